This design comes from an exercise in tuning for small area, a short achievable clock period and few clock cycles on the open sky130 flow, not from production work. Function was checked by simulation only, so behaviour that the tests miss may differ from the original. The runs stand in the order in which they began. Some may have run side by side, so a run need not build on the results above it, and the first need not be the original design. Not every run is shown, and edits may drop behaviour that the tests do not exercise. Power is estimated from default activity; no workload was simulated.

[design/flow/design.v]
module raa (
    input  wire         clk,
    input  wire         rst,           
    input  wire         cmd_valid,
    output wire         cmd_ready,
    input  wire [7:0]   cmd,
    input  wire [15:0]  sa_temp,       
    input  wire [15:0]  sa_hum,
    input  wire [191:0] sb,            
    input  wire [7:0]   sx,
    output wire [15:0]  ava_temp,
    output wire [15:0]  ava_hum,
    output wire [191:0] avb,
    output wire [7:0]   avx,
    output wire [3:0]   status,
    output wire         fatal,
    output wire [3:0]   fatal_code,
    output wire [3:0]   off,
    output wire [3:0]   cnt_a,
    output wire [3:0]   cnt_b,
    output wire [3:0]   cnt_x
);
    localparam [3:0] ST_OK           = 4'd0;
    localparam [3:0] ST_EMPTY_WINDOW = 4'd7;
    localparam [3:0] ST_ILLEGAL_OP   = 4'd15;
    localparam [1:0] S_IDLE = 2'd0;
    localparam [1:0] S_ACC  = 2'd1;
    localparam [1:0] S_DIV  = 2'd2;
    localparam [1:0] S_DONE = 2'd3;
    localparam NL = 12;    
    localparam AW = 21;    
    reg [32*10-1:0]  hist_a;
    reg [192*10-1:0] hist_b;
    reg [8*10-1:0]   hist_x;
    reg [3:0]  off_r;
    reg [3:0]  cnt_a_r, cnt_b_r, cnt_x_r;
    reg [31:0]  ava_r;
    reg [191:0] avb_r;
    reg [7:0]   avx_r;
    reg [3:0]  status_r;
    reg        fatal_r;
    reg [3:0]  fatal_code_r;
    reg [1:0]  state;
    reg [1:0]  ch;           
    reg [3:0]  m;            
    reg [3:0]  j;            
    reg [4:0]  step;         
    reg [AW-1:0] acc [0:NL-1];
    reg [19:0] quo [0:NL-1];
    reg [4:0]  rem [0:NL-1];
    reg        neg;          
    assign cmd_ready = (state == S_IDLE);
    wire accept = cmd_valid && cmd_ready;
    wire is_push = (cmd[7:4] == 4'h4) && (cmd[3:2] == 2'b00) && (cmd[1:0] != 2'b11);
    wire is_avg  = (cmd[7:4] == 4'h5) && (cmd[3:2] == 2'b00) && (cmd[1:0] != 2'b11);
    wire is_adv  = (cmd == 8'h60);
    wire [1:0] cmd_ch = cmd[1:0];
    reg [3:0] cmd_cnt;
    always @(*) begin
        case (cmd_ch)
            2'd0:    cmd_cnt = cnt_a_r;
            2'd1:    cmd_cnt = cnt_b_r;
            default: cmd_cnt = cnt_x_r;
        endcase
    end
    wire [31:0]  ent_a = hist_a[j*32 +: 32];
    wire [191:0] ent_b = hist_b[j*192 +: 192];
    wire [7:0]   ent_x = hist_x[j*8 +: 8];
    reg [AW-1:0] lane_in [0:NL-1];
    integer l;
    always @(*) begin
        for (l = 0; l < NL; l = l + 1)
            lane_in[l] = {AW{1'b0}};
        case (ch)
            2'd0: begin
                lane_in[0] = {{(AW-16){ent_a[15]}}, ent_a[15:0]};
                lane_in[1] = {{(AW-16){1'b0}}, ent_a[31:16]};
            end
            2'd1: begin
                for (l = 0; l < NL; l = l + 1)
                    lane_in[l] = {{(AW-16){1'b0}}, ent_b[16*l +: 16]};
            end
            default: begin
                lane_in[0] = {{(AW-8){1'b0}}, ent_x};
            end
        endcase
    end
    reg [4:0]  trial [0:NL-1];
    reg [19:0] dividend [0:NL-1];
    always @(*) begin
        for (l = 0; l < NL; l = l + 1) begin
            dividend[l] = acc[l][19:0];
            trial[l]    = {rem[l][3:0], dividend[l][19]};
        end
    end
    reg [15:0] res [0:NL-1];
    reg [19:0] q0;
    always @(*) begin
        for (l = 0; l < NL; l = l + 1)
            res[l] = quo[l][15:0];
        q0 = quo[0] + ((rem[0] != 5'd0) ? 20'd1 : 20'd0);
        if (ch == 2'd0 && neg)
            res[0] = 16'd0 - q0[15:0];
    end
    integer k;
    always @(posedge clk) begin
        if (rst) begin
            hist_a       <= {(32*10){1'b0}};
            hist_b       <= {(192*10){1'b0}};
            hist_x       <= {(8*10){1'b0}};
            off_r        <= 4'd0;
            cnt_a_r      <= 4'd0;
            cnt_b_r      <= 4'd0;
            cnt_x_r      <= 4'd0;
            ava_r        <= 32'd0;
            avb_r        <= 192'd0;
            avx_r        <= 8'd0;
            status_r     <= ST_OK;
            fatal_r      <= 1'b0;
            fatal_code_r <= 4'd0;
            state        <= S_IDLE;
            ch           <= 2'd0;
            m            <= 4'd0;
            j            <= 4'd0;
            step         <= 5'd0;
            neg          <= 1'b0;
            for (k = 0; k < NL; k = k + 1) begin
                acc[k] <= {AW{1'b0}};
                quo[k] <= 20'd0;
                rem[k] <= 5'd0;
            end
        end else begin
            case (state)
                S_IDLE: if (accept) begin
                    if (is_push) begin
                        for (k = 0; k < 10; k = k + 1) begin
                            if (off_r == k) begin
                                case (cmd_ch)
                                    2'd0:    hist_a[k*32 +: 32]   <= {sa_hum, sa_temp};
                                    2'd1:    hist_b[k*192 +: 192] <= sb;
                                    default: hist_x[k*8 +: 8]     <= sx;
                                endcase
                            end
                        end
                        case (cmd_ch)
                            2'd0:    if (cnt_a_r != 4'd10) cnt_a_r <= cnt_a_r + 4'd1;
                            2'd1:    if (cnt_b_r != 4'd10) cnt_b_r <= cnt_b_r + 4'd1;
                            default: if (cnt_x_r != 4'd10) cnt_x_r <= cnt_x_r + 4'd1;
                        endcase
                        status_r <= ST_OK;
                    end else if (is_avg) begin
                        if (cmd_cnt == 4'd0) begin
                            status_r <= ST_EMPTY_WINDOW;
                            if (!fatal_r) begin
                                fatal_r      <= 1'b1;
                                fatal_code_r <= ST_EMPTY_WINDOW;
                            end
                        end else begin
                            ch    <= cmd_ch;
                            m     <= cmd_cnt;
                            j     <= 4'd0;
                            for (k = 0; k < NL; k = k + 1)
                                acc[k] <= {AW{1'b0}};
                            state <= S_ACC;
                        end
                    end else if (is_adv) begin
                        off_r    <= (off_r == 4'd9) ? 4'd0 : off_r + 4'd1;
                        status_r <= ST_OK;
                    end else begin
                        status_r <= ST_ILLEGAL_OP;
                        if (!fatal_r) begin
                            fatal_r      <= 1'b1;
                            fatal_code_r <= ST_ILLEGAL_OP;
                        end
                    end
                end
                S_ACC: begin
                    for (k = 0; k < NL; k = k + 1)
                        acc[k] <= acc[k] + lane_in[k];
                    if (j == m - 4'd1) begin
                        state <= S_DIV;
                        step  <= 5'd0;
                    end
                    j <= j + 4'd1;
                end
                S_DIV: begin
                    if (step == 5'd0) begin
                        neg <= acc[0][AW-1];
                        if (acc[0][AW-1])
                            acc[0] <= {AW{1'b0}} - acc[0];
                        for (k = 0; k < NL; k = k + 1) begin
                            quo[k] <= 20'd0;
                            rem[k] <= 5'd0;
                        end
                        step <= 5'd1;
                    end else begin
                        for (k = 0; k < NL; k = k + 1) begin
                            if (trial[k] >= {1'b0, m}) begin
                                rem[k] <= trial[k] - {1'b0, m};
                                quo[k] <= {quo[k][18:0], 1'b1};
                            end else begin
                                rem[k] <= trial[k];
                                quo[k] <= {quo[k][18:0], 1'b0};
                            end
                            acc[k] <= {acc[k][AW-1:20], acc[k][18:0], 1'b0};
                        end
                        if (step == 5'd20)
                            state <= S_DONE;
                        step <= step + 5'd1;
                    end
                end
                S_DONE: begin
                    case (ch)
                        2'd0: ava_r <= {res[1], res[0]};
                        2'd1: for (k = 0; k < NL; k = k + 1)
                                  avb_r[16*k +: 16] <= res[k];
                        default: avx_r <= res[0][7:0];
                    endcase
                    status_r <= ST_OK;
                    state    <= S_IDLE;
                end
            endcase
        end
    end
    assign ava_temp   = ava_r[15:0];
    assign ava_hum    = ava_r[31:16];
    assign avb        = avb_r;
    assign avx        = avx_r;
    assign status     = status_r;
    assign fatal      = fatal_r;
    assign fatal_code = fatal_code_r;
    assign off        = off_r;
    assign cnt_a      = cnt_a_r;
    assign cnt_b      = cnt_b_r;
    assign cnt_x      = cnt_x_r;
endmodule
[design/flow/run.sh]
#!/bin/bash
# synth_recipe.tcl (not shown) runs the flow's synth.tcl, then flattens the netlist and writes it again
# the make line also repeats each setting of config.mk as NAME=value (left out here)
make -C /OpenROAD-flow-scripts/flow DESIGN_CONFIG=/design/flow/config.mk WORK_HOME=/design/flow/orfs CLKGATE_MAP_FILE= SYNTH_SCRIPT=/design/flow/synth_recipe.tcl finish
[design/flow/config.mk]
export PLATFORM = sky130hd
export DESIGN_NAME = raa
export DESIGN_NICKNAME = raa
export VERILOG_FILES = /design/flow/design.v
export SDC_FILE = /design/flow/constraint.sdc
export NUM_CORES = 4
export LEC_CHECK = 0
export CAP_MARGIN = 20
export CORE_MARGIN = 2
export CORE_UTILIZATION = 40
export SLEW_MARGIN = 20
[design/flow/constraint.sdc]
create_clock -name core_clock -period 5.5 [get_ports {clk}]
set_input_delay 1.1000 -clock core_clock [delete_from_list [all_inputs] [get_ports {clk}]]
set_output_delay 1.1000 -clock core_clock [all_outputs]
set_load 0.01 [all_outputs]
==> impl_metrics.xml, run 1 <==
<?xml version="1.0" encoding="UTF-8"?>
<metrics>
  <group name="synth">
    <metric name="synth-main-ff-cell" unit="">dfxtp_1</metric>
    <metric name="synth_seq_cells" unit="">3073</metric>
    <metric name="ys.warnings.count" unit="">8</metric>
    <metric name="main_combinational_cell_family_by_area_after_synthesis" unit="">simple AND/OR/NAND/NOR gates</metric>
    <metric name="synthesized_area_per_cell" unit="sq um">8.15</metric>
    <metric name="post_synth_inst_count" unit="">17000</metric>
    <metric name="synth-edff-count" unit="">0</metric>
    <metric name="yosys.area_share.xor_xnor" unit="%">1.33</metric>
    <metric name="async_reset_ff_share" unit="%">0</metric>
    <metric name="synthSimpleGateAreaFrac" unit="%">19.4</metric>
    <metric name="synth.net_count" unit="">17600</metric>
    <metric name="synth-adder-area-share" unit="%">2.85</metric>
    <metric name="synth-seq-area-share" unit="%">44.4</metric>
    <metric name="synth.mux.area_fraction" unit="%">11.4</metric>
    <metric name="synth_area" unit="sq um">139000</metric>
    <metric name="synth_cell_type_count" unit="">87</metric>
    <metric name="compound_gate_portion_of_the_synthesized_area" unit="%">16.1</metric>
  </group>
  <group name="finish">
    <metric name="drive_gt1_share" unit="%">8.84</metric>
    <metric name="final_nets" unit="">17200</metric>
    <metric name="multi_input_logic_area" unit="sq um">71200</metric>
    <metric name="mostFrequentLayoutCells" unit="">5466 x nand2_1, 3068 x dfxtp_1, 3004 x a21oi_1</metric>
    <metric name="mostFrequentLayoutCell" unit="">nand2_1</metric>
    <metric name="layout_filler_cell_count" unit="">33400</metric>
    <metric name="syn_to_final_growth" unit="%">15.2</metric>
    <metric name="area_used_by_sequential_logic_in_the_layout" unit="sq um">61500</metric>
    <metric name="finish.utilization" unit="%">46.2</metric>
    <metric name="finalNonFillerCells" unit="">21600</metric>
  </group>
  <group name="cts">
    <metric name="cts-buffers-inserted" unit="">344</metric>
    <metric name="postCtsHoldBufs" unit="">0</metric>
    <metric name="max-clock-path-buffers" unit="">4</metric>
    <metric name="clock_latency" unit="ns">0.98</metric>
    <metric name="tritoncts" unit="">done</metric>
    <metric name="h-tree-depth" unit="">5</metric>
    <metric name="cts_root_buffer" unit="">clkbuf_16</metric>
    <metric name="clkTransAtPathRegs" unit="ns">0.06</metric>
    <metric name="numClockSinks" unit="">3073</metric>
  </group>
  <group name="routing">
    <metric name="initialDrtViolationCount" unit="">11600</metric>
    <metric name="routedWlPerCell" unit="microns">21.8</metric>
    <metric name="drt.antenna.violating_nets" unit="">0</metric>
    <metric name="post-route-drc-count" unit="">0</metric>
    <metric name="drt_first_pass_iters" unit="">8</metric>
    <metric name="vias" unit="">121000</metric>
    <metric name="route.final.wire_length" unit="microns">471000</metric>
    <metric name="vias_per_cell" unit="">5.59</metric>
  </group>
  <group name="worst_setup_path">
    <metric name="regToRegSetupSlack" unit="ns">0.33</metric>
    <metric name="crit_slowest_cell" unit="">dfxtp_4</metric>
    <metric name="critical_path.cell_chain" unit="">buf_12 &gt; buf_12 &gt; buf_4 &gt; mux4_2 &gt; mux2i_1 &gt; o221ai_1 &gt; and3_1 &gt; ha_1 &gt; a21oi_1 &gt; o211ai_1 &gt; a31o_2 &gt; o311a_1 &gt; o41ai_2 &gt; o211ai_1 &gt; xor2_1 &gt; nand2_1 &gt; a221oi_1</metric>
    <metric name="critical_path_required" unit="ns">6.32</metric>
    <metric name="critical_path.startpoint_type" unit="">flip-flop</metric>
    <metric name="path_class" unit="">flip-flop to flip-flop</metric>
    <metric name="max_stage_delay" unit="ns">0.59</metric>
    <metric name="cp_max_fo" unit="">16</metric>
    <metric name="timing.critical_path.to_type" unit="">flip-flop</metric>
    <metric name="cp_data_arrival_time" unit="ns">5.99</metric>
  </group>
  <group name="timing">
    <metric name="grt_setup_unrepaired" unit="">false</metric>
    <metric name="setup_viol_count_final" unit="">0</metric>
    <metric name="final-hold-violation-count" unit="">0</metric>
    <metric name="fin_crit_sh" unit="%">94.1</metric>
    <metric name="timing.slew.headroom" unit="%">21.4</metric>
    <metric name="timing.final.max_slew_violations" unit="">0</metric>
    <metric name="fmax" unit="MHz">193</metric>
    <metric name="worst_slew_pin_slew" unit="ns">1.18</metric>
    <metric name="fin_skew" unit="ns">0.0661</metric>
    <metric name="timing.setup.tns" unit="ns">0</metric>
    <metric name="post_layout_min_period" unit="ns">5.17</metric>
    <metric name="postLayoutSetupSlackWorst" unit="ns">0.327</metric>
  </group>
  <group name="floorplanning">
    <metric name="rows" unit="">216</metric>
    <metric name="dieWidth" unit="microns">593</metric>
    <metric name="core_region_area" unit="sq um">346000</metric>
    <metric name="die-height" unit="microns">593</metric>
    <metric name="floorplan.die_area" unit="sq um">351000</metric>
    <metric name="start_util" unit="%">40.1</metric>
    <metric name="floorplan.io_pins" unit="">501</metric>
  </group>
  <group name="grt">
    <metric name="vias_in_the_first_global_route" unit="">113000</metric>
    <metric name="grt.overflow.total" unit="">0</metric>
    <metric name="grt_start_max_net_pins" unit="">211</metric>
    <metric name="groute.usage.overall" unit="%">25.9</metric>
    <metric name="initial_antenna_violation_count" unit="">60</metric>
    <metric name="first_pass_grt_wire_length" unit="microns">713000</metric>
  </group>
  <group name="power">
    <metric name="power_leakage" unit="nW">51.9</metric>
    <metric name="power_density" unit="nW/um^2">302</metric>
    <metric name="maximum_vdd_drop" unit="V">0.000262</metric>
    <metric name="power" unit="W">0.0482</metric>
  </group>
  <group name="place">
    <metric name="dpl.cell_count" unit="">20900</metric>
    <metric name="place_congestion" unit="">0.867</metric>
    <metric name="placement.io_buffers" unit="">500</metric>
    <metric name="detailedPlacementHpwl" unit="microns">287000</metric>
    <metric name="pre_cts_ws" unit="ns">0.267</metric>
  </group>
  <group name="run_status">
    <metric name="status" unit="">finished clean</metric>
  </group>
  <group name="min_path">
    <metric name="holdCritPathClass" unit="">flip-flop to flip-flop</metric>
  </group>
  <group name="run">
    <metric name="drv.max_cap_violation_count" unit="">0</metric>
  </group>
</metrics>
## logic make-up (layout without fill, tap and decap cells)
| group | count (synthesis) | after routing |
|---|---|---|
| compound gates | 4063 | 4063 |
| xor+xnor | 210 | 210 |
| fa+ha+maj | 301 | 301 |
| buf+inv | 1660 | 1599 |
| flops | 3073 | 3073 |
| mux | 975 | 975 |
| other cells | 0 | 32 |
| simple gates | 6731 | 6731 |
## worst paths after layout
kind	start	end	depth (start not counted)
setup / recovery	j[0]$_SDFFE_PP0P_	acc[0][18]$_SDFFE_PP0P_	17
hold / removal	hist_b[1213]$_SDFFE_PP0P_	hist_b[1213]$_SDFFE_PP0P_	2
setup reg to reg	j[0]$_SDFFE_PP0P_	acc[0][18]$_SDFFE_PP0P_	17
hold reg to reg	hist_b[1213]$_SDFFE_PP0P_	hist_b[1213]$_SDFFE_PP0P_	2
## through the flow
| stage | hold WS, ns | area (sq um) |
|---|---|---|
| final | 0.449 | 160000 |
| after global routing | 0.464 | 160000 |
| after CTS | 0.451 | 160000 |
| after detailed placement | 0.443 | 148000 |
| after global placement | 0.438 | 148000 |
| after floorplan | 0.432 | 139000 |
## worst max-delay path: cells and delay by family, from the launching register on
| kind | cells | cell delay (ns) |
|---|---|---|
| AO/OA/AOI/OAI | 8 | 2.23 |
| buffers and inverters | 3 | 0.76 |
| flip-flops | 1 | 0.59 |
| multiplexers | 2 | 0.51 |
| AND/OR/NAND/NOR | 2 | 0.41 |
| adder cells (fa/ha/maj) | 1 | 0.33 |
| XOR/XNOR | 1 | 0.17 |
## flip-flops by register name, indices dropped and copies added (netlist names), 5 cells and up
name    flops
hist_b   1920
hist_a    320
acc       241
avb_r     192
quo       192
hist_x     80
rem        49
ava_r      32
avx_r       8
step        5
## final cells by class
type / instances / share of cell area (%)
inverters: 114 / 0.274
clock inverters: 115 / 0.947
clock buffers: 515 / 6.39
flip-flops and latches: 3073 / 38.5
repair buffers: 855 / 5.71
multi-input cells: 12300 / 44.5
diodes: 32 / 0.0501
well taps: 4578 / 3.58
## Yosys cell counts (all sizes together), types with 11 or more instances
library cell | n | area (sq um)
a211oi | 47 | 358
a21o | 102 | 766
a21oi | 3004 | 15000
a221oi | 28 | 245
a222oi | 13 | 130
a22oi | 120 | 901
a31o | 12 | 105
a31oi | 37 | 231
and2 | 187 | 1170
and3 | 32 | 200
buf | 183 | 800
clkbuf | 1363 | 5120
dfxtp | 3073 | 61500
fa | 24 | 480
ha | 277 | 3470
inv | 113 | 424
mux2i | 479 | 4790
mux4 | 488 | 11000
nand2 | 5481 | 20600
nand2b | 41 | 257
nand3 | 357 | 1790
nand4 | 19 | 119
nor2 | 412 | 1550
nor2b | 20 | 125
nor3 | 91 | 460
nor4 | 12 | 90.1
o211ai | 21 | 158
o21a | 24 | 180
o21ai | 301 | 1510
o21bai | 22 | 165
o221ai | 22 | 193
o22ai | 191 | 1190
o31ai | 13 | 97.6
or3 | 31 | 199
or4 | 11 | 90.1
xnor2 | 104 | 911
xor2 | 106 | 928
## routing by layer
metal	up-vias	part of all wire, %	GRT usage, %
li1	57200	-	-
met1	58400	44	36.3
met2	4270	46	41.2
met3	747	7.1	3.38
met4	22	2.9	8.00
met5	-	0.033	0
## power breakdown
group | switching [W] | internal [W] | total, W
combinational | 0.00142 | 0.000481 | 0.00190
clock | 0.00991 | 0.0140 | 0.0239
sequential | 0.0000662 | 0.0223 | 0.0224
## repair_timing
action,in CTS,in global routing
gates resized for setup,0,1
setup endpoints to repair,0,1
setup buffers,0,0
Testbench counts, summed over its fixed seeds: cycles 31,553.
==> run 2, diff against run 1 <==
==> design/flow/design.v (replaced) <==
module raa (
    input  wire         clk,
    input  wire         rst,           
    input  wire         cmd_valid,
    output wire         cmd_ready,
    input  wire [7:0]   cmd,
    input  wire [15:0]  sa_temp,       
    input  wire [15:0]  sa_hum,
    input  wire [191:0] sb,            
    input  wire [7:0]   sx,
    output wire [15:0]  ava_temp,
    output wire [15:0]  ava_hum,
    output wire [191:0] avb,
    output wire [7:0]   avx,
    output wire [3:0]   status,
    output wire         fatal,
    output wire [3:0]   fatal_code,
    output wire [3:0]   off,
    output wire [3:0]   cnt_a,
    output wire [3:0]   cnt_b,
    output wire [3:0]   cnt_x
);
    localparam [3:0] ST_OK           = 4'd0;
    localparam [3:0] ST_EMPTY_WINDOW = 4'd7;
    localparam [3:0] ST_ILLEGAL_OP   = 4'd15;
    reg [32*10-1:0]  ha;             
    reg [192*10-1:0] hb;
    reg [8*10-1:0]   hx;
    reg [9:0]        va, vb, vx;     
    reg [3:0]  off_r;
    reg [3:0]  cnt_a_r, cnt_b_r, cnt_x_r;
    reg [31:0]  ava_r;
    reg [191:0] avb_r;
    reg [7:0]   avx_r;
    reg [3:0]  status_r;
    reg        fatal_r;
    reg [3:0]  fatal_code_r;
    reg [19:0]  sum_t, sum_h;
    reg [20*12-1:0] sum_b;
    reg [11:0]  sum_x;
    reg [1:0]   step_a, step_b, step_x;    
    reg [3:0]   rem_t, rem_h;
    reg [11:0]  qh_t, qh_h;
    reg [4*12-1:0]  rem_b;
    reg [12*12-1:0] qh_b;
    reg [3:0]   rem_x;
    reg [5:0]   qh_x;
    reg         pend;                      
    reg [1:0]   pend_ch;
    assign cmd_ready = ~pend;
    wire accept = cmd_valid & ~pend;
    wire c_push = (cmd[7:2] == 6'b010000) & (cmd[1:0] != 2'b11);
    wire c_avg  = (cmd[7:2] == 6'b010100) & (cmd[1:0] != 2'b11);
    wire c_adv  = (cmd == 8'h60);
    wire ch0 = (cmd[1:0] == 2'd0);
    wire ch1 = (cmd[1:0] == 2'd1);
    wire ch2 = (cmd[1:0] == 2'd2);
    wire push_a = accept & c_push & ch0;
    wire push_b = accept & c_push & ch1;
    wire push_x = accept & c_push & ch2;
    wire adv    = accept & c_adv;
    function [4:0] dstep;
        input [3:0] r;
        input       b;
        input [3:0] m;
        reg [4:0] t, d;
        reg [5:0] bw;
        integer i;
        begin
            t = {r, b};
            bw[0] = 1'b0;
            for (i = 0; i < 5; i = i + 1) begin
                d[i]    = t[i] ^ (i < 4 ? m[i] : 1'b0) ^ bw[i];
                bw[i+1] = (~t[i] & (i < 4 ? m[i] : 1'b0)) | (~(t[i] ^ (i < 4 ? m[i] : 1'b0)) & bw[i]);
            end
            dstep = bw[5] ? {1'b0, t[3:0]} : {1'b1, d[3:0]};
        end
    endfunction
    function [9:0] dchunk;       
        input [3:0] r;
        input [5:0] b;
        input [3:0] m;
        integer i;
        reg [4:0] s;
        reg [3:0] rr;
        reg [5:0] q;
        begin
            rr = r;
            for (i = 5; i >= 0; i = i - 1) begin
                s    = dstep(rr, b[i], m);
                q[i] = s[4];
                rr   = s[3:0];
            end
            dchunk = {q, rr};
        end
    endfunction
    function [9:0] slot_of;
        input [3:0] o;
        input [3:0] n;
        integer p;
        reg [4:0] e;
        begin
            for (p = 0; p < 10; p = p + 1) begin
                e = o + p;
                if (e >= 10) e = e - 10;
                slot_of[p] = (e[3:0] == n);
            end
        end
    endfunction
    wire [9:0] seln_a = slot_of(off_r, cnt_a_r) & va;
    wire [9:0] seln_b = slot_of(off_r, cnt_b_r) & vb;
    wire [9:0] seln_x = slot_of(off_r, cnt_x_r) & vx;
    reg [31:0]  hn_a;
    reg [191:0] hn_b;
    reg [7:0]   hn_x;
    integer p;
    always @(*) begin
        hn_a = 32'd0;
        hn_b = 192'd0;
        hn_x = 8'd0;
        for (p = 0; p < 10; p = p + 1) begin
            hn_a = hn_a | ({32{seln_a[p]}}  & ha[32*p +: 32]);
            hn_b = hn_b | ({192{seln_b[p]}} & hb[192*p +: 192]);
            hn_x = hn_x | ({8{seln_x[p]}}   & hx[8*p +: 8]);
        end
    end
    wire [31:0]  old_a = {32{va[0]}}  & ha[31:0];
    wire [191:0] old_b = {192{vb[0]}} & hb[191:0];
    wire [7:0]   old_x = {8{vx[0]}}   & hx[7:0];
    wire co_a = (off_r < cnt_a_r);
    wire co_b = (off_r < cnt_b_r);
    wire co_x = (off_r < cnt_x_r);
    wire cs_a = (off_r <= cnt_a_r);
    wire cs_b = (off_r <= cnt_b_r);
    wire cs_x = (off_r <= cnt_x_r);
    wire cn_a = (cnt_a_r != 4'd10) & (cnt_a_r != off_r);
    wire cn_b = (cnt_b_r != 4'd10) & (cnt_b_r != off_r);
    wire cn_x = (cnt_x_r != 4'd10) & (cnt_x_r != off_r);
    wire [19:0] base_t = sum_t + (cn_a ? {4'd0, hn_a[15:0] ^ 16'h8000} : 20'd0)
                               - (co_a ? {4'd0, old_a[15:0] ^ 16'h8000} : 20'd0);
    wire [19:0] base_h = sum_h + (cn_a ? {4'd0, hn_a[31:16]} : 20'd0)
                               - (co_a ? {4'd0, old_a[31:16]} : 20'd0);
    wire [19:0] new_t = base_t + (cs_a ? {4'd0, sa_temp ^ 16'h8000} : 20'd0);
    wire [19:0] new_h = base_h + (cs_a ? {4'd0, sa_hum} : 20'd0);
    reg [20*12-1:0] new_b;
    integer f;
    always @(*) begin
        for (f = 0; f < 12; f = f + 1)
            new_b[20*f +: 20] = sum_b[20*f +: 20]
                              + (cn_b ? {4'd0, hn_b[16*f +: 16]} : 20'd0)
                              - (co_b ? {4'd0, old_b[16*f +: 16]} : 20'd0)
                              + (cs_b ? {4'd0, sb[16*f +: 16]} : 20'd0);
    end
    wire [11:0] new_x = sum_x + (cn_x ? {4'd0, hn_x} : 12'd0)
                              - (co_x ? {4'd0, old_x} : 12'd0)
                              + (cs_x ? {4'd0, sx} : 12'd0);
    function [9:0] lane16;
        input [1:0]  st;
        input [19:0] s;
        input [3:0]  r;
        input [3:0]  m;
        begin
            case (st)
                2'd0:    lane16 = dchunk(s[19:16], s[15:10], m);
                2'd1:    lane16 = dchunk(r, s[9:4], m);
                default: lane16 = dchunk(r, {s[3:0], 2'b00}, m);
            endcase
        end
    endfunction
    wire [9:0] dt = lane16(step_a, sum_t, rem_t, cnt_a_r);
    wire [9:0] dh = lane16(step_a, sum_h, rem_h, cnt_a_r);
    reg  [10*12-1:0] db;
    always @(*) begin
        for (f = 0; f < 12; f = f + 1)
            db[10*f +: 10] = lane16(step_b, sum_b[20*f +: 20], rem_b[4*f +: 4], cnt_b_r);
    end
    wire [9:0] dx = (step_x == 2'd0) ? dchunk(sum_x[11:8], sum_x[7:2], cnt_x_r)
                                     : dchunk(rem_x, {sum_x[1:0], 4'b0000}, cnt_x_r);
    wire park_a = (step_a == 2'd2);
    wire park_b = (step_b == 2'd2);
    wire park_x = (step_x == 2'd2);
    wire [15:0] fin_t = {qh_t, dt[9:6]} ^ 16'h8000;
    wire [15:0] fin_h = {qh_h, dh[9:6]};
    reg  [191:0] fin_b;
    always @(*) begin
        for (f = 0; f < 12; f = f + 1)
            fin_b[16*f +: 16] = {qh_b[12*f +: 12], db[10*f + 6 +: 4]};
    end
    wire [7:0] fin_x = {qh_x, dx[9:8]};
    wire avg_a = accept & c_avg & ch0 & (cnt_a_r != 4'd0);
    wire avg_b = accept & c_avg & ch1 & (cnt_b_r != 4'd0);
    wire avg_x = accept & c_avg & ch2 & (cnt_x_r != 4'd0);
    wire avg_ok = avg_a | avg_b | avg_x;
    wire avg_wait = (avg_a & ~park_a) | (avg_b & ~park_b) | (avg_x & ~park_x);
    wire ld_a = park_a & (avg_a | (pend & (pend_ch == 2'd0)));
    wire ld_b = park_b & (avg_b | (pend & (pend_ch == 2'd1)));
    wire ld_x = park_x & (avg_x | (pend & (pend_ch == 2'd2)));
    wire avg_empty = accept & c_avg & ~avg_ok;
    wire illegal   = accept & ~c_push & ~c_avg & ~c_adv;
    integer k;
    always @(posedge clk) begin
        if (adv) begin
            for (k = 0; k < 10; k = k + 1) begin
                ha[32*k +: 32]   <= ha[32*((k+1)%10) +: 32];
                hb[192*k +: 192] <= hb[192*((k+1)%10) +: 192];
                hx[8*k +: 8]     <= hx[8*((k+1)%10) +: 8];
            end
        end else begin
            if (push_a) ha[31:0]  <= {sa_hum, sa_temp};
            if (push_b) hb[191:0] <= sb;
            if (push_x) hx[7:0]   <= sx;
        end
    end
    always @(posedge clk) begin
        if (rst) begin
            va <= 10'd0;
            vb <= 10'd0;
            vx <= 10'd0;
        end else if (adv) begin
            va <= {va[0], va[9:1]};
            vb <= {vb[0], vb[9:1]};
            vx <= {vx[0], vx[9:1]};
        end else begin
            if (push_a) va[0] <= 1'b1;
            if (push_b) vb[0] <= 1'b1;
            if (push_x) vx[0] <= 1'b1;
        end
    end
    always @(posedge clk) begin
        if (rst) begin
            off_r        <= 4'd0;
            cnt_a_r      <= 4'd0;
            cnt_b_r      <= 4'd0;
            cnt_x_r      <= 4'd0;
            ava_r        <= 32'd0;
            avb_r        <= 192'd0;
            avx_r        <= 8'd0;
            status_r     <= ST_OK;
            fatal_r      <= 1'b0;
            fatal_code_r <= 4'd0;
            sum_t        <= 20'd0;
            sum_h        <= 20'd0;
            sum_b        <= {(20*12){1'b0}};
            sum_x        <= 12'd0;
            step_a       <= 2'd2;
            step_b       <= 2'd2;
            step_x       <= 2'd2;
            pend         <= 1'b0;
            pend_ch      <= 2'd0;
        end else begin
            if (adv) off_r <= (off_r == 4'd9) ? 4'd0 : off_r + 4'd1;
            if (push_a) begin
                sum_t <= new_t;
                sum_h <= new_h;
                if (cnt_a_r != 4'd10) cnt_a_r <= cnt_a_r + 4'd1;
            end
            if (push_b) begin
                sum_b <= new_b;
                if (cnt_b_r != 4'd10) cnt_b_r <= cnt_b_r + 4'd1;
            end
            if (push_x) begin
                sum_x <= new_x;
                if (cnt_x_r != 4'd10) cnt_x_r <= cnt_x_r + 4'd1;
            end
            if (push_a)               step_a <= 2'd0;
            else if (!park_a)         step_a <= step_a + 2'd1;
            if (push_b)               step_b <= 2'd0;
            else if (!park_b)         step_b <= step_b + 2'd1;
            if (push_x)               step_x <= 2'd0;
            else if (!park_x)         step_x <= 2'd2;
            if (ld_a) ava_r <= {fin_h, fin_t};
            if (ld_b) avb_r <= fin_b;
            if (ld_x) avx_r <= fin_x;
            if (avg_wait) begin
                pend    <= 1'b1;
                pend_ch <= cmd[1:0];
            end else if (ld_a | ld_b | ld_x) begin
                pend    <= 1'b0;
            end
            if (accept) begin
                if (avg_empty) begin
                    status_r <= ST_EMPTY_WINDOW;
                    if (!fatal_r) begin
                        fatal_r      <= 1'b1;
                        fatal_code_r <= ST_EMPTY_WINDOW;
                    end
                end else if (illegal) begin
                    status_r <= ST_ILLEGAL_OP;
                    if (!fatal_r) begin
                        fatal_r      <= 1'b1;
                        fatal_code_r <= ST_ILLEGAL_OP;
                    end
                end else begin
                    status_r <= ST_OK;
                end
            end
        end
    end
    always @(posedge clk) begin
        if (step_a == 2'd0) begin
            qh_t[11:6] <= dt[9:4];  rem_t <= dt[3:0];
            qh_h[11:6] <= dh[9:4];  rem_h <= dh[3:0];
        end else if (step_a == 2'd1) begin
            qh_t[5:0]  <= dt[9:4];  rem_t <= dt[3:0];
            qh_h[5:0]  <= dh[9:4];  rem_h <= dh[3:0];
        end
        for (k = 0; k < 12; k = k + 1) begin
            if (step_b == 2'd0) begin
                qh_b[12*k + 6 +: 6] <= db[10*k + 4 +: 6];
                rem_b[4*k +: 4]     <= db[10*k +: 4];
            end else if (step_b == 2'd1) begin
                qh_b[12*k +: 6]     <= db[10*k + 4 +: 6];
                rem_b[4*k +: 4]     <= db[10*k +: 4];
            end
        end
        if (step_x == 2'd0) begin
            qh_x  <= dx[9:4];
            rem_x <= dx[3:0];
        end
    end
    assign ava_temp   = ava_r[15:0];
    assign ava_hum    = ava_r[31:16];
    assign avb        = avb_r;
    assign avx        = avx_r;
    assign status     = status_r;
    assign fatal      = fatal_r;
    assign fatal_code = fatal_code_r;
    assign off        = off_r;
    assign cnt_a      = cnt_a_r;
    assign cnt_b      = cnt_b_r;
    assign cnt_x      = cnt_x_r;
endmodule
==> run 2 against run 1 <==
Net effect:
- now fails the layout checks on negative setup slack
- maximum frequency decreased by 50%
- flip-flop and latch count increased by 64
- critical path type unchanged
- utilization increased by 6.7 points
- global-route usage decreased by 0.37 points
- sequential share of layout area decreased by 1.7 points
- power increased by 9.6%
- final cell count increased by 19%
==> impl_metrics.xml, run 2 <==
<?xml version="1.0" encoding="UTF-8"?>
<metrics>
  <group name="power">
    <metric name="clock_power_share" unit="%">44.8</metric>
    <metric name="comb_power_share" unit="%">7.1</metric>
    <metric name="internal-power" unit="W">0.0406</metric>
    <metric name="power_density" unit="nW/um^2">220</metric>
    <metric name="power_frac_seq" unit="%">48.1</metric>
    <metric name="power.share.switching" unit="%">23.2</metric>
    <metric name="power_leakage" unit="nW">91.7</metric>
    <metric name="netSwitchingPower" unit="W">0.0123</metric>
    <metric name="maximum_vdd_drop" unit="V">0.000254</metric>
  </group>
  <group name="synth">
    <metric name="synth_top_cells_by_area" unit="">edfxtp_1 42%, fa_1 14%, dfxtp_1 6.4%</metric>
    <metric name="ys.warnings.count" unit="">1</metric>
    <metric name="synth_most_common_cell" unit="">nand2_1</metric>
    <metric name="synth_largest_area_cell" unit="">edfxtp_1</metric>
    <metric name="async_reset_ff_share" unit="%">0</metric>
    <metric name="synth-edff-count" unit="">2554</metric>
    <metric name="synth.net_count" unit="">17900</metric>
    <metric name="synthDominantCellAreaShare" unit="%">42.1</metric>
    <metric name="post_synth_inst_count" unit="">15800</metric>
    <metric name="synth_seq_cells" unit="">3137</metric>
    <metric name="synth-seq-area-share" unit="%">48.5</metric>
    <metric name="synth_area" unit="sq um">182000</metric>
    <metric name="synthesized_area_per_cell" unit="sq um">11.5</metric>
    <metric name="synth_cell_type_count" unit="">118</metric>
    <metric name="synth-main-ff-cell" unit="">edfxtp_1</metric>
    <metric name="synth_common_cells" unit="">2565 x nand2_1, 2554 x edfxtp_1, 1751 x inv_1</metric>
  </group>
  <group name="worst_setup_path">
    <metric name="critical_path_required" unit="ns">6.32</metric>
    <metric name="path_common_cell" unit="">fa_2</metric>
    <metric name="cp_max_fo" unit="">5</metric>
    <metric name="timing.critical_path.to_type" unit="">flip-flop</metric>
    <metric name="critical_path.startpoint_type" unit="">flip-flop</metric>
    <metric name="crit_slowest_cell" unit="">a2111o_2</metric>
    <metric name="max_stage_delay" unit="ns">0.48</metric>
    <metric name="r2r.worst_path.cells" unit="">47</metric>
    <metric name="path_class" unit="">flip-flop to flip-flop</metric>
    <metric name="cp_data_arrival_time" unit="ns">11.16</metric>
  </group>
  <group name="routing">
    <metric name="initialDrtViolationCount" unit="">15200</metric>
    <metric name="post-route-drc-count" unit="">0</metric>
    <metric name="route.final.wire_length" unit="microns">608000</metric>
    <metric name="drt.antenna.violating_nets" unit="">0</metric>
    <metric name="drt_first_pass_iters" unit="">10</metric>
    <metric name="routedWlPerCell" unit="microns">23.6</metric>
    <metric name="vias_per_cell" unit="">5.52</metric>
    <metric name="vias" unit="">142000</metric>
  </group>
  <group name="finish">
    <metric name="mostFrequentLayoutCells" unit="">3130 x buf_4, 2554 x edfxtp_1, 2524 x nand2_1</metric>
    <metric name="number_of_flip_flops_under_the_largest_register_name" unit="">1920</metric>
    <metric name="syn_to_final_growth" unit="%">31.6</metric>
    <metric name="finalNonFillerCells" unit="">25700</metric>
    <metric name="largestRegisters" unit="">hb (1920), ha (320), sum_b (240)</metric>
    <metric name="finish.utilization" unit="%">52.9</metric>
    <metric name="drive_gt1_share" unit="%">30.3</metric>
    <metric name="final_nets" unit="">21500</metric>
    <metric name="top_register" unit="">hb</metric>
    <metric name="mostFrequentLayoutCell" unit="">buf_4</metric>
    <metric name="final_area" unit="sq um">240000</metric>
  </group>
  <group name="cts">
    <metric name="max-clock-path-buffers" unit="">4</metric>
    <metric name="clock_latency" unit="ns">1.01</metric>
    <metric name="cts_root_buffer" unit="">clkbuf_16</metric>
    <metric name="cts-buffers-inserted" unit="">347</metric>
    <metric name="h-tree-depth" unit="">5</metric>
    <metric name="numClockSinks" unit="">3137</metric>
    <metric name="postCtsHoldBufs" unit="">0</metric>
    <metric name="clkTransAtPathRegs" unit="ns">0.07</metric>
    <metric name="tritoncts" unit="">done</metric>
  </group>
  <group name="run_status">
    <metric name="check-failures" unit="">negative setup slack</metric>
    <metric name="status" unit="">failed layout checks</metric>
  </group>
  <group name="timing">
    <metric name="timing.final.max_slew_violations" unit="">0</metric>
    <metric name="fin_skew" unit="ns">0.0603</metric>
    <metric name="grt_setup_unrepaired" unit="">true</metric>
    <metric name="final-hold-violation-count" unit="">0</metric>
    <metric name="post_layout_min_period" unit="ns">10.34</metric>
    <metric name="fin_crit_sh" unit="%">188</metric>
    <metric name="fmax" unit="MHz">96.7</metric>
    <metric name="worst_slew_pin_slew" unit="ns">1.20</metric>
    <metric name="postLayoutSetupSlackWorst" unit="ns">-4.84</metric>
    <metric name="timing.setup.tns" unit="ns">-876.00</metric>
    <metric name="setup_viol_count_final" unit="">454</metric>
    <metric name="timing.slew.headroom" unit="%">19.8</metric>
  </group>
  <group name="run">
    <metric name="drv.max_cap_violation_count" unit="">0</metric>
  </group>
  <group name="floorplanning">
    <metric name="start_util" unit="%">40.2</metric>
    <metric name="floorplan.io_pins" unit="">501</metric>
    <metric name="dieWidth" unit="microns">679</metric>
    <metric name="rows" unit="">247</metric>
    <metric name="floorplan.die_area" unit="sq um">461000</metric>
    <metric name="core_region_area" unit="sq um">453000</metric>
    <metric name="die-height" unit="microns">679</metric>
  </group>
  <group name="min_path">
    <metric name="holdCritPathClass" unit="">flip-flop to flip-flop</metric>
    <metric name="worstHoldPathCells" unit="">0</metric>
  </group>
  <group name="place">
    <metric name="placement.io_buffers" unit="">500</metric>
    <metric name="detailedPlacementHpwl" unit="microns">440000</metric>
    <metric name="postPlaceCellArea" unit="sq um">218000</metric>
    <metric name="place_congestion" unit="">0.915</metric>
    <metric name="dpl.cell_count" unit="">24700</metric>
  </group>
  <group name="grt">
    <metric name="groute.usage.overall" unit="%">25.5</metric>
    <metric name="grt_start_max_net_pins" unit="">148</metric>
    <metric name="first_pass_grt_wire_length" unit="microns">897000</metric>
    <metric name="vias_in_the_first_global_route" unit="">142000</metric>
    <metric name="initial_antenna_violation_count" unit="">47</metric>
    <metric name="grt.overflow.total" unit="">0</metric>
  </group>
</metrics>
## run 2: logic make-up after synthesis
| kind of cell | Yosys count | synth area share [%] |
|---|---|---|
| AOI/OAI and AO/OA | 3158 | 13.1 |
| muxes | 574 | 3.30 |
| and+or+nand+nor | 4293 | 10.3 |
| buffers and inverters | 2500 | 5.28 |
| xor gates and xnor gates | 329 | 1.58 |
| DFF | 3137 | 48.5 |
| adders and majority gates | 1852 | 17.9 |
## run 2: power by group through the flow
stage	combinational, W	sequential, W	clock [W]
final	0.00375	0.0254	0.0237
after global routing	0.00415	0.0254	0.0250
after CTS	0.00372	0.0254	0.0241
after detailed placement	0.00368	0.0259	0
after global placement	0.00363	0.0259	0
after floorplan	0.00198	0.0259	0
## run 2: path summary, 6_finish.rpt
path | startpoint | end | slack, ns
worst min register to register | hb[1452]$_DFFE_PP_ | hb[1260]$_DFFE_PP_ | 0.40
worst max register to register | cnt_b_r[1]$_SDFFE_PP0P_ | rem_b[16]$_DFFE_PN_ | -4.84
worst max-delay path | cnt_b_r[1]$_SDFFE_PP0P_ | rem_b[16]$_DFFE_PN_ | -4.84
worst min-delay path | hb[1452]$_DFFE_PP_ | hb[1260]$_DFFE_PP_ | 0.40
## run 2: timing repair
item	4_1_cts	5_1_grt
hold endpoints to repair	0	0
setup buffers	221	174
gates cloned	1	1
resized for setup	1129	1078
pin swaps	293	558
setup endpoints to repair	460	470
## run 2: routing by layer
layer,part of all wire (%),vias up,GRT usage (%)
li1,-,64200,-
met1,44,70600,37.1
met2,44,6153,38.8
met3,9.2,930,4.76
met4,3.2,26,7.18
met5,0.028,-,0
## run 2: layout make-up
type	instances	area [sq um]
well taps	5976	7480
multi-input cells	10200	91700
diodes	21	52.6
fillers	38800	213000
clock buffers	442	9300
flip-flops and latches	3137	88400
repair buffers	3960	34100
repair inverters	1	30.0
inverters	1766	6720
clock inverters	190	2110
## run 2: worst max-delay path, delay by kind of cell, from the launching register on
kind	cells	cell delay [ns]
AOI/OAI and AO/OA	6	1.21
muxes	5	1.24
DFF	1	0.35
adders and majority gates	18	5.60
buffers and inverters	13	1.08
and+or+nand+nor	5	0.64
## run 2: through the flow
step                      setup slack, ns  power (W)  hold WS [ns]
after floorplan                     -7.79     0.0279         0.406
after global placement              -5.54     0.0295         0.424
after detailed placement            -5.58     0.0296         0.424
after CTS                           -4.87     0.0532         0.393
after global routing                -5.12     0.0545         0.407
final                               -4.84     0.0528         0.399
Testbench counts for the RTL of run 2, summed over its fixed seeds: cycles 2,196.
==> run 3, diff against run 2 <==
==> design/flow/design.v (replaced) <==
module raa (
    input  wire         clk,
    input  wire         rst,           
    input  wire         cmd_valid,
    output wire         cmd_ready,
    input  wire [7:0]   cmd,
    input  wire [15:0]  sa_temp,       
    input  wire [15:0]  sa_hum,
    input  wire [191:0] sb,            
    input  wire [7:0]   sx,
    output wire [15:0]  ava_temp,
    output wire [15:0]  ava_hum,
    output wire [191:0] avb,
    output wire [7:0]   avx,
    output wire [3:0]   status,
    output wire         fatal,
    output wire [3:0]   fatal_code,
    output wire [3:0]   off,
    output wire [3:0]   cnt_a,
    output wire [3:0]   cnt_b,
    output wire [3:0]   cnt_x
);
    localparam [3:0] ST_OK           = 4'd0;
    localparam [3:0] ST_EMPTY_WINDOW = 4'd7;
    localparam [3:0] ST_ILLEGAL_OP   = 4'd15;
    reg [32*10-1:0]  ha;             
    reg [192*10-1:0] hb;
    reg [8*10-1:0]   hx;
    reg [9:0]        va, vb, vx;     
    reg [3:0]  off_r;
    reg [3:0]  cnt_a_r, cnt_b_r, cnt_x_r;
    reg [31:0]  ava_r;
    reg [191:0] avb_r;
    reg [7:0]   avx_r;
    reg [3:0]  status_r;
    reg        fatal_r;
    reg [3:0]  fatal_code_r;
    reg [19:0]  sum_t, sum_h;
    reg [20*12-1:0] sum_b;
    reg [11:0]  sum_x;
    reg [31:0]  hn_a;
    reg [191:0] hn_b;
    reg [7:0]   hn_x;
    reg         fo_a, fo_b, fo_x;        
    reg         fs_a, fs_b, fs_x;        
    reg         fn_a, fn_b, fn_x;        
    reg [4:0]   od_a, od_b, od_x;        
    reg [3:0]   sa_a, sa_b, sa_x;        
    reg [1:0]   st_a, st_b, st_x;        
    reg [8:0]   rem_x;
    reg [3:0]   qh_x;                    
    reg [8:0]   rem_t, rem_h;            
    reg [9:0]   qh_t, qh_h;              
    reg [9*12-1:0] rem_b;
    reg [10*12-1:0] qh_b;
    reg         pend;                    
    reg [1:0]   pend_ch;
    assign cmd_ready = ~pend;
    wire accept = cmd_valid & ~pend;
    wire c_push = (cmd[7:2] == 6'b010000) & (cmd[1:0] != 2'b11);
    wire c_avg  = (cmd[7:2] == 6'b010100) & (cmd[1:0] != 2'b11);
    wire c_adv  = (cmd == 8'h60);
    wire ch0 = (cmd[1:0] == 2'd0);
    wire ch1 = (cmd[1:0] == 2'd1);
    wire ch2 = (cmd[1:0] == 2'd2);
    wire push_a = accept & c_push & ch0;
    wire push_b = accept & c_push & ch1;
    wire push_x = accept & c_push & ch2;
    wire adv    = accept & c_adv;
    function [9:0] slot_of;
        input [3:0] o;
        input [3:0] n;
        integer p;
        reg [4:0] e;
        begin
            for (p = 0; p < 10; p = p + 1) begin
                e = o + p;
                if (e >= 10) e = e - 10;
                slot_of[p] = (e[3:0] == n + 4'd1);
            end
        end
    endfunction
    wire [9:0] seln_a = slot_of(off_r, cnt_a_r);
    wire [9:0] seln_b = slot_of(off_r, cnt_b_r);
    wire [9:0] seln_x = slot_of(off_r, cnt_x_r);
    reg [31:0]  rd_a;
    reg [191:0] rd_b;
    reg [7:0]   rd_x;
    integer p;
    always @(*) begin
        rd_a = 32'd0;
        rd_b = 192'd0;
        rd_x = 8'd0;
        for (p = 1; p < 10; p = p + 1) begin
            rd_a = rd_a | ({32{seln_a[p] & va[p]}}  & ha[32*p +: 32]);
            rd_b = rd_b | ({192{seln_b[p] & vb[p]}} & hb[192*p +: 192]);
            rd_x = rd_x | ({8{seln_x[p] & vx[p]}}   & hx[8*p +: 8]);
        end
    end
    always @(posedge clk) begin
        if (rst) begin
            hn_a <= 32'd0;
            hn_b <= 192'd0;
            hn_x <= 8'd0;
        end else begin
            if (push_a) hn_a <= seln_a[0] ? {sa_hum, sa_temp} : rd_a;
            if (push_b) hn_b <= seln_b[0] ? sb : rd_b;
            if (push_x) hn_x <= seln_x[0] ? sx : rd_x;
        end
    end
    wire [31:0]  old_a = {32{va[0]}}  & ha[31:0];
    wire [191:0] old_b = {192{vb[0]}} & hb[191:0];
    wire [7:0]   old_x = {8{vx[0]}}   & hx[7:0];
    function [19:0] upd;
        input [19:0] s;
        input [15:0] a;
        input        ca;
        input [15:0] b;
        input        cb;
        input [15:0] c;
        input        cc;
        reg [19:0] x, y, z, s1, c1, s2, c2;
        begin
            x  = {4'd0, a & {16{ca}}};
            y  = {4'd0, b & {16{cb}}};
            z  = cc ? ~{4'd0, c} : 20'd0;            
            s1 = s ^ y ^ z;
            c1 = (((s & y) | (s & z) | (y & z)) << 1) | {19'd0, cc};
            s2 = s1 ^ c1 ^ x;
            c2 = ((s1 & c1) | (s1 & x) | (c1 & x)) << 1;
            upd = s2 + c2;
        end
    endfunction
    wire [19:0] new_t = upd(sum_t, sa_temp ^ 16'h8000, fs_a, hn_a[15:0] ^ 16'h8000, fn_a,
                            old_a[15:0] ^ 16'h8000, fo_a);
    wire [19:0] new_h = upd(sum_h, sa_hum, fs_a, hn_a[31:16], fn_a, old_a[31:16], fo_a);
    reg [20*12-1:0] new_b;
    integer f;
    always @(*) begin
        for (f = 0; f < 12; f = f + 1)
            new_b[20*f +: 20] = upd(sum_b[20*f +: 20], sb[16*f +: 16], fs_b,
                                    hn_b[16*f +: 16], fn_b, old_b[16*f +: 16], fo_b);
    end
    wire [19:0] new_x20 = upd({8'd0, sum_x}, {8'd0, sx}, fs_x, {8'd0, hn_x}, fn_x,
                              {8'd0, old_x}, fo_x);
    wire [11:0] new_x = new_x20[11:0];
    function [9:0] ost3;      
        input [8:0] R;
        input       b;
        begin
            ost3[0] = b ? R[1] : R[0];
            ost3[1] = b ? R[0] : R[2];
            ost3[2] = b ? R[2] : R[1];
            ost3[3] = 1'b0;
            ost3[4] = 1'b0;
            ost3[5] = 1'b0;
            ost3[6] = 1'b0;
            ost3[7] = 1'b0;
            ost3[8] = 1'b0;
            ost3[9] = R[2] | (b & R[1]);
        end
    endfunction
    function [9:0] ost5;      
        input [8:0] R;
        input       b;
        begin
            ost5[0] = b ? R[2] : R[0];
            ost5[1] = b ? R[0] : R[3];
            ost5[2] = b ? R[3] : R[1];
            ost5[3] = b ? R[1] : R[4];
            ost5[4] = b ? R[4] : R[2];
            ost5[5] = 1'b0;
            ost5[6] = 1'b0;
            ost5[7] = 1'b0;
            ost5[8] = 1'b0;
            ost5[9] = R[3] | R[4] | (b & R[2]);
        end
    endfunction
    function [9:0] ost7;      
        input [8:0] R;
        input       b;
        begin
            ost7[0] = b ? R[3] : R[0];
            ost7[1] = b ? R[0] : R[4];
            ost7[2] = b ? R[4] : R[1];
            ost7[3] = b ? R[1] : R[5];
            ost7[4] = b ? R[5] : R[2];
            ost7[5] = b ? R[2] : R[6];
            ost7[6] = b ? R[6] : R[3];
            ost7[7] = 1'b0;
            ost7[8] = 1'b0;
            ost7[9] = R[4] | R[5] | R[6] | (b & R[3]);
        end
    endfunction
    function [9:0] ost9;      
        input [8:0] R;
        input       b;
        begin
            ost9[0] = b ? R[4] : R[0];
            ost9[1] = b ? R[0] : R[5];
            ost9[2] = b ? R[5] : R[1];
            ost9[3] = b ? R[1] : R[6];
            ost9[4] = b ? R[6] : R[2];
            ost9[5] = b ? R[2] : R[7];
            ost9[6] = b ? R[7] : R[3];
            ost9[7] = b ? R[3] : R[8];
            ost9[8] = b ? R[8] : R[4];
            ost9[9] = R[5] | R[6] | R[7] | R[8] | (b & R[4]);
        end
    endfunction
    function [14:0] div6;        
        input [4:0] od;
        input [8:0] R;
        input [5:0] bits;
        integer i;
        reg [8:0] r3, r5, r7, r9;
        reg [5:0] q3, q5, q7, q9;
        reg [9:0] s;
        begin
            r3 = R; r5 = R; r7 = R; r9 = R;
            for (i = 5; i >= 0; i = i - 1) begin
                s = ost3(r3, bits[i]);  q3[i] = s[9];  r3 = s[8:0];
                s = ost5(r5, bits[i]);  q5[i] = s[9];  r5 = s[8:0];
                s = ost7(r7, bits[i]);  q7[i] = s[9];  r7 = s[8:0];
                s = ost9(r9, bits[i]);  q9[i] = s[9];  r9 = s[8:0];
            end
            div6 = ({15{od[0]}} & {bits, 9'd1})
                 | ({15{od[1]}} & {q3, r3})
                 | ({15{od[2]}} & {q5, r5})
                 | ({15{od[3]}} & {q7, r7})
                 | ({15{od[4]}} & {q9, r9});
        end
    endfunction
    function [8:0] dec4;
        input [1:0] v;
        begin
            dec4 = {5'd0, v == 2'd3, v == 2'd2, v == 2'd1, v == 2'd0};
        end
    endfunction
    function [14:0] lane;
        input [1:0]  st;
        input [4:0]  od;
        input [3:0]  sa;
        input [19:0] s;
        input [8:0]  r;
        reg [19:0] sh;
        reg [8:0]  rin;
        reg [5:0]  bin;
        begin
            sh = ({20{sa[0]}} & s)
               | ({20{sa[1]}} & {1'd0, s[19:1]})
               | ({20{sa[2]}} & {2'd0, s[19:2]})
               | ({20{sa[3]}} & {3'd0, s[19:3]});
            case (st)
                2'd0:    begin rin = dec4(sh[19:18]); bin = sh[17:12]; end
                2'd1:    begin rin = r;               bin = sh[11:6];  end
                default: begin rin = r;               bin = sh[5:0];   end
            endcase
            lane = div6(od, rin, bin);
        end
    endfunction
    wire [14:0] dt = lane(st_a, od_a, sa_a, sum_t, rem_t);
    wire [14:0] dh = lane(st_a, od_a, sa_a, sum_h, rem_h);
    reg  [15*12-1:0] db;
    always @(*) begin
        for (f = 0; f < 12; f = f + 1)
            db[15*f +: 15] = lane(st_b, od_b, sa_b, sum_b[20*f +: 20], rem_b[9*f +: 9]);
    end
    wire [11:0] shx = ({12{sa_x[0]}} & sum_x)
                    | ({12{sa_x[1]}} & {1'd0, sum_x[11:1]})
                    | ({12{sa_x[2]}} & {2'd0, sum_x[11:2]})
                    | ({12{sa_x[3]}} & {3'd0, sum_x[11:3]});
    wire        px  = (st_x == 2'd2);
    wire [14:0] dx  = div6(od_x, px ? rem_x : dec4(shx[11:10]),
                           px ? {shx[3:0], 2'b00} : shx[9:4]);
    wire park_a = (st_a == 2'd2);
    wire park_b = (st_b == 2'd2);
    wire park_x = px;
    wire [15:0] fin_t = {qh_t, dt[14:9]} ^ 16'h8000;
    wire [15:0] fin_h = {qh_h, dh[14:9]};
    reg  [191:0] fin_b;
    always @(*) begin
        for (f = 0; f < 12; f = f + 1)
            fin_b[16*f +: 16] = {qh_b[10*f +: 10], db[15*f + 9 +: 6]};
    end
    wire [7:0] fin_x = {qh_x, dx[14:11]};
    wire avg_a = accept & c_avg & ch0 & (cnt_a_r != 4'd0);
    wire avg_b = accept & c_avg & ch1 & (cnt_b_r != 4'd0);
    wire avg_x = accept & c_avg & ch2 & (cnt_x_r != 4'd0);
    wire avg_ok = avg_a | avg_b | avg_x;
    wire avg_wait = (avg_a & ~park_a) | (avg_b & ~park_b) | (avg_x & ~park_x);
    wire ld_a = park_a & (avg_a | (pend & (pend_ch == 2'd0)));
    wire ld_b = park_b & (avg_b | (pend & (pend_ch == 2'd1)));
    wire ld_x = park_x & (avg_x | (pend & (pend_ch == 2'd2)));
    wire avg_empty = accept & c_avg & ~avg_ok;
    wire illegal   = accept & ~c_push & ~c_avg & ~c_adv;
    integer k;
    always @(posedge clk) begin
        if (adv) begin
            for (k = 0; k < 10; k = k + 1) begin
                ha[32*k +: 32]   <= ha[32*((k+1)%10) +: 32];
                hb[192*k +: 192] <= hb[192*((k+1)%10) +: 192];
                hx[8*k +: 8]     <= hx[8*((k+1)%10) +: 8];
            end
        end else begin
            if (push_a) ha[31:0]  <= {sa_hum, sa_temp};
            if (push_b) hb[191:0] <= sb;
            if (push_x) hx[7:0]   <= sx;
        end
    end
    always @(posedge clk) begin
        if (rst) begin
            va <= 10'd0;
            vb <= 10'd0;
            vx <= 10'd0;
        end else if (adv) begin
            va <= {va[0], va[9:1]};
            vb <= {vb[0], vb[9:1]};
            vx <= {vx[0], vx[9:1]};
        end else begin
            if (push_a) va[0] <= 1'b1;
            if (push_b) vb[0] <= 1'b1;
            if (push_x) vx[0] <= 1'b1;
        end
    end
    wire [3:0] off_n = rst ? 4'd0 : adv ? ((off_r == 4'd9) ? 4'd0 : off_r + 4'd1) : off_r;
    wire [3:0] cna_n = rst ? 4'd0 : (push_a && cnt_a_r != 4'd10) ? cnt_a_r + 4'd1 : cnt_a_r;
    wire [3:0] cnb_n = rst ? 4'd0 : (push_b && cnt_b_r != 4'd10) ? cnt_b_r + 4'd1 : cnt_b_r;
    wire [3:0] cnx_n = rst ? 4'd0 : (push_x && cnt_x_r != 4'd10) ? cnt_x_r + 4'd1 : cnt_x_r;
    function [8:0] dcode;
        input [3:0] n;
        begin
            case (n)
                4'd1:    dcode = {5'b00001, 4'b0001};
                4'd2:    dcode = {5'b00001, 4'b0010};
                4'd3:    dcode = {5'b00010, 4'b0001};
                4'd4:    dcode = {5'b00001, 4'b0100};
                4'd5:    dcode = {5'b00100, 4'b0001};
                4'd6:    dcode = {5'b00010, 4'b0010};
                4'd7:    dcode = {5'b01000, 4'b0001};
                4'd8:    dcode = {5'b00001, 4'b1000};
                4'd9:    dcode = {5'b10000, 4'b0001};
                4'd10:   dcode = {5'b00100, 4'b0010};
                default: dcode = 9'd0;
            endcase
        end
    endfunction
    always @(posedge clk) begin
        off_r   <= off_n;
        cnt_a_r <= cna_n;
        cnt_b_r <= cnb_n;
        cnt_x_r <= cnx_n;
        fo_a <= (off_n <  cna_n);
        fo_b <= (off_n <  cnb_n);
        fo_x <= (off_n <  cnx_n);
        fs_a <= (off_n <= cna_n);
        fs_b <= (off_n <= cnb_n);
        fs_x <= (off_n <= cnx_n);
        fn_a <= (cna_n != 4'd10) & (cna_n != off_n);
        fn_b <= (cnb_n != 4'd10) & (cnb_n != off_n);
        fn_x <= (cnx_n != 4'd10) & (cnx_n != off_n);
        {od_a, sa_a} <= dcode(cna_n);
        {od_b, sa_b} <= dcode(cnb_n);
        {od_x, sa_x} <= dcode(cnx_n);
    end
    always @(posedge clk) begin
        if (rst) begin
            ava_r        <= 32'd0;
            avb_r        <= 192'd0;
            avx_r        <= 8'd0;
            status_r     <= ST_OK;
            fatal_r      <= 1'b0;
            fatal_code_r <= 4'd0;
            sum_t        <= 20'd0;
            sum_h        <= 20'd0;
            sum_b        <= {(20*12){1'b0}};
            sum_x        <= 12'd0;
            st_a         <= 2'd2;
            st_b         <= 2'd2;
            st_x         <= 2'd2;
            pend         <= 1'b0;
            pend_ch      <= 2'd0;
        end else begin
            if (push_a) begin
                sum_t <= new_t;
                sum_h <= new_h;
            end
            if (push_b) sum_b <= new_b;
            if (push_x) sum_x <= new_x;
            if (push_a)              st_a <= 2'd0;
            else if (st_a != 2'd2)   st_a <= st_a + 2'd1;
            if (push_b)              st_b <= 2'd0;
            else if (st_b != 2'd2)   st_b <= st_b + 2'd1;
            if (push_x)              st_x <= 2'd0;
            else                     st_x <= 2'd2;
            if (ld_a) ava_r <= {fin_h, fin_t};
            if (ld_b) avb_r <= fin_b;
            if (ld_x) avx_r <= fin_x;
            if (avg_wait) begin
                pend    <= 1'b1;
                pend_ch <= cmd[1:0];
            end else if (ld_a | ld_b | ld_x) begin
                pend    <= 1'b0;
            end
            if (accept) begin
                if (avg_empty) begin
                    status_r <= ST_EMPTY_WINDOW;
                    if (!fatal_r) begin
                        fatal_r      <= 1'b1;
                        fatal_code_r <= ST_EMPTY_WINDOW;
                    end
                end else if (illegal) begin
                    status_r <= ST_ILLEGAL_OP;
                    if (!fatal_r) begin
                        fatal_r      <= 1'b1;
                        fatal_code_r <= ST_ILLEGAL_OP;
                    end
                end else begin
                    status_r <= ST_OK;
                end
            end
        end
    end
    always @(posedge clk) begin
        if (st_a == 2'd0) begin
            qh_t[9:6] <= dt[12:9];  rem_t <= dt[8:0];
            qh_h[9:6] <= dh[12:9];  rem_h <= dh[8:0];
        end else if (st_a == 2'd1) begin
            qh_t[5:0] <= dt[14:9];  rem_t <= dt[8:0];
            qh_h[5:0] <= dh[14:9];  rem_h <= dh[8:0];
        end
        if (st_x == 2'd0) begin
            qh_x  <= dx[12:9];
            rem_x <= dx[8:0];
        end
        for (k = 0; k < 12; k = k + 1) begin
            if (st_b == 2'd0) begin
                qh_b[10*k + 6 +: 4] <= db[15*k + 9 +: 4];
                rem_b[9*k +: 9]     <= db[15*k +: 9];
            end else if (st_b == 2'd1) begin
                qh_b[10*k +: 6]     <= db[15*k + 9 +: 6];
                rem_b[9*k +: 9]     <= db[15*k +: 9];
            end
        end
    end
    assign ava_temp   = ava_r[15:0];
    assign ava_hum    = ava_r[31:16];
    assign avb        = avb_r;
    assign avx        = avx_r;
    assign status     = status_r;
    assign fatal      = fatal_r;
    assign fatal_code = fatal_code_r;
    assign off        = off_r;
    assign cnt_a      = cnt_a_r;
    assign cnt_b      = cnt_b_r;
    assign cnt_x      = cnt_x_r;
endmodule
--- a/design/flow/config.mk
+++ b/design/flow/config.mk
@@ -9,3 +9,4 @@
 export CORE_MARGIN = 2
 export CORE_UTILIZATION = 40
+export SETUP_SLACK_MARGIN = 0.3
 export SLEW_MARGIN = 20
==> run 3 against run 2 <==
Net effect:
- synthesized cell count is 28% higher
- critical path type unchanged
- utilization shrank 7.2 points
- worst hold slack got worse by 0.022 ns
- sequential power is 9.1% higher
- clock power rose by 13%
- largest power group unchanged
- the run now finishes clean
- power up 6.5%
- synthesized area up 10%
- wire length is 19% higher
- critical path depth fell by 25
==> impl_metrics.xml, run 3 <==
<?xml version="1.0" encoding="UTF-8"?>
<metrics>
  <group name="run_status">
    <metric name="status" unit="">finished clean</metric>
  </group>
  <group name="synth">
    <metric name="synth_area" unit="sq um">201000</metric>
    <metric name="async_reset_ff_share" unit="%">0</metric>
    <metric name="synth_seq_cells" unit="">3450</metric>
    <metric name="synthesized_area_per_cell" unit="sq um">9.94</metric>
    <metric name="synth-seq-area-share" unit="%">47.3</metric>
    <metric name="synth_top_cells_by_area" unit="">edfxtp_1 39%, dfxtp_1 8.5%, nand2_1 6.3%</metric>
    <metric name="synth_largest_area_cell" unit="">edfxtp_1</metric>
    <metric name="synth_cell_type_count" unit="">130</metric>
    <metric name="synth_common_cells" unit="">3384 x nand2_1, 2599 x edfxtp_1, 1558 x a21oi_1</metric>
    <metric name="post_synth_inst_count" unit="">20200</metric>
    <metric name="synthDominantCellAreaShare" unit="%">38.8</metric>
    <metric name="synth-main-ff-cell" unit="">edfxtp_1</metric>
    <metric name="synth_most_common_cell" unit="">nand2_1</metric>
    <metric name="synth-edff-count" unit="">2599</metric>
    <metric name="ys.warnings.count" unit="">1</metric>
    <metric name="synth.net_count" unit="">21300</metric>
  </group>
  <group name="power">
    <metric name="power" unit="W">0.0563</metric>
    <metric name="power.share.switching" unit="%">22.5</metric>
    <metric name="maximum_vdd_drop" unit="V">0.000304</metric>
    <metric name="power_density" unit="nW/um^2">246</metric>
    <metric name="comb_power_share" unit="%">3.1</metric>
    <metric name="internal-power" unit="W">0.0436</metric>
    <metric name="power_frac_seq" unit="%">49.3</metric>
    <metric name="clock_power_share" unit="%">47.6</metric>
    <metric name="power_leakage" unit="nW">84.0</metric>
    <metric name="netSwitchingPower" unit="W">0.0127</metric>
  </group>
  <group name="floorplanning">
    <metric name="rows" unit="">260</metric>
    <metric name="dieWidth" unit="microns">713</metric>
    <metric name="core_region_area" unit="sq um">501000</metric>
    <metric name="start_util" unit="%">40.1</metric>
    <metric name="floorplan.die_area" unit="sq um">508000</metric>
    <metric name="die-height" unit="microns">713</metric>
    <metric name="floorplan.io_pins" unit="">501</metric>
  </group>
  <group name="worst_setup_path">
    <metric name="reg2reg_from" unit="">fo_b$_DFF_P_</metric>
    <metric name="cp_max_fo" unit="">11</metric>
    <metric name="r2r.worst_path.cells" unit="">22</metric>
    <metric name="regToRegSetupSlack" unit="ns">0.51</metric>
    <metric name="critical_path.cell_chain" unit="">buf_12 &gt; buf_12 &gt; buf_16 &gt; nand2_1 &gt; fa_1 &gt; fa_1 &gt; inv_1 &gt; ha_1 &gt; inv_1 &gt; fa_1 &gt; nor2b_2 &gt; o21ai_2 &gt; a21boi_2 &gt; o21ai_1 &gt; a21oi_2 &gt; a41oi_2 &gt; a2111oi_2 &gt; buf_4 &gt; o31ai_1 &gt; xnor2_1 &gt; or3_1 &gt; a21oi_1</metric>
    <metric name="path_common_cell" unit="">fa_1</metric>
    <metric name="critical_path_required" unit="ns">6.36</metric>
    <metric name="crit_start" unit="">fo_b$_DFF_P_</metric>
    <metric name="timing.critical_path.to_type" unit="">flip-flop</metric>
    <metric name="crit_slowest_cell" unit="">fa_1</metric>
    <metric name="path_class" unit="">flip-flop to flip-flop</metric>
    <metric name="critical_path.startpoint_type" unit="">flip-flop</metric>
    <metric name="cp_data_arrival_time" unit="ns">5.85</metric>
    <metric name="max_stage_delay" unit="ns">0.53</metric>
    <metric name="critical_path.reg2reg.endpoint" unit="">sum_b[59]$_SDFFE_PP0P_</metric>
    <metric name="worstSetupEndpoint" unit="">sum_b[59]$_SDFFE_PP0P_</metric>
  </group>
  <group name="place">
    <metric name="postPlaceCellArea" unit="sq um">215000</metric>
    <metric name="detailedPlacementHpwl" unit="microns">498000</metric>
    <metric name="place_congestion" unit="">0.952</metric>
    <metric name="pre_cts_ws" unit="ns">-0.238</metric>
    <metric name="placement.io_buffers" unit="">500</metric>
  </group>
  <group name="finish">
    <metric name="number_of_flip_flops_under_the_largest_register_name" unit="">1920</metric>
    <metric name="final_nets" unit="">21500</metric>
    <metric name="finish.utilization" unit="%">45.7</metric>
    <metric name="final_area" unit="sq um">229000</metric>
    <metric name="drive_gt1_share" unit="%">9.31</metric>
    <metric name="top_register" unit="">hb</metric>
    <metric name="layout_filler_cell_count" unit="">46800</metric>
    <metric name="syn_to_final_growth" unit="%">14.0</metric>
    <metric name="mostFrequentLayoutCells" unit="">3382 x nand2_1, 2599 x edfxtp_1, 1545 x a21oi_1</metric>
    <metric name="mostFrequentLayoutCell" unit="">nand2_1</metric>
    <metric name="largestRegisters" unit="">hb (1920), ha (320), sum_b (240)</metric>
  </group>
  <group name="timing">
    <metric name="timing.final.max_slew_violations" unit="">0</metric>
    <metric name="worst_slew_pin_slew" unit="ns">1.18</metric>
    <metric name="fmax" unit="MHz">200</metric>
    <metric name="grt_setup_unrepaired" unit="">true</metric>
    <metric name="post_layout_min_period" unit="ns">4.99</metric>
    <metric name="fin_crit_sh" unit="%">90.7</metric>
    <metric name="fin_skew" unit="ns">0.0925</metric>
    <metric name="postLayoutSetupSlackWorst" unit="ns">0.509</metric>
    <metric name="setup_viol_count_final" unit="">0</metric>
    <metric name="fin_hold_ws" unit="ns">0.376</metric>
    <metric name="timing.slew.headroom" unit="%">20.5</metric>
    <metric name="final-hold-violation-count" unit="">0</metric>
  </group>
  <group name="grt">
    <metric name="grt_start_max_net_pins" unit="">182</metric>
    <metric name="initial_antenna_violation_count" unit="">57</metric>
    <metric name="first_pass_grt_wire_length" unit="microns">1070000</metric>
    <metric name="grt.overflow.total" unit="">0</metric>
    <metric name="groute.usage.overall" unit="%">27.4</metric>
    <metric name="vias_in_the_first_global_route" unit="">161000</metric>
  </group>
  <group name="cts">
    <metric name="max-clock-path-buffers" unit="">4</metric>
    <metric name="cts_root_buffer" unit="">clkbuf_16</metric>
    <metric name="clkTransAtPathRegs" unit="ns">0.06</metric>
    <metric name="h-tree-depth" unit="">5</metric>
    <metric name="tritoncts" unit="">done</metric>
    <metric name="postCtsHoldBufs" unit="">0</metric>
    <metric name="numClockSinks" unit="">3450</metric>
    <metric name="clock_latency" unit="ns">1.04</metric>
    <metric name="cts-buffers-inserted" unit="">382</metric>
  </group>
  <group name="run">
    <metric name="drv.max_cap_violation_count" unit="">0</metric>
  </group>
  <group name="routing">
    <metric name="drt_first_pass_iters" unit="">10</metric>
    <metric name="vias" unit="">167000</metric>
    <metric name="routedWlPerCell" unit="microns">26.4</metric>
    <metric name="post-route-drc-count" unit="">0</metric>
    <metric name="route.final.wire_length" unit="microns">725000</metric>
    <metric name="vias_per_cell" unit="">6.10</metric>
    <metric name="drt.antenna.violating_nets" unit="">0</metric>
    <metric name="initialDrtViolationCount" unit="">18400</metric>
  </group>
  <group name="min_path">
    <metric name="min_delay_startpoint" unit="">hb[1404]$_DFFE_PP_</metric>
    <metric name="holdCritPathClass" unit="">flip-flop to flip-flop</metric>
  </group>
</metrics>
==> run 3: cell types whose count changed after synthesis, moves of 424 or more <==
| cell | before | now |
|---|---|---|
| fa_1 | 1257 | 480 |
| nand2_1 | 2565 | 3384 |
| a21oi_1 | 837 | 1558 |
| a22oi_1 | 24 | 1122 |
| nand3_1 | 161 | 765 |
| inv_1 | 1751 | 1031 |
| clkbuf_1 | 582 | 1006 |
==> run 3: layout make-up <==
| type | instances | area, sq um | area share (%) |
|---|---|---|---|
| diodes | 30 | 75.1 | 0.0328 |
| repair buffers | 1295 | 12400 | 5.43 |
| repair inverters | 1 | 16.3 | 0.00710 |
| inverters | 1045 | 4000 | 1.75 |
| clock buffers | 542 | 10700 | 4.69 |
| clock inverters | 174 | 2260 | 0.985 |
| flip-flops and latches | 3450 | 95100 | 41.6 |
| multi-input cells | 14200 | 95900 | 41.9 |
| well taps | 6681 | 8360 | 3.65 |
==> run 3: repair_timing <==
| action | CTS | global route |
|---|---|---|
| gates cloned | 0 | 2 |
| pin swaps | 0 | 24 |
| resized for setup | 16 | 98 |
| hold endpoints to repair | 0 | 0 |
| setup buffers | 6 | 30 |
| endpoints found under the setup margin | 15 | 106 |
==> run 3: kinds of logic after synthesis <==
family / after synthesis / share of synthesized area, %
adders and majority gates: 886 / 7.31
AOI/OAI and AO/OA: 5630 / 19.3
muxes: 973 / 5.08
buffers and inverters: 2531 / 5.21
and+or+nand+nor: 6382 / 14.2
DFF: 3450 / 47.3
xor gates and xnor gates: 357 / 1.56
==> run 3: power by group through the flow <==
| stage | sequential [W] | clock [W] | combinational (W) |
|---|---|---|---|
| 2_1_floorplan | 0.0283 | 0 | 0.00104 |
| 3_3_place_gp | 0.0283 | 0 | 0.00173 |
| 3_5_place_dp | 0.0283 | 0 | 0.00174 |
| 4_1_cts | 0.0277 | 0.0273 | 0.00175 |
| 5_1_grt | 0.0277 | 0.0282 | 0.00194 |
| 6_report | 0.0277 | 0.0268 | 0.00177 |
==> run 3: critical path, delay by kind of cell (launching register included) <==
family	cells	cell delay, ns
adders and majority gates	4	1.58
AOI/OAI and AO/OA	8	1.32
buffers and inverters	6	0.77
and+or+nand+nor	3	0.58
DFF	1	0.38
xor gates and xnor gates	1	0.14
==> run 3: through the flow <==
| stage | TNS [ns] | cells |
|---|---|---|
| finish | 0 | 27400 |
| CTS | 0 | 27400 |
| global placement | -1.01 | 26700 |
| global route | 0 | 27400 |
| floorplan | -4136.26 | 20200 |
| detailed placement | -0.844 | 26700 |
==> run 3: worst min path at each step <==
stage	endpoint	slack [ns]	cells past startpoint
3_3_place_gp	ava_r[15]$_SDFFE_PP0P_	0.41	1
5_1_grt	hb[1212]$_DFFE_PP_	0.38	0
3_5_place_dp	ava_r[15]$_SDFFE_PP0P_	0.42	1
4_1_cts	hb[1276]$_DFFE_PP_	0.38	0
6_report	hb[1212]$_DFFE_PP_	0.38	0
2_1_floorplan	ava_r[15]$_SDFFE_PP0P_	0.41	1
==> run 3: layer usage <==
layer / track usage, % / vias up / wire length [microns] / part of all wire (%)
met5: 0.528 / - / 689 / 0.095
met4: 14.2 / 48 / 44000 / 6.1
met3: 4.53 / 1468 / 57500 / 7.9
met2: 44.1 / 7754 / 333000 / 46
met1: 35.4 / 82700 / 290000 / 40
li1: - / 75400 / - / -
Testbench counts for the RTL of run 3, summed over its fixed seeds: cycles 2,196.

static timing again, ports no longer ideal:
The results above use ideal ports. As a check the final layouts listed here were re-extracted and re-timed, cells and wires unchanged. Step 1 (the two cells are an assumption about what drives the block):
set clk [get_ports {clk}]
set_driving_cell -lib_cell sky130_fd_sc_hd__clkbuf_16 $clk
set_driving_cell -lib_cell sky130_fd_sc_hd__buf_2 [delete_from_list [all_inputs] $clk]
Step 2 adds t to the input delays and takes it off the output delays; t is the mean of the earliest and latest rising clock arrival at the registers after step 1. Input paths then give back, and output paths get back, about the clock's delay inside the block. a / b / c = ideal / step 1 / step 2; a / b = the first two.
| run | t (ns) | setup slack, ns | worst setup path at the end | slew at the worst register clock pin (ns) | worst slew at a driven data input, ns |
|---|---|---|---|---|---|
| run 1 | 1.047 | 0.327 / 0.327 / 0.327 | register to register | 0.07 / 0.07 | 0.21 |
| run 2 | 1.108 | -4.839 / -4.839 / -4.839 | register to register | 0.07 / 0.07 | 0.24 |
| run 3 | 1.132 | 0.509 / 0.509 / 0.057 | input to register | 0.07 / 0.07 | 0.35 |
The setup slack of run 3, which loses most, moves by 0.000 ns with the drivers and by -0.452 ns with both steps.
